What follows belongs to an exercise in optimizing a design on an open flow for small area; a production flow would make more cautious choices.
At most, simulation tests tie the RTL to the original design; equivalence was not proved.
The runs stand in the order in which they began. Some may have run side by side, so a run need not build on the results above it, and the first need not be the original design.
Not every run is shown, and edits may drop behaviour that the tests do not exercise.
For run 6, only the layout was checked, not whether the RTL still works.
The clock port is modelled as an ideal driver, which makes a skipped or thinned clock tree look cheaper than it is; a real chip needs a root buffer or a tree.
Power and IR drop assume default switching activity.

**design/flow/run.sh**
```bash
#!/bin/bash
# synth_recipe.tcl (not shown) runs the flow's synth.tcl, then flattens the netlist and writes it again
# the make line also repeats each setting of config.mk as NAME=value (left out here)
make -C /OpenROAD-flow-scripts/flow DESIGN_CONFIG=/design/flow/config.mk WORK_HOME=/design/flow/orfs CLKGATE_MAP_FILE= SYNTH_SCRIPT=/design/flow/synth_recipe.tcl finish
```
**design/flow/config.mk**
```make
export PLATFORM = sky130hd
export DESIGN_NAME = smc_dbcodec
export DESIGN_NICKNAME = smc_dbcodec
export VERILOG_FILES = /design/flow/design.v
export SDC_FILE = /design/flow/constraint.sdc
export NUM_CORES = 4
export LEC_CHECK = 0
export CAP_MARGIN = 20
export CORE_MARGIN = 2
export CORE_UTILIZATION = 40
export SLEW_MARGIN = 20
```
**design/flow/constraint.sdc**
```tcl
create_clock -name core_clock -period 8.0 [get_ports {clk}]
set_input_delay 1.6000 -clock core_clock [delete_from_list [all_inputs] [get_ports {clk}]]
set_output_delay 1.6000 -clock core_clock [all_outputs]
set_load 0.01 [all_outputs]
```
**design/flow/design.v**
```verilog
module smc_dbcodec (
    input  wire        clk,
    input  wire        rst,
    input  wire        in_valid,
    input  wire        in_gain,
    input  wire [63:0] in_db,
    output reg         out_valid,
    output reg  [15:0] out_word,
    output reg         out_nan
);
    reg        s1_valid;
    reg        s1_gain;
    reg [63:0] s1_db;
    always @(posedge clk) begin
        if (rst) begin
            s1_valid <= 1'b0;
        end else begin
            s1_valid <= in_valid;
        end
        s1_gain <= in_gain;
        s1_db   <= in_db;
    end
    wire        sgn  = s1_db[63];
    wire [10:0] expo = s1_db[62:52];
    wire [51:0] frac = s1_db[51:0];
    wire is_nan  = (expo == 11'h7FF) && (frac != 52'd0);
    wire is_zero = (expo == 11'd0) && (frac == 52'd0);
    wire [10:0] a_sh = expo - 11'd1015;      
    wire [10:0] g_sh = expo - 11'd1023;      
    wire [52:0] mant = {1'b1, frac};
    reg  [15:0] att_word;
    reg  [15:0] att_int;      
    reg         att_sticky;   
    reg  [15:0] att_ceil;
    reg  [52:0] att_shifted;
    reg  [5:0]  att_rs;       
    integer     i;
    always @(*) begin
        att_int    = 16'd0;
        att_shifted = 53'd0;
        att_sticky = 1'b0;
        att_rs     = 6'd0;
        att_ceil   = 16'd1;
        if (!sgn || is_zero) begin
            att_word = 16'h0000;                  
        end else if (expo >= 11'd1030) begin
            att_word = 16'h8000;                  
        end else begin
            if (expo < 11'd1015) begin
                att_ceil = 16'd1;
            end else begin
                att_rs  = 6'd52 - a_sh[5:0];          
                att_shifted = mant >> att_rs;
                att_int     = att_shifted[15:0];
                att_sticky = 1'b0;
                for (i = 0; i < 53; i = i + 1)
                    if (i < att_rs && mant[i])
                        att_sticky = 1'b1;
                att_ceil = att_int + {15'd0, att_sticky};
            end
            att_word = 16'd1 - att_ceil;
        end
    end
    reg  [8:0]  g_mag;        
    reg         g_big;        
    reg  [8:0]  g_int;
    reg  [52:0] g_shifted;
    reg         g_half;
    reg  [5:0]  g_rs;         
    reg  [7:0]  g_val;
    reg  [15:0] gain_word;
    always @(*) begin
        g_int  = 9'd0;
        g_shifted = 53'd0;
        g_half = 1'b0;
        g_rs   = 6'd0;
        g_big  = 1'b0;
        g_mag  = 9'd0;
        if (expo >= 11'd1031) begin
            g_big = 1'b1;                         
        end else if (expo >= 11'd1023) begin
            g_rs   = 6'd52 - g_sh[5:0];            
            g_shifted = mant >> g_rs;
            g_int  = g_shifted[8:0];
            g_half = mant[g_rs - 6'd1];
            g_mag  = g_int + {8'd0, g_half};
        end else if (expo == 11'd1022) begin
            g_mag = 9'd1;                         
        end else begin
            g_mag = 9'd0;                         
        end
        if (!sgn) begin
            if (g_big || g_mag > 9'd6) g_val = 8'd6;
            else                       g_val = g_mag[7:0];
        end else begin
            if (g_big || g_mag >= 9'd128) g_val = 8'h80;
            else                          g_val = 8'd0 - g_mag[7:0];
        end
        gain_word = {g_val, 8'h00};
    end
    always @(posedge clk) begin
        if (rst) begin
            out_valid <= 1'b0;
        end else begin
            out_valid <= s1_valid;
        end
        out_nan  <= is_nan;
        out_word <= is_nan ? 16'h0000 : (s1_gain ? gain_word : att_word);
    end
endmodule
```
==> results.cfg, run 1 <==
[run_status]
status = timing/DRC/antenna clean

[global_route]
grt_remaining_overflow = 0
grt_use_total_pct = 29.2
grt_first_pass_wirelength_mm = 48.7
first_global_vias = 7994
antenna_violations_before_repair = 0
maximum_number_of_pins_on_one_net_before_global_route_repair = 52

[timing]
post-route-min-period_ns = 5.85
finalWorstSetupSlack_ns = 2.15
setup_repair_after_global_routing_missed_its_margin = false
worst_slew_margin_rel_pct = 20.0
whs_ns = 0.446
hold_viol_final = 0
final.period_utilization_pct = 73.1
setup_total_negative_slack_ns = 0
fmaxAchievable_mhz = 171
fin_skew_ns = 0.0154
worst_slew_pin_tran_ns = 1.20
setup_viol = 0
slew_viol_final = 0

[drt]
routed-via-count = 8521
drt_drc_violations_left = 0
first_iter_violations = 1247
drt_first_pass_iters = 6
finalWirelength_mm = 31.9
remaining_antenna_violation_count_after_routing = 0
via_per_inst = 6.76
wire_per_inst_um = 25.3

[clocking]
cts_hold_repair.buffers = 0
cts_setup_buffers = 0
cts-buffers-inserted = 9
clock_tree.root_cell = sky130_fd_sc_hd__clkbuf_16
cts.htree.levels = 3
worst_setup_hold_path_clk_slew_ns = 0.08
cts_tree = built
worstSkewPairLatency_ns = 0.38
clkSinkCount = 84
postCtsResizedCells = 0
clk_path_buf_depth = 2

[critical_path]
worstPathRequired_ns = 8.28
timing.critical_path.from_type = flip-flop
timing_worst_setup_path_type = flip-flop to flip-flop
critical_path.cell_chain = ha_1 > xor2_1 > nor2_1 > nand2_1 > o211ai_1 > o2111ai_1 > a2111oi_0 > nand4_1 > or4_1 > ha_1 > ha_1 > xnor2_1 > nand2_1 > ha_1 > o31ai_1 > a21oi_1 > o21ai_2 > or3_1 > a31o_1
slowest_delay_ns = 0.60
critical-path-slowest-cell = sky130_fd_sc_hd__nor2_1
crit_buf_inv = 0
cp_arrival_ns = 6.12
crit_fanout = 11
crit_start = s1_db[55]$_DFF_P_
cp_top_family = simple AND/OR/NAND/NOR gates
worst_path_most_repeated_cell = sky130_fd_sc_hd__ha_1
cp-end-kind = flip-flop
r2r-start = s1_db[55]$_DFF_P_

[synth]
synth-edff-count = 0
post_synth_num_cell_types = 103
yosysWarnings = 1
synth_area_mm2 = 0.00833
predominant_post_synthesis_flop_cell = sky130_fd_sc_hd__dfxtp_1
synth_fp_nets = 1013
synth-seq-area-share_pct = 20.2
ys_seq_elements = 84
synth-async-reset-ratio_pct = 0
postSynthCellCount = 927
average_cell_area_after_synthesis_um2 = 8.99

[floorplan]
fp.coreArea_mm2 = 0.0204
floorplan.initialDensity_pct = 40.9
die-height_um = 148
die_x_um = 148
pin_count = 86
fp.dieArea_mm2 = 0.0220
num_rows = 52

[power_and_ir_drop]
pwr_density_cell_mw_per_mm2 = 171
cellLeakagePower_uw = 0.00344
vdd.ir_drop.worst_mv = 0.0987
report.power.total_uw = 1630

[layout]
n_fill_cell = 1981
nets = 1071
postLayoutCoreUtil_pct = 46.8
post_route_cells_drive_above_1_share_pct = 14.4
area_delta_synth_final_pct = 14.3
antenna_cells = 0

[placement]
preCtsSetupSlack_ns = 2.35
placement.io_buffers = 85
globalplace.congestion = 1.02
dp_hpwl_mm = 24.5

[min_path]
hp-start = s1_valid$_SDFF_PP0_
hp-class = flip-flop to flip-flop

[job]
total_of_max_cap_violations = 0
-- routing by layer --
layer  global-route usage [%]  part of all wire [%]
met5                        0                     0
met4                     15.6                   5.7
met3                     6.50                    11
met2                     43.0                    42
met1                     39.8                    41
-- area by class of cell --
type | instances | area, um2 | share of cell area [%]
repair buffers | 100 | 963 | 10.1
multi-input cells | 772 | 6170 | 64.8
well taps | 270 | 338 | 3.55
clock buffers | 9 | 225 | 2.36
clock inverters | 7 | 76.3 | 0.801
flip-flops and latches | 84 | 1690 | 17.7
inverters | 18 | 67.6 | 0.709
-- kinds of logic (layout without fill, tap and decap cells) --
logic type                 after synthesis  after routing  synth area share, %
and+or+nand+nor                        317            317                 19.8
buffers and inverters                   71            134                 5.77
AOI/OAI and AO/OA                      270            270                 22.3
adders and majority gates               18             18                 2.70
xor gates and xnor gates                31             31                 3.26
DFF                                     84             84                 20.2
muxes                                  136            136                 26.0
-- layout by cell type, fill, tap and decap left out, types with 8 or more instances in the layout --
cell type	Yosys	routed
sky130_fd_sc_hd__nor4_1	20	20
sky130_fd_sc_hd__nand2b_1	12	12
sky130_fd_sc_hd__a21oi_1	48	48
sky130_fd_sc_hd__nor3_1	19	19
sky130_fd_sc_hd__xnor2_1	20	20
sky130_fd_sc_hd__mux2_2	28	28
sky130_fd_sc_hd__dfxtp_1	84	82
sky130_fd_sc_hd__xor2_1	11	11
sky130_fd_sc_hd__a211oi_1	14	14
sky130_fd_sc_hd__nand4_1	8	8
sky130_fd_sc_hd__nand2_1	79	79
sky130_fd_sc_hd__nand3_1	27	27
sky130_fd_sc_hd__mux4_2	48	48
sky130_fd_sc_hd__nor2_1	75	75
sky130_fd_sc_hd__or3_1	8	8
sky130_fd_sc_hd__o211ai_1	10	10
sky130_fd_sc_hd__a221oi_1	11	11
sky130_fd_sc_hd__and3_1	8	8
sky130_fd_sc_hd__mux2i_1	45	45
sky130_fd_sc_hd__mux4_1	10	10
sky130_fd_sc_hd__buf_4	3	15
sky130_fd_sc_hd__nor2b_1	8	8
sky130_fd_sc_hd__and2_1	9	9
sky130_fd_sc_hd__clkbuf_16	0	9
sky130_fd_sc_hd__o221ai_1	8	8
sky130_fd_sc_hd__inv_1	15	15
sky130_fd_sc_hd__clkdlybuf4s50_1	0	85
sky130_fd_sc_hd__o21ai_0	65	65
sky130_fd_sc_hd__o22ai_1	16	16
sky130_fd_sc_hd__ha_1	18	18
-- synth_stat cells, types with 11 or more instances --
cell type	count	area [um2]
sky130_fd_sc_hd__o22ai_1	16	100
sky130_fd_sc_hd__nand2b_1	12	75.1
sky130_fd_sc_hd__nor3_1	19	95.1
sky130_fd_sc_hd__nor4_1	20	125
sky130_fd_sc_hd__nand2_1	79	297
sky130_fd_sc_hd__o21ai_0	65	325
sky130_fd_sc_hd__ha_1	18	225
sky130_fd_sc_hd__xnor2_1	20	175
sky130_fd_sc_hd__nor2_1	75	282
sky130_fd_sc_hd__dfxtp_1	84	1680
sky130_fd_sc_hd__a21oi_1	48	240
sky130_fd_sc_hd__inv_1	15	56.3
sky130_fd_sc_hd__mux2i_1	45	450
sky130_fd_sc_hd__clkbuf_1	27	101
sky130_fd_sc_hd__nand3_1	27	135
sky130_fd_sc_hd__mux2_2	28	315
sky130_fd_sc_hd__a211oi_1	14	105
sky130_fd_sc_hd__a221oi_1	11	96.3
sky130_fd_sc_hd__xor2_1	11	96.3
sky130_fd_sc_hd__mux4_2	48	1080
-- metrics by stage --
stage	cell area [um2]	instances
after global routing	9530	1260
after global placement	9230	1244
final	9530	1260
after CTS	9530	1260
after detailed placement	9230	1244
after floorplan	8330	927
-- power by group --
| group | switching (uW) | leakage (uW) | internal (uW) |
|---|---|---|---|
| Combinational | 408 | 0.00259 | 294 |
| Clock | 213 | 0.000149 | 222 |
| Sequential | 44.4 | 0.000705 | 445 |
| Total | 665 | 0.00344 | 961 |
-- flip-flops by register name, indices dropped and copies added, names as in the netlist --
name and count:
s1_db 64, out_word 16, s1_gain 1, out_valid 1
out_nan 1, s1_valid 1
-- worst paths after layout --
kind,endpoint,slack [ns],depth (start not counted)
setup reg to reg,out_word[11]$_SDFF_PP0_,2.15,19
hold / removal,out_valid$_SDFF_PP0_,0.45,1
hold reg to reg,out_valid$_SDFF_PP0_,0.45,1
setup / recovery,out_word[11]$_SDFF_PP0_,2.15,19
==> run 2: changes to the inputs <==
==> design/flow/design.v (replaced) <==
module smc_dbcodec (
    input  wire        clk,
    input  wire        rst,
    input  wire        in_valid,
    input  wire        in_gain,
    input  wire [63:0] in_db,
    output reg         out_valid,
    output reg  [15:0] out_word,
    output reg         out_nan
);
    wire        sgn  = in_db[63];
    wire [10:0] e    = in_db[62:52];
    wire [51:0] frac = in_db[51:0];
    wire f_lo   = |frac[37:0];
    wire is_nan = (&e) & (f_lo | (|frac[51:38]));
    wire big    = e[10] & ((|e[9:3]) | (e[2] & e[1]));              
    wire ge1015 = e[10] | ((&e[9:4]) & (e[3] | (&e[2:0])));         
    wire in_rng = ge1015 & ~big;
    wire ge1026 = e[10] & (|e[9:1]);                                 
    wire [3:0]  rs = 4'd5 - e[3:0];
    wire [14:0] t0 = {1'b1, frac[51:38]};
    wire [14:0] t1 = rs[0] ? {1'b0, t0[14:1]} : t0;
    wire [14:0] t2 = rs[1] ? {2'b0, t1[14:2]} : t1;
    wire [14:0] t3 = rs[2] ? {4'b0, t2[14:4]} : t2;
    wire [14:0] a  = rs[3] ? {8'b0, t3[14:8]} : t3;
    wire sticky = f_lo | (rs[0] & t0[0]) | (rs[1] & (|t1[1:0])) |
                  (rs[2] & (|t2[3:0])) | (rs[3] & (|t3[7:0]));
    wire [7:0] lo_p;            
    wire [7:0] lo_w;
    assign lo_w[0] = ~a[0] ^ sticky;
    wire c1 = ~(a[0] & sticky);
    assign lo_p[1] = c1;
    genvar k;
    generate
        for (k = 1; k < 8; k = k + 1) begin : g_lo
            assign lo_w[k] = ~a[k] ^ lo_p[k];
            if (k < 7) begin : g_p
                assign lo_p[k+1] = lo_p[k] & ~a[k];
            end
        end
    endgenerate
    wire c8 = lo_p[7] & ~a[7];
    wire ch = in_gain ? ~a[7] : c8;
    wire [8:0] hi_p;
    wire [7:0] hi_w;
    assign hi_p[0] = ch;
    generate
        for (k = 0; k < 7; k = k + 1) begin : g_hi
            assign hi_w[k] = ~a[8+k] ^ hi_p[k];
            assign hi_p[k+1] = hi_p[k] & ~a[8+k];
        end
    endgenerate
    assign hi_w[7] = ~hi_p[7];
    wire [2:0] pm = a[10:8];
    wire p_sat = (&pm) | (pm[2] & pm[1] & a[7]);
    wire [2:0] p_inc = {pm[2] ^ (pm[1] & pm[0] & a[7]), pm[1] ^ (pm[0] & a[7]), pm[0] ^ a[7]};
    wire [2:0] p_v = ge1026 ? 3'd6 : (!in_rng ? 3'd0 : p_sat ? 3'd6 : p_inc);
    reg [15:0] word;
    always @(*) begin
        if (is_nan) word = 16'h0000;
        else if (!sgn) word = {5'd0, in_gain ? p_v : 3'd0, 8'h00};
        else if (big) word = 16'h8000;
        else if (!in_rng) word = 16'h0000;
        else word = {hi_w, in_gain ? 8'h00 : lo_w};
    end
    always @(posedge clk) begin
        out_valid <= in_valid & ~rst;
        out_nan   <= is_nan;
        out_word  <= word;
    end
endmodule
--- a/design/flow/config.mk
+++ b/design/flow/config.mk
@@ -6,4 +6,5 @@
 export NUM_CORES = 4
 export LEC_CHECK = 0
+export ABC_AREA = 1
 export CAP_MARGIN = 20
 export CORE_MARGIN = 2
==> run 2 against run 1 <==
Effect of this change: sequential share of layout area fell by 4.7 points; highest routed layer unchanged; total power fell by 82%; die area down 76%; still clean on timing, DRC and antenna; cell count down 65%; synthesized area is 78% lower; via count fell by 75%.
==> results.cfg, run 2 <==
[run_status]
status = timing/DRC/antenna clean

[layout]
post_route_cells_drive_above_1_share_pct = 4.95
area_delta_synth_final_pct = 47.7
largestRegisters = out_word (16), out_nan (1), out_valid (1)
nets = 473
largest_reg_flops = 16
antenna_cells = 0
n_fill_cell = 450
layout_commonest_cell = sky130_fd_sc_hd__nand2_1
max_flop_register = out_word
most-common-layout-cells = sky130_fd_sc_hd__nand2_1, sky130_fd_sc_hd__clkdlybuf4s50_1, sky130_fd_sc_hd__inv_1

[synth]
ys_seq_elements = 18
synth_fp_nets = 392
postSynthCellCount = 305
synth_top_area_cell = sky130_fd_sc_hd__nand2_1
synth-async-reset-ratio_pct = 0
post_synth_main_area_contributors = sky130_fd_sc_hd__nand2_1, sky130_fd_sc_hd__dfxtp_1, sky130_fd_sc_hd__ha_1
predominant_post_synthesis_flop_cell = sky130_fd_sc_hd__dfxtp_1
netlist.area_leader.share_pct = 19.6
synth-compound-area-share_pct = 8.48
adder_cell_share_of_the_synthesized_area_pct = 12.7
synth-seq-area-share_pct = 19.2
yosysWarnings = 1
synth-edff-count = 0
synth.mux.area_fraction_pct = 0
synth_comb_area_leader = simple AND/OR/NAND/NOR gates
yosys.area_share.xor_xnor_pct = 1.74
post_synth_num_cell_types = 33
yosys.cell_count.top_type = sky130_fd_sc_hd__nand2_1
yosys-top-cells-count = sky130_fd_sc_hd__nand2_1, sky130_fd_sc_hd__inv_1, sky130_fd_sc_hd__nor2_1, sky130_fd_sc_hd__nand3_1, sky130_fd_sc_hd__ha_1
average_cell_area_after_synthesis_um2 = 6.15
synth_area_mm2 = 0.00187
simple_gate_share_of_the_synthesized_area_pct = 45.9

[timing]
fmaxAchievable_mhz = 149
post-route-min-period_ns = 6.73
worst_slew_pin_tran_ns = 0.695
setup_repair_after_global_routing_missed_its_margin = false
slew_viol_final = 0
worst_slew_margin_rel_pct = 53.5
setup_total_negative_slack_ns = 0
setup_viol = 0
final.period_utilization_pct = 84.2
whs_ns = 1.87
hold_viol_final = 0

[floorplan]
die_x_um = 72.5
num_rows = 24
fp.dieArea_mm2 = 0.00525
die-height_um = 72.5
pin_count = 86
floorplan.initialDensity_pct = 42.2
fp.coreArea_mm2 = 0.00444

[global_route]
global_route.usage.met1_pct = 26.6
use_met3_pct = 3.89
grt_use_met2_pct = 36.0
first_global_vias = 2018
grt_first_pass_wirelength_mm = 8.70
top_usage_layer = met2
antenna_violations_before_repair = 0
maximum_number_of_pins_on_one_net_before_global_route_repair = 22
grt_use_total_pct = 20.2
grt_remaining_overflow = 0

[critical_path]
crit_fanout = 17
timing_worst_setup_path_type = input port to flip-flop
cp-end-kind = flip-flop
critical-path-slowest-cell = sky130_fd_sc_hd__ha_1
worst_path_most_repeated_cell = sky130_fd_sc_hd__ha_1
cp_arrival_ns = 6.88
worstPathRequired_ns = 8.14
slowest_delay_ns = 0.60
timing.critical_path.from_type = input port

[min_path]
timing.hold.worst_path_depth = 3
hp-class = input port to flip-flop
hp-start = in_valid
hold_end = out_valid$_DFF_P_

[placement]
placement.io_buffers = 85
globalplace.congestion = 0.863
dp_hpwl_mm = 4.28

[drt]
wire_per_inst_um = 11.5
routed-via-count = 2131
first_iter_violations = 170
via_per_inst = 4.89
drt_first_pass_iters = 4
remaining_antenna_violation_count_after_routing = 0
finalWirelength_mm = 5.02
drt_drc_violations_left = 0

[clocking]
cts.htree.levels = 1
clk_path_buf_depth = 2
cts-buffers-inserted = 3
postCtsResizedCells = 0
cts_tree = built
clkSinkCount = 18
cts_hold_repair.buffers = 0
clock_tree.root_cell = sky130_fd_sc_hd__clkbuf_8
cts_setup_buffers = 0
worst_setup_hold_path_clk_slew_ns = 0.06

[power_and_ir_drop]
pwr_density_cell_mw_per_mm2 = 108
cellLeakagePower_uw = 0.00132
vdd.ir_drop.worst_mv = 0.0662

[job]
total_of_max_cap_violations = 0
==> run 2: critical path, delay by kind of cell <==
kind / cells / cell delay (ns)
AOI/OAI and AO/OA: 2 / 0.15
adders and majority gates: 16 / 3.61
buffers and inverters: 5 / 0.98
and+or+nand+nor: 6 / 0.55
==> run 2: through the flow <==
step	cells	util [%]	area, um2	total power (uW)	setup slack [ns]
after floorplan	305	-	1870	179	1.90
after global placement	433	61.3	2730	237	1.17
after detailed placement	433	61.3	2730	237	1.05
after CTS	436	62.3	2770	300	1.28
after global routing	436	62.3	2770	325	0.823
final	436	62.3	2770	298	1.27
==> run 2: layout make-up <==
cell class / count / area [um2] / area share (%)
clock buffer: 3 / 41.3 / 1.49
inverter: 40 / 153 / 5.52
multi-input combinational: 237 / 1290 / 46.6
sequential: 18 / 360 / 13.0
tap: 52 / 65.1 / 2.35
timing repair buffer: 86 / 858 / 31.0
==> run 2: worst max path at each step <==
stage,endpoint,start
after detailed placement,out_word[14]$_SDFF_PP0_,in_db[52]
after global placement,out_word[14]$_SDFF_PP0_,in_db[52]
after CTS,out_word[14]$_SDFF_PP0_,in_db[52]
after floorplan,out_word[14]$_SDFF_PP0_,in_db[53]
after global routing,out_word[14]$_SDFF_PP0_,in_db[53]
final,out_word[14]$_SDFF_PP0_,in_db[53]
==> run 2: layer usage <==
metal | part of all wire (%) | vias to the layer above
li1 | - | 1151
met1 | 47 | 912
met2 | 48 | 66
met3 | 5.4 | 2
met4 | 0.38 | 0
met5 | 0 | -
==> run 2: cell families (layout without fill, tap and decap cells) <==
group | Yosys count | after routing
compound gates | 27 | 27
xor+xnor | 2 | 2
fa+ha+maj | 19 | 19
buf+inv | 50 | 129
flops | 18 | 18
simple gates | 189 | 189
==> run 2: report_power, final <==
group	internal (uW)	leakage, uW	switching [uW]
logic	69.2	0.00116	72.7
clock network	33.4	0.0000216	27.7
registers	94.0	0.000147	1.14
total	197	0.00132	102
==> run 3: changes to the inputs <==
==> design/flow/design.v (replaced) <==
module smc_dbcodec (
    input  wire        clk,
    input  wire        rst,
    input  wire        in_valid,
    input  wire        in_gain,
    input  wire [63:0] in_db,
    output reg         out_valid,
    output reg  [15:0] out_word,
    output reg         out_nan
);
    wire        sgn  = in_db[63];
    wire [10:0] e    = in_db[62:52];
    wire [51:0] frac = in_db[51:0];
    wire f_lo   = |frac[37:0];
    wire f_mid  = |frac[45:38];
    wire is_nan = (&e) & (f_lo | f_mid | (|frac[51:46]));
    wire big    = e[10] & ((|e[9:3]) | (e[2] & e[1]));              
    wire ge1015 = e[10] | ((&e[9:4]) & (e[3] | (&e[2:0])));         
    wire in_rng = ge1015 & ~big;
    wire ge1026 = e[10] & (|e[9:1]);                                 
    wire [3:0]  rs = in_rng ? (4'd5 - e[3:0]) : 4'd15;
    wire [14:0] t0 = {1'b1, frac[51:38]};
    wire [14:0] t1 = rs[3] ? {8'b0, t0[14:8]} : t0;
    wire [14:0] t2 = rs[2] ? {4'b0, t1[14:4]} : t1;
    wire [14:0] t3 = rs[1] ? {2'b0, t2[14:2]} : t2;
    wire [14:0] a  = rs[0] ? {1'b0, t3[14:1]} : t3;
    wire sticky = f_lo | (rs[3] & f_mid) | (rs[2] & (|t1[3:0])) |
                  (rs[1] & (|t2[1:0])) | (rs[0] & t3[0]);
    wire [7:0] lo_p;            
    wire [7:0] lo_w;
    assign lo_w[0] = ~a[0] ^ sticky;
    assign lo_p[1] = ~(a[0] & sticky);
    genvar k;
    generate
        for (k = 1; k < 8; k = k + 1) begin : g_lo
            assign lo_w[k] = ~a[k] ^ lo_p[k];
            if (k < 7) begin : g_p
                assign lo_p[k+1] = lo_p[k] & ~a[k];
            end
        end
    endgenerate
    wire c8 = lo_p[7] & ~a[7];
    wire [8:0] hi_p;
    wire [7:0] hi_w;
    assign hi_p[0] = in_gain ? ~a[7] : c8;
    generate
        for (k = 0; k < 7; k = k + 1) begin : g_hi
            assign hi_w[k] = ~a[8+k] ^ hi_p[k];
            assign hi_p[k+1] = hi_p[k] & ~a[8+k];
        end
    endgenerate
    assign hi_w[7] = ~hi_p[7];
    wire [2:0] pm = a[10:8];
    wire p_sat = (ge1026 & ~is_nan) | (&pm) | (pm[2] & pm[1] & a[7]);
    wire [2:0] p_inc = {pm[2] ^ (pm[1] & pm[0] & a[7]), pm[1] ^ (pm[0] & a[7]), pm[0] ^ a[7]};
    wire [2:0] p_v = p_sat ? 3'd6 : p_inc;
    wire [15:0] word;
    assign word[7:0]   = (sgn & ~in_gain) ? lo_w : 8'h00;
    assign word[10:8]  = sgn ? hi_w[2:0] : (in_gain ? p_v : 3'd0);
    assign word[14:11] = sgn ? hi_w[6:3] : 4'd0;
    assign word[15]    = sgn & (hi_w[7] | (big & ~is_nan));
    always @(posedge clk) begin
        out_valid <= in_valid & ~rst;
        out_nan   <= is_nan;
        out_word  <= word;
    end
endmodule
==> design/flow/flow/run.sh (new file) <==
#!/bin/bash
# Own layout flow: the standard synthesis, then the combinational logic between the
# registers is mapped again with an area-oriented ABC script (registers, their names and cell
# types untouched), checked equivalent to the standard netlist, and laid out by the standard
# flow with the smallest buffer on the ports.
set -euo pipefail
WORK=$(pwd)
YOSYS="$FLOW_HOME/../tools/install/yosys/bin/yosys"
[[ -x "$YOSYS" ]] || YOSYS=yosys
export LIB="$FLOW_HOME/platforms/sky130hd/lib/sky130_fd_sc_hd__tt_025C_1v80.lib"
R="$WORK/orfs/results/$FLOW_PLATFORM/smc_dbcodec/base"

# 1. standard synthesis
bash standard.sh synth > "$WORK/std_synth.log" 2>&1

# 2. remap the combinational logic
mkdir -p "$WORK/resynth"
cp "$R/1_2_yosys.v" "$WORK/resynth/std.v"
cp "$WORK/flow/abc.script" "$WORK/resynth/abc.script"
( cd "$WORK/resynth" && "$YOSYS" -c "$WORK/flow/resynth.tcl" ) > "$WORK/resynth.log" 2>&1
( cd "$WORK/resynth" && "$YOSYS" -c "$WORK/flow/equiv.tcl" ) > "$WORK/equiv.log" 2>&1
grep -q "SUCCESS" "$WORK/equiv.log"

# 3. the rest of the standard flow on the remapped netlist
cp "$WORK/resynth/new.v" "$R/1_2_yosys.v"
rm -f "$R/1_synth.odb" "$R/1_synth.sdc"
bash standard.sh "BUFFER_PORTS_ARGS=-buffer_cell sky130_fd_sc_hd__buf_1" finish > "$WORK/std_layout.log" 2>&1
==> design/flow/flow/abc.script (new file) <==
strash
&get -n
&deepsyn -T 30
&put
dch
amap
==> design/flow/flow/equiv.tcl (new file) <==
yosys read_liberty -ignore_miss_func $::env(LIB)
yosys read_verilog std.v
yosys rename $::env(FLOW_TOP) gold
yosys read_verilog new.v
yosys rename $::env(FLOW_TOP) gate
yosys hierarchy -check
yosys flatten
yosys opt_clean
yosys miter -equiv -flatten -make_outputs gold gate miter
yosys hierarchy -top miter
yosys sat -verify -seq 2 -prove trigger 0 -set-init-zero miter
==> design/flow/flow/resynth.tcl (new file) <==
yosys read_liberty -ignore_miss_func $::env(LIB)
yosys blackbox sky130_fd_sc_hd__dfxtp_1
yosys read_verilog std.v
yosys hierarchy -top $::env(FLOW_TOP)
yosys flatten
yosys opt_clean -purge
yosys abc -script abc.script -liberty $::env(LIB) -dont_use sky130_fd_sc_hd__lpflow_bleeder_1 -dont_use sky130_fd_sc_hd__lpflow_clkbufkapwr_1 -dont_use sky130_fd_sc_hd__lpflow_clkbufkapwr_16 -dont_use sky130_fd_sc_hd__lpflow_clkbufkapwr_2 -dont_use sky130_fd_sc_hd__lpflow_clkbufkapwr_4 -dont_use sky130_fd_sc_hd__lpflow_clkbufkapwr_8 -dont_use sky130_fd_sc_hd__lpflow_clkinvkapwr_1 -dont_use sky130_fd_sc_hd__lpflow_clkinvkapwr_16 -dont_use sky130_fd_sc_hd__lpflow_clkinvkapwr_2 -dont_use sky130_fd_sc_hd__lpflow_clkinvkapwr_4 -dont_use sky130_fd_sc_hd__lpflow_clkinvkapwr_8 -dont_use sky130_fd_sc_hd__lpflow_decapkapwr_12 -dont_use sky130_fd_sc_hd__lpflow_decapkapwr_3 -dont_use sky130_fd_sc_hd__lpflow_decapkapwr_4 -dont_use sky130_fd_sc_hd__lpflow_decapkapwr_6 -dont_use sky130_fd_sc_hd__lpflow_decapkapwr_8 -dont_use sky130_fd_sc_hd__lpflow_inputiso0n_1 -dont_use sky130_fd_sc_hd__lpflow_inputiso0p_1 -dont_use sky130_fd_sc_hd__lpflow_inputiso1n_1 -dont_use sky130_fd_sc_hd__lpflow_inputiso1p_1 -dont_use sky130_fd_sc_hd__lpflow_inputisolatch_1 -dont_use sky130_fd_sc_hd__lpflow_isobufsrc_1 -dont_use sky130_fd_sc_hd__lpflow_isobufsrc_16 -dont_use sky130_fd_sc_hd__lpflow_isobufsrc_2 -dont_use sky130_fd_sc_hd__lpflow_isobufsrc_4 -dont_use sky130_fd_sc_hd__lpflow_isobufsrc_8 -dont_use sky130_fd_sc_hd__lpflow_isobufsrckapwr_16 -dont_use sky130_fd_sc_hd__lpflow_lsbuf_lh_hl_isowell_tap_1 -dont_use sky130_fd_sc_hd__lpflow_lsbuf_lh_hl_isowell_tap_2 -dont_use sky130_fd_sc_hd__lpflow_lsbuf_lh_hl_isowell_tap_4 -dont_use sky130_fd_sc_hd__lpflow_lsbuf_lh_isowell_4 -dont_use sky130_fd_sc_hd__lpflow_lsbuf_lh_isowell_tap_1 -dont_use sky130_fd_sc_hd__lpflow_lsbuf_lh_isowell_tap_2 -dont_use sky130_fd_sc_hd__lpflow_lsbuf_lh_isowell_tap_4 -dont_use sky130_fd_sc_hd__probe_p_8 -dont_use sky130_fd_sc_hd__probec_p_8
yosys opt_clean -purge
yosys hilomap -singleton -hicell sky130_fd_sc_hd__conb_1 HI -locell sky130_fd_sc_hd__conb_1 LO
yosys setundef -zero
yosys splitnets
yosys opt_clean -purge
yosys insbuf -buf sky130_fd_sc_hd__buf_1 A X
yosys read_liberty -lib $::env(LIB)
yosys tee -o stat.txt stat -liberty $::env(LIB)
yosys check -assert
yosys write_verilog -noattr -nohex -nodec new.v
==> design/flow/standard.sh (new file) <==
#!/bin/bash
# synth_recipe.tcl (not shown) runs the flow's synth.tcl, then flattens the netlist and writes it again
# the make line also repeats each setting of config.mk as NAME=value (left out here)
make -C /OpenROAD-flow-scripts/flow DESIGN_CONFIG=/design/flow/config.mk WORK_HOME=/design/flow/orfs CLKGATE_MAP_FILE= SYNTH_SCRIPT=/design/flow/synth_recipe.tcl "${@:-finish}"
removed: design/flow/run.sh
==> run 3 against run 2 <==
Effect of this change: count of clock-buffer cells in the layout is 1 higher; synthesized area shrank 33%; first-iteration DRC count fell by 76%; critical path depth up 4; via count decreased by 24%; flip-flop and latch count unchanged; routed wire length decreased by 31%; sequential power down 2%; non-clock buffer count decreased by 1; critical path type unchanged; largest power group is now registers; core utilization decreased by 7.2 points; still clean; cell count down 26%; cell area fell by 40%.
==> results.cfg, run 3 <==
[critical_path]
timing.critical_path.from_type = input port
timing_worst_setup_path_type = input port to flip-flop
slowest_delay_ns = 0.51
worst_path_most_repeated_cell = sky130_fd_sc_hd__nor2_1
cp-end-kind = flip-flop
worstPathRequired_ns = 8.13
crit_fanout = 10
critical-path-slowest-cell = sky130_fd_sc_hd__a21oi_1
cp_arrival_ns = 7.01

[timing]
finalWorstSetupSlack_ns = 1.13
whs_ns = 1.46
setup_total_negative_slack_ns = 0
setup_repair_after_global_routing_missed_its_margin = false
slew_viol_final = 0
post-route-min-period_ns = 6.87
fmaxAchievable_mhz = 145
worst_slew_pin_tran_ns = 0.923
final.period_utilization_pct = 85.9
hold_viol_final = 0
setup_viol = 0
worst_slew_margin_rel_pct = 38.4

[layout]
nets = 348
largestRegisters = out_word (16), out_nan (1), out_valid (1)
n_fill_cell = 330
post_route_cells_drive_above_1_share_pct = 1.43
largest_reg_flops = 16
combined_area_of_the_multi_input_logic_cells_um2 = 823
area_delta_synth_final_pct = 32.6
regArea_um2 = 360
most-common-layout-cells = sky130_fd_sc_hd__buf_1, sky130_fd_sc_hd__nor2_1, sky130_fd_sc_hd__clkinv_1, sky130_fd_sc_hd__o22ai_1, sky130_fd_sc_hd__dfxtp_1
finish.cell_count_without_fillers = 323
layout_commonest_cell = sky130_fd_sc_hd__buf_1
antenna_cells = 0
max_flop_register = out_word

[clocking]
cts_hold_repair.buffers = 0
postCtsResizedCells = 0
cts_tree = built
cts_setup_buffers = 0
clock_tree.root_cell = sky130_fd_sc_hd__clkbuf_4
cts.htree.levels = 1
cts-buffers-inserted = 3
clkSinkCount = 18
clk_path_buf_depth = 2
worst_setup_hold_path_clk_slew_ns = 0.10

[min_path]
hp-class = input port to flip-flop
hp-start = rst
timing.hold.worst_path_depth = 2
hold_end = out_valid$_DFF_P_

[drt]
via_per_inst = 5.03
finalWirelength_mm = 3.46
first_iter_violations = 40
routed-via-count = 1626
drt_drc_violations_left = 0
drt_first_pass_iters = 4
wire_per_inst_um = 10.7
remaining_antenna_violation_count_after_routing = 0

[power_and_ir_drop]
pwr_density_cell_mw_per_mm2 = 111
cellLeakagePower_uw = 0.000514
switching_share_pct = 26.4
intPower_uw = 136
clock_power_share_pct = 29.3
comb_power_share_pct = 20.0
total_switching_power_uw = 48.7
vdd.ir_drop.worst_mv = 0.0372
seq_power_share_pct = 50.7

[run_status]
status = timing/DRC/antenna clean

[placement]
globalplace.congestion = 0.927
post-place-cells = 319
placement.io_buffers = 85
preCtsSetupSlack_ns = 0.859
dp_hpwl_mm = 2.98

[synth]
average_cell_area_after_synthesis_um2 = 6.62
synth_fp_nets = 258
postSynthCellCount = 190
yosysWarnings = 1
synth_area_mm2 = 0.00126

[job]
total_of_max_cap_violations = 0

[floorplan]
pin_count = 86
die-height_um = 60.1
num_rows = 20
die_x_um = 60.1
fp.dieArea_mm2 = 0.00361
fp.coreArea_mm2 = 0.00303
floorplan.initialDensity_pct = 41.6

[global_route]
grt_first_pass_wirelength_mm = 5.84
first_global_vias = 1411
grt_use_total_pct = 20.5
maximum_number_of_pins_on_one_net_before_global_route_repair = 16
grt_remaining_overflow = 0
antenna_violations_before_repair = 0
-- run 3: how the worst max path moves through the flow --
stage | start | to | slack [ns] | cells after the start
detailed placement | in_db[53] | out_word[14]$_SDFF_PN0_ | 0.86 | 33
global route | in_db[53] | out_word[14]$_SDFF_PN0_ | 0.30 | 33
floorplan | in_db[60] | out_word[13]$_SDFF_PN0_ | 1.92 | 34
global placement | in_db[53] | out_word[14]$_SDFF_PN0_ | 1.05 | 33
CTS | in_db[53] | out_word[14]$_SDFF_PN0_ | 1.17 | 33
finish | in_db[53] | out_word[14]$_SDFF_PN0_ | 1.13 | 33
-- run 3: per-layer routing --
layer	global-route usage, %	wire (um)	vias up
li1	-	-	902
met1	28.0	1690	673
met2	34.3	1580	49
met3	0.649	157	2
met4	6.67	29	0
met5	0	0	-
-- run 3: final cells by class --
class	count	area share (%)
inverters	20	4.50
well taps	44	3.30
flip-flops and latches	18	21.6
repair buffers	85	19.1
multi-input cells	152	49.3
clock buffers	4	2.17
-- run 3: per-stage QoR --
stage / area (um2) / total power (uW) / util [%]
6_report: 1670 / 184 / 55.1
5_1_grt: 1670 / 197 / 55.1
4_1_cts: 1670 / 187 / 55.1
3_5_place_dp: 1630 / 132 / 53.9
3_3_place_gp: 1630 / 132 / 53.9
2_1_floorplan: 1260 / 112 / -
-- run 3: critical path: cells and delay by family --
| kind | cells | cell delay, ns |
|---|---|---|
| AND/OR/NAND/NOR | 18 | 2.67 |
| AO/OA/AOI/OAI | 8 | 1.61 |
| buffers and inverters | 7 | 1.12 |
-- run 3: power by group through the flow --
stage | Sequential [uW] | Clock [uW] | Combinational, uW
floorplan | 97.5 | 0 | 14.9
global placement | 95.6 | 0 | 36.4
detailed placement | 95.7 | 0 | 36.7
CTS | 93.6 | 56.8 | 36.8
global route | 94.0 | 60.5 | 42.2
finish | 93.5 | 54.0 | 36.9
==> run 4: changes to the inputs <==
--- a/design/flow/config.mk
+++ b/design/flow/config.mk
@@ -10,3 +10,6 @@
 export CORE_MARGIN = 2
 export CORE_UTILIZATION = 40
+export CTS_BUF_LIST = sky130_fd_sc_hd__clkbuf_4
+export CTS_CLUSTER_DIAMETER = 200
+export CTS_CLUSTER_SIZE = 30
 export SLEW_MARGIN = 20
==> run 4 against run 3 <==
Effect of this change: still clean on timing, DRC and antenna; non-clock buffer count did not move; sequential power barely moved; cell area fell by 0.60%; clock power fell by 19%; synthesized cell count did not move; total power fell by 5.6%; global-route usage barely moved; worst hold slack got worse by 0.0012 ns; largest cell class unchanged.
==> results.cfg, run 4 <==
[clocking]
cts_tree = built
clock_tree.root_cell = sky130_fd_sc_hd__clkbuf_4
postCtsResizedCells = 0
worst_setup_hold_path_clk_slew_ns = 0.09
cts_setup_buffers = 0
clk_path_buf_depth = 2
cts_hold_repair.buffers = 0
clkSinkCount = 18
cts.htree.levels = 1
cts-buffers-inserted = 3

[layout]
max_flop_register = out_word
area_delta_synth_final_pct = 31.8
largestRegisters = out_word (16), out_nan (1), out_valid (1)
post_route_cells_drive_above_1_share_pct = 1.08
layout_commonest_cell = sky130_fd_sc_hd__buf_1
antenna_cells = 0
most-common-layout-cells = sky130_fd_sc_hd__buf_1, sky130_fd_sc_hd__nor2_1, sky130_fd_sc_hd__clkinv_1
largest_reg_flops = 16
nets = 348
finish.cell_count_without_fillers = 323
postLayoutCoreUtil_pct = 54.8

[drt]
drt_drc_violations_left = 0
drt_first_pass_iters = 4
finalWirelength_mm = 3.47
remaining_antenna_violation_count_after_routing = 0
routed-via-count = 1632
via_per_inst = 5.05
wire_per_inst_um = 10.7
first_iter_violations = 48

[job]
total_of_max_cap_violations = 0

[critical_path]
worstPathRequired_ns = 8.13
crit_fanout = 10
cp_arrival_ns = 6.99
crit_buf_inv = 7
timing_worst_setup_path_type = input port to flip-flop
cp_top_family = simple AND/OR/NAND/NOR gates
cp-end-kind = flip-flop
worst_path_most_repeated_cell = sky130_fd_sc_hd__nor2_1
slowest_delay_ns = 0.50
timing.critical_path.from_type = input port
critical-path-slowest-cell = sky130_fd_sc_hd__a21oi_1

[floorplan]
floorplan.initialDensity_pct = 41.6
die_x_um = 60.1
fp.coreArea_mm2 = 0.00303
die-height_um = 60.1
pin_count = 86
fp.dieArea_mm2 = 0.00361
num_rows = 20

[timing]
final.period_utilization_pct = 85.8
fmaxAchievable_mhz = 146
whs_ns = 1.46
worst_slew_pin_tran_ns = 0.911
slew_viol_final = 0
setup_total_negative_slack_ns = 0
hold_viol_final = 0
setup_viol = 0
setup_repair_after_global_routing_missed_its_margin = false
post-route-min-period_ns = 6.86
worst_slew_margin_rel_pct = 39.2

[global_route]
grt_first_pass_wirelength_mm = 5.83
grt_use_total_pct = 20.4
maximum_number_of_pins_on_one_net_before_global_route_repair = 16
antenna_violations_before_repair = 0
first_global_vias = 1401
grt_remaining_overflow = 0

[power_and_ir_drop]
report.power.total_uw = 174
cellLeakagePower_uw = 0.000508
vdd.ir_drop.worst_mv = 0.0355
pwr_density_cell_mw_per_mm2 = 105

[synth]
synth_area_mm2 = 0.00126
average_cell_area_after_synthesis_um2 = 6.62
postSynthCellCount = 190
synth_fp_nets = 258
yosysWarnings = 1

[placement]
globalplace.congestion = 0.927
post-place-cells = 319
dp_hpwl_mm = 2.98
placement.io_buffers = 85

[run_status]
status = timing/DRC/antenna clean

[min_path]
hp-class = input port to flip-flop
## run 4: metrics by stage
step	instance area, um2	setup WS [ns]
2_1_floorplan	1260	1.92
5_1_grt	1660	0.293
3_3_place_gp	1630	1.05
6_report	1660	1.14
4_1_cts	1660	1.16
3_5_place_dp	1630	0.859
## run 4: path summary, 6_finish.rpt
check / start / to / cells past startpoint
max: in_db[53] / out_word[14]$_SDFF_PN0_ / 33
min: rst / out_valid$_DFF_P_ / 2
## run 4: layer usage
metal | up-vias | global-route usage (%) | part of all wire [%]
li1 | 902 | - | -
met1 | 679 | 28.2 | 48
met2 | 49 | 34.0 | 46
met3 | 2 | 0.649 | 5.1
met4 | 0 | 6.67 | 0.84
met5 | - | 0 | 0
## run 4: final cells by class
type                            count  area [um2]
Clock buffer                        3        22.5
Clock inverter                      1        3.75
Fill cell                         331        1370
Inverter                           20        75.1
Multi-Input combinational cell    152         823
Sequential cell                    18         360
Tap cell                           44        55.1
Timing Repair Buffer               85         319
## run 4: where the power goes
group | internal (uW) | total [uW] | switching [uW]
clock network | 18.1 | 43.7 | 25.6
logic | 15.3 | 36.9 | 21.6
registers | 92.8 | 93.5 | 0.706
==> run 5: changes to the inputs <==
--- a/design/flow/config.mk
+++ b/design/flow/config.mk
@@ -9,6 +9,6 @@
 export CAP_MARGIN = 20
 export CORE_MARGIN = 2
-export CORE_UTILIZATION = 40
-export CTS_BUF_LIST = sky130_fd_sc_hd__clkbuf_4
+export CORE_UTILIZATION = 70
+export CTS_BUF_LIST = sky130_fd_sc_hd__clkbuf_2 sky130_fd_sc_hd__clkbuf_4
 export CTS_CLUSTER_DIAMETER = 200
 export CTS_CLUSTER_SIZE = 30
==> run 5 against run 4 <==
Effect of this change: the flow now stops in 3_3_place_gp; synthesized cell count is the same; synthesized area is the same.
==> results.cfg, run 5 <==
[floorplan]
num_rows = 15
die-height_um = 46.4
floorplan.initialDensity_pct = 73.7
die_x_um = 46.4
pin_count = 86

[run_status]
last-stage-reached = 3_3_place_gp
status = aborted with a tool error
stop_error = [ERROR GPL-0301] Utilization 108.717 % exceeds 100%.

[synth]
synth_fp_nets = 258
average_cell_area_after_synthesis_um2 = 6.62
yosysWarnings = 1
synth_area_mm2 = 0.00126
postSynthCellCount = 190

[placement]
placement.io_buffers = 85
==> run 6: changes to the inputs <==
--- a/design/flow/design.v
+++ b/design/flow/design.v
@@ -21,8 +21,32 @@
     wire [3:0]  rs = in_rng ? (4'd5 - e[3:0]) : 4'd15;
     wire [14:0] t0 = {1'b1, frac[51:38]};
-    wire [14:0] t1 = rs[3] ? {8'b0, t0[14:8]} : t0;
-    wire [14:0] t2 = rs[2] ? {4'b0, t1[14:4]} : t1;
-    wire [14:0] t3 = rs[1] ? {2'b0, t2[14:2]} : t2;
-    wire [14:0] a  = rs[0] ? {1'b0, t3[14:1]} : t3;
+    wire [14:0] n1, t2, n3, a;
+    genvar k;
+    generate
+        for (k = 0; k < 15; k = k + 1) begin : g_sh
+            if (k + 8 < 15) begin : s8
+                assign n1[k] = ~((rs[3] | t0[k]) & (~rs[3] | t0[k+8]));
+            end else begin : z8
+                assign n1[k] = rs[3] | ~t0[k];
+            end
+            if (k + 4 < 15) begin : s4
+                assign t2[k] = ~((rs[2] | n1[k]) & (~rs[2] | n1[k+4]));
+            end else begin : z4
+                assign t2[k] = ~rs[2] & ~n1[k];
+            end
+            if (k + 2 < 15) begin : s2
+                assign n3[k] = ~((rs[1] | t2[k]) & (~rs[1] | t2[k+2]));
+            end else begin : z2
+                assign n3[k] = rs[1] | ~t2[k];
+            end
+            if (k + 1 < 15) begin : s1
+                assign a[k] = ~((rs[0] | n3[k]) & (~rs[0] | n3[k+1]));
+            end else begin : z1
+                assign a[k] = ~rs[0] & ~n3[k];
+            end
+        end
+    endgenerate
+    wire [14:0] t1 = ~n1;
+    wire [14:0] t3 = ~n3;
     wire sticky = f_lo | (rs[3] & f_mid) | (rs[2] & (|t1[3:0])) |
                   (rs[1] & (|t2[1:0])) | (rs[0] & t3[0]);
@@ -31,5 +55,4 @@
     assign lo_w[0] = ~a[0] ^ sticky;
     assign lo_p[1] = ~(a[0] & sticky);
-    genvar k;
     generate
         for (k = 1; k < 8; k = k + 1) begin : g_lo
==> design/flow/flow/run.sh (replaced) <==
#!/bin/bash
# Own layout flow:
#  2. candidate netlists: the standard netlist's combinational logic mapped again with
#     area-oriented ABC scripts, and a structure-keeping synthesis of the design mapped with the
#     same scripts (its registers renamed after the standard ones, matched by the net they drive);
#     each candidate must be proven equivalent to the standard netlist, the smallest is kept;
#  3. the standard layout flow on that netlist, with the smallest buffer on the ports.
# Each tool writes its full output to its own log file here.
set -uo pipefail
WORK=$(pwd)
export FLOWDIR="$WORK/flow"
YOSYS="$FLOW_HOME/../tools/install/yosys/bin/yosys"
[[ -x "$YOSYS" ]] || YOSYS=yosys
export LIB="$FLOW_HOME/platforms/sky130hd/lib/sky130_fd_sc_hd__tt_025C_1v80.lib"
R="$WORK/orfs/results/$FLOW_PLATFORM/smc_dbcodec/base"

bash standard.sh synth > "$WORK/std_synth.log" 2>&1 || exit 1

C="$WORK/cand"
mkdir -p "$C"
cp "$R/1_2_yosys.v" "$C/std.v"
cd "$C"
for s in "$FLOWDIR"/scripts/*.abc; do
  n=$(basename "$s" .abc)
  ( OUT="$C/remap_$n.v" SCRIPT="$s" "$YOSYS" -c "$FLOWDIR/remap.tcl" > "$WORK/yosys_remap_$n.log" 2>&1 ) &
  ( OUT="$C/own_$n.raw.v" SCRIPT="$s" "$YOSYS" -c "$FLOWDIR/own.tcl" > "$WORK/yosys_own_$n.log" 2>&1 &&
    python3 "$FLOWDIR/rename_ff.py" "$C/std.v" "$C/own_$n.raw.v" "$C/own_$n.v" > "$WORK/rename_own_$n.log" 2>&1 &&
    cp "$C/own_$n.raw.v.stat" "$C/own_$n.v.stat" ) &
  while (( $(jobs -r | wc -l) >= ${NUM_CORES:-4} )); do sleep 1; done
done
wait

best=""; best_area=""
for v in "$C"/remap_*.v "$C"/own_*.v; do
  [[ "$v" == *.raw.v ]] && continue
  [[ -f "$v" && -f "$v.stat" ]] || continue
  n=$(basename "$v" .v)
  if grep -qE 'lpflow_|probe_p|probec_p' "$v"; then continue; fi
  if grep -qE '\\[^ ]*[/:]' "$v"; then continue; fi
  CAND="$v" "$YOSYS" -c "$FLOWDIR/equiv.tcl" > "$WORK/yosys_equiv_$n.log" 2>&1 || continue
  grep -q "SUCCESS" "$WORK/yosys_equiv_$n.log" || continue
  a=$(awk '/Chip area/ {print $NF}' "$v.stat")
  echo "$n $a" >> "$WORK/candidates.txt"
  if [[ -z "$best" ]] || awk "BEGIN{exit !($a < $best_area)}"; then best="$v"; best_area="$a"; fi
done
cd "$WORK"
echo "chosen: ${best:-standard} ${best_area}" >> "$WORK/candidates.txt"

if [[ -n "$best" ]]; then
  cp "$best" "$R/1_2_yosys.v"
  rm -f "$R/1_synth.odb" "$R/1_synth.sdc"
fi
bash standard.sh "BUFFER_PORTS_ARGS=-buffer_cell sky130_fd_sc_hd__buf_1" finish > "$WORK/std_layout.log" 2>&1
==> design/flow/flow/common.tcl (new file) <==
# shared by remap.tcl and own.tcl: the don't-use cells and the final clean-up
set dont_use {}
set f [open $::env(LIB) r]
foreach {- name} [regexp -all -inline {cell\s*\(\s*"?(sky130_fd_sc_hd__(?:lpflow_\w+|probec?_p_8))"?\s*\)} [read $f]] {
  lappend dont_use -dont_use $name
}
close $f
proc finish_netlist {} {
  yosys opt_clean -purge
  yosys hilomap -singleton -hicell sky130_fd_sc_hd__conb_1 HI -locell sky130_fd_sc_hd__conb_1 LO
  yosys setundef -zero
  yosys splitnets
  yosys opt_clean -purge
  yosys insbuf -buf sky130_fd_sc_hd__buf_1 A X
  yosys read_liberty -lib $::env(LIB)
  yosys tee -o $::env(OUT).stat stat -liberty $::env(LIB)
  yosys check -assert
  yosys write_verilog -noattr -nohex -nodec $::env(OUT)
}
--- a/design/flow/flow/equiv.tcl
+++ b/design/flow/flow/equiv.tcl
@@ -1,6 +1,8 @@
+# the candidate netlist against the standard one: all registers are fed from the inputs only,
+# so two cycles from a zero state cover every reachable behaviour
 yosys read_liberty -ignore_miss_func $::env(LIB)
 yosys read_verilog std.v
 yosys rename $::env(FLOW_TOP) gold
-yosys read_verilog new.v
+yosys read_verilog $::env(CAND)
 yosys rename $::env(FLOW_TOP) gate
 yosys hierarchy -check
==> design/flow/flow/own.tcl (new file) <==
# synthesis of the design that keeps its structure for ABC (no abc -fast inside synth)
source $::env(FLOWDIR)/common.tcl
yosys read_verilog -sv $::env(FLOW_DESIGN)
yosys hierarchy -check -top $::env(FLOW_TOP)
yosys synth -flatten -nofsm -noshare -noabc -top $::env(FLOW_TOP)
yosys opt -purge
yosys dfflibmap -liberty $::env(LIB) {*}$dont_use
yosys opt
yosys abc -script $::env(SCRIPT) -liberty $::env(LIB) {*}$dont_use
finish_netlist
==> design/flow/flow/remap.tcl (new file) <==
# map again the combinational logic of the standard netlist (registers kept as they are)
source $::env(FLOWDIR)/common.tcl
yosys read_liberty -ignore_miss_func $::env(LIB)
yosys blackbox sky130_fd_sc_hd__dfxtp_1
yosys read_verilog std.v
yosys hierarchy -top $::env(FLOW_TOP)
yosys flatten
yosys opt_clean -purge
yosys abc -script $::env(SCRIPT) -liberty $::env(LIB) {*}$dont_use
finish_netlist
==> design/flow/flow/rename_ff.py (new file) <==
#!/usr/bin/env python3
"""rename_ff.py STD CAND OUT: give each flip-flop in CAND the instance name of the flip-flop in
STD whose Q pin drives the same net; fail unless the two sets of flip-flops then match one to one
with the same cell types."""
import re, sys

FF = re.compile(r'^(\s*)(sky130_fd_sc_hd__(?:df|sdf|edf)\w+)\s+(\S+)\s*\((.*?)\);', re.M | re.S)


def flops(text):
    out = {}
    for m in FF.finditer(text):
        q = re.search(r'\.Q\(\s*(.*?)\s*\)', m.group(4))
        if not q:
            sys.exit('flip-flop without Q: ' + m.group(3))
        out[q.group(1)] = (m.group(2), m.group(3))
    return out


std = open(sys.argv[1]).read()
cand = open(sys.argv[2]).read()
fs, fc = flops(std), flops(cand)
if set(fs) != set(fc):
    sys.exit('flip-flop Q nets differ')
for q in fs:
    if fs[q][0] != fc[q][0]:
        sys.exit('cell type differs for ' + q)


def sub(m):
    q = re.search(r'\.Q\(\s*(.*?)\s*\)', m.group(4)).group(1)
    return f'{m.group(1)}{m.group(2)} {fs[q][1]} ({m.group(4)});'


new = FF.sub(sub, cand)
names = sorted(n for _, n in flops(new).values())
if names != sorted(n for _, n in fs.values()):
    sys.exit('names differ after renaming')
open(sys.argv[3], 'w').write(new)
==> design/flow/flow/scripts/s1.abc (new file) <==
strash
&get -n
&deepsyn -T 30
&put
dch
amap
==> design/flow/flow/scripts/s2.abc (new file) <==
strash
dch
amap
mfs2 -a
strash
dch
amap
==> design/flow/flow/scripts/s3.abc (new file) <==
strash
dch
amap
==> design/flow/flow/scripts/s4.abc (new file) <==
strash
dch
fraig_store
&get -n
&deepsyn -T 30
&put
dch
fraig_store
fraig_restore
amap
--- a/design/flow/config.mk
+++ b/design/flow/config.mk
@@ -9,6 +9,6 @@
 export CAP_MARGIN = 20
 export CORE_MARGIN = 2
-export CORE_UTILIZATION = 70
-export CTS_BUF_LIST = sky130_fd_sc_hd__clkbuf_2 sky130_fd_sc_hd__clkbuf_4
+export CORE_UTILIZATION = 40
+export CTS_BUF_LIST = sky130_fd_sc_hd__clkbuf_4
 export CTS_CLUSTER_DIAMETER = 200
 export CTS_CLUSTER_SIZE = 30
removed: design/flow/flow/abc.script
removed: design/flow/flow/resynth.tcl
==> run 6 against run 5 <==
Effect of this change: now clean on timing, DRC and antenna; synthesized area up 0.20%; synthesized cell count up 0.53%.
==> results.cfg, run 6 <==
[floorplan]
num_rows = 20
floorplan.initialDensity_pct = 41.7
die_x_um = 60.2
die-height_um = 60.2
fp.dieArea_mm2 = 0.00362
fp.coreArea_mm2 = 0.00303
pin_count = 86

[critical_path]
crit_start = in_db[53]
worst_path_most_repeated_cell = sky130_fd_sc_hd__nor2_1
cp-end-kind = flip-flop
critical_path_cell_count = 28
critical-path-slowest-cell = sky130_fd_sc_hd__a21oi_1
cp_arrival_ns = 6.72
crit_buf_inv = 4
worst_setup_path_endpoint = out_word[14]$_SDFF_PN0_
crit_fanout = 10
slowest_delay_ns = 0.52
cp_top_family = simple AND/OR/NAND/NOR gates
worstPathRequired_ns = 8.19
timing_worst_setup_path_type = input port to flip-flop
timing.critical_path.from_type = input port

[layout]
max_flop_register = out_word
largestRegisters = out_word (16), out_nan (1), out_valid (1)
post_route_cells_drive_above_1_share_pct = 1.08
antenna_cells = 0
postLayoutCoreUtil_pct = 54.8
nets = 349
largest_reg_flops = 16
most-common-layout-cells = sky130_fd_sc_hd__buf_1, sky130_fd_sc_hd__nor2_1, sky130_fd_sc_hd__o22ai_1
finish.cell_count_without_fillers = 323
area_delta_synth_final_pct = 31.4
layout_commonest_cell = sky130_fd_sc_hd__buf_1

[global_route]
use_met3_pct = 4.98
grt_use_met2_pct = 38.5
first_global_vias = 1525
maximum_number_of_pins_on_one_net_before_global_route_repair = 19
antenna_violations_before_repair = 0
grt_remaining_overflow = 0
grt_first_pass_wirelength_mm = 6.08
grt_use_total_pct = 21.6
top_usage_layer = met2
global_route.usage.met1_pct = 25.7

[placement]
globalplace.congestion = 0.917
post-place-cells = 320
placement.io_buffers = 85
dp_hpwl_mm = 3.08

[clocking]
clkSinkCount = 18
cts_tree = built
cts_hold_repair.buffers = 0
cts_setup_buffers = 0
clk_path_buf_depth = 2
cts.htree.levels = 1
worst_setup_hold_path_clk_slew_ns = 0.09
clock_tree.root_cell = sky130_fd_sc_hd__clkbuf_4
postCtsResizedCells = 0
cts-buffers-inserted = 3

[timing]
worst_slew_margin_rel_pct = 53.4
final.period_utilization_pct = 81.7
fmaxAchievable_mhz = 153
setup_total_negative_slack_ns = 0
post-route-min-period_ns = 6.54
hold_viol_final = 0
setup_repair_after_global_routing_missed_its_margin = false
worst_slew_pin_tran_ns = 0.696
setup_viol = 0
slew_viol_final = 0

[power_and_ir_drop]
vdd.ir_drop.worst_mv = 0.0739
cellLeakagePower_uw = 0.000501
pwr_density_cell_mw_per_mm2 = 105

[drt]
drt_first_pass_iters = 4
wire_per_inst_um = 11.1
drt_drc_violations_left = 0
remaining_antenna_violation_count_after_routing = 0
routed-via-count = 1687
finalWirelength_mm = 3.57
first_iter_violations = 70
via_per_inst = 5.22

[synth]
synth_area_mm2 = 0.00126
yosysWarnings = 1
postSynthCellCount = 191
synth_fp_nets = 259
average_cell_area_after_synthesis_um2 = 6.60

[min_path]
hp-class = input port to flip-flop
hp-start = rst

[job]
total_of_max_cap_violations = 0

[run_status]
status = timing/DRC/antenna clean
run 6: layer usage:
layer  up-vias  part of all wire, %  wire length [um]
li1        907                    -                 -
met4         0                 0.70                25
met3         4                  5.3               189
met1       726                   43              1540
met2        50                   51              1820
met5         -                    0                 0
run 6: through the flow:
step / hold slack (ns) / worst slack, ns / total power [uW] / area (um2)
final: 1.45 / 1.46 / 175 / 1660
after global routing: 1.47 / 0.724 / 187 / 1660
after CTS: 1.45 / 1.48 / 176 / 1660
after detailed placement: 1.76 / 1.16 / 133 / 1640
after global placement: 1.76 / 1.32 / 134 / 1640
after floorplan: 1.67 / 2.15 / 113 / 1260
run 6: power by group:
group	total (uW)	internal, uW	switching (uW)
logic	37.9	15.7	22.2
registers	93.6	92.9	0.671
clock network	43.2	17.5	25.7
total	175	126	48.5
run 6: how the worst min path moves through the flow:
stage	endpoint	cells past startpoint
finish	out_valid$_DFF_P_	2
global route	out_valid$_DFF_P_	2
CTS	out_valid$_DFF_P_	2
detailed placement	out_valid$_DFF_P_	2
global placement	out_valid$_DFF_P_	2
floorplan	out_valid$_DFF_P_	1
run 6: cell type report:
class	instances	area [um2]
Sequential cell	18	360
Clock buffer	3	22.5
Timing Repair Buffer	85	319
Inverter	18	67.6
Tap cell	44	55.1
Fill cell	323	1370
Multi-Input combinational cell	155	833
==> run 7: changes to the inputs <==
--- a/design/flow/design.v
+++ b/design/flow/design.v
@@ -21,32 +21,8 @@
     wire [3:0]  rs = in_rng ? (4'd5 - e[3:0]) : 4'd15;
     wire [14:0] t0 = {1'b1, frac[51:38]};
-    wire [14:0] n1, t2, n3, a;
-    genvar k;
-    generate
-        for (k = 0; k < 15; k = k + 1) begin : g_sh
-            if (k + 8 < 15) begin : s8
-                assign n1[k] = ~((rs[3] | t0[k]) & (~rs[3] | t0[k+8]));
-            end else begin : z8
-                assign n1[k] = rs[3] | ~t0[k];
-            end
-            if (k + 4 < 15) begin : s4
-                assign t2[k] = ~((rs[2] | n1[k]) & (~rs[2] | n1[k+4]));
-            end else begin : z4
-                assign t2[k] = ~rs[2] & ~n1[k];
-            end
-            if (k + 2 < 15) begin : s2
-                assign n3[k] = ~((rs[1] | t2[k]) & (~rs[1] | t2[k+2]));
-            end else begin : z2
-                assign n3[k] = rs[1] | ~t2[k];
-            end
-            if (k + 1 < 15) begin : s1
-                assign a[k] = ~((rs[0] | n3[k]) & (~rs[0] | n3[k+1]));
-            end else begin : z1
-                assign a[k] = ~rs[0] & ~n3[k];
-            end
-        end
-    endgenerate
-    wire [14:0] t1 = ~n1;
-    wire [14:0] t3 = ~n3;
+    wire [14:0] t1 = rs[3] ? {8'b0, t0[14:8]} : t0;
+    wire [14:0] t2 = rs[2] ? {4'b0, t1[14:4]} : t1;
+    wire [14:0] t3 = rs[1] ? {2'b0, t2[14:2]} : t2;
+    wire [14:0] a  = rs[0] ? {1'b0, t3[14:1]} : t3;
     wire sticky = f_lo | (rs[3] & f_mid) | (rs[2] & (|t1[3:0])) |
                   (rs[1] & (|t2[1:0])) | (rs[0] & t3[0]);
@@ -55,4 +31,5 @@
     assign lo_w[0] = ~a[0] ^ sticky;
     assign lo_p[1] = ~(a[0] & sticky);
+    genvar k;
     generate
         for (k = 1; k < 8; k = k + 1) begin : g_lo
==> design/flow/flow/scripts/s2.abc (replaced) <==
strash
&get -n
&deepsyn -T 30 -S 1
&put
dch
amap
==> design/flow/flow/scripts/s3.abc (replaced) <==
strash
&get -n
&deepsyn -T 30 -S 2
&put
dch
amap
==> design/flow/flow/scripts/s4.abc (replaced) <==
strash
&get -n
&deepsyn -T 30 -S 3
&put
dch
amap
==> design/flow/flow/scripts/s5.abc (new file) <==
strash
dch
amap
mfs2 -a
strash
dch
amap
==> design/flow/flow/scripts/s6.abc (new file) <==
strash
dch
fraig_store
&get -n
&deepsyn -T 30
&put
dch
fraig_store
fraig_restore
amap
==> run 7 against run 6 <==
Effect of this change: still clean on timing, DRC and antenna; cell area is 1.8% lower; non-clock buffer count stayed put; sequential power about the same; die area fell by 1.5%; cell count down 6.5%; synthesized cell count is 5.8% lower; worst setup slack got worse by 0.57 ns; critical path type unchanged; highest routed layer unchanged.
==> results.cfg, run 7 <==
[clocking]
postCtsResizedCells = 0
cts_tree = built
clkSinkCount = 18
cts_hold_repair.buffers = 0
clk_path_buf_depth = 2
worst_setup_hold_path_clk_slew_ns = 0.09
cts-buffers-inserted = 3
cts.htree.levels = 1
clock_tree.root_cell = sky130_fd_sc_hd__clkbuf_4
cts_setup_buffers = 0

[timing]
post-route-min-period_ns = 7.11
setup_viol = 0
setup_total_negative_slack_ns = 0
hold_viol_final = 0
setup_repair_after_global_routing_missed_its_margin = false
worst_slew_pin_tran_ns = 0.920
slew_viol_final = 0
worst_slew_margin_rel_pct = 38.5
whs_ns = 1.46
fmaxAchievable_mhz = 141
finalWorstSetupSlack_ns = 0.893
final.period_utilization_pct = 88.8

[placement]
globalplace.congestion = 0.877
preCtsSetupSlack_ns = 0.686
placement.io_buffers = 85
place_area_mm2 = 0.00160
dp_hpwl_mm = 2.95

[power_and_ir_drop]
cellLeakagePower_uw = 0.000494
vdd.ir_drop.worst_mv = 0.0374
pwr_density_cell_mw_per_mm2 = 108

[critical_path]
cp-end-kind = flip-flop
cp_arrival_ns = 7.32
worst_path_most_repeated_cell = sky130_fd_sc_hd__nor2_1
crit_fanout = 12
cp_top_family = simple AND/OR/NAND/NOR gates
worstPathRequired_ns = 8.22
critical-path-slowest-cell = sky130_fd_sc_hd__a21oi_1
timing_worst_setup_path_type = input port to flip-flop
timing.critical_path.from_type = input port
critical_path_cell_count = 34
crit_buf_inv = 8
slowest_delay_ns = 0.66

[drt]
drt_first_pass_iters = 4
finalWirelength_mm = 3.47
first_iter_violations = 74
routed-via-count = 1689
remaining_antenna_violation_count_after_routing = 0
drt_drc_violations_left = 0
via_per_inst = 5.59
wire_per_inst_um = 11.5

[layout]
largestRegisters = out_word (16), out_nan (1), out_valid (1)
largest_reg_flops = 16
most-common-layout-cells = sky130_fd_sc_hd__buf_1, sky130_fd_sc_hd__nor2_1, sky130_fd_sc_hd__o22ai_1
antenna_cells = 0
final_area_mm2 = 0.00163
nets = 338
max_flop_register = out_word
layout_commonest_cell = sky130_fd_sc_hd__buf_1
post_route_cells_drive_above_1_share_pct = 1.12
area_delta_synth_final_pct = 31.1
postLayoutCoreUtil_pct = 54.2

[floorplan]
pin_count = 86
num_rows = 20
die_x_um = 59.7
fp.coreArea_mm2 = 0.00300
floorplan.initialDensity_pct = 41.3
die-height_um = 59.7
fp.dieArea_mm2 = 0.00356

[synth]
postSynthCellCount = 180
synth_fp_nets = 248
average_cell_area_after_synthesis_um2 = 6.90
yosysWarnings = 1
synth_area_mm2 = 0.00124

[global_route]
first_global_vias = 1371
grt_use_met2_pct = 32.5
grt_remaining_overflow = 0
antenna_violations_before_repair = 0
global_route.usage.met1_pct = 28.2
grt_first_pass_wirelength_mm = 5.69
grt_use_total_pct = 20.0
maximum_number_of_pins_on_one_net_before_global_route_repair = 16
use_met3_pct = 1.52
top_usage_layer = met2

[min_path]
hp-start = rst
hp-class = input port to flip-flop
hold_end = out_valid$_DFF_P_
timing.hold.worst_path_depth = 2

[job]
total_of_max_cap_violations = 0

[run_status]
status = timing/DRC/antenna clean
[run 7: layout make-up]
class                           instances  area, um2
Clock buffer                            3       22.5
Clock inverter                          1       3.75
Multi-Input combinational cell        141        802
Tap cell                               33       41.3
Fill cell                             319       1380
Timing Repair Buffer                   85        319
Inverter                               21       78.8
Sequential cell                        18        360
[run 7: where the power goes]
part | internal (uW) | switching, uW
sequential | 93.0 | 0.714
clock | 18.1 | 25.3
combinational | 15.8 | 22.5
[run 7: per-stage QoR]
step | std cells | total power [uW]
3_3_place_gp | 298 | 134
6_report | 302 | 175
5_1_grt | 302 | 190
4_1_cts | 302 | 178
3_5_place_dp | 298 | 134
2_1_floorplan | 180 | 114
[run 7: worst max-delay path by stage]
stage	startpoint	to	slack, ns
final	in_db[53]	out_word[14]$_SDFF_PN0_	0.89
after global routing	in_db[53]	out_word[14]$_SDFF_PN0_	0.12
after CTS	in_db[53]	out_word[14]$_SDFF_PN0_	0.99
after detailed placement	in_db[53]	out_word[14]$_SDFF_PN0_	0.69
after global placement	in_db[53]	out_word[14]$_SDFF_PN0_	0.78
after floorplan	in_db[60]	out_word[13]$_SDFF_PN0_	1.79
[run 7: per-layer routing]
metal,vias to the layer above,share of wire [%]
met1,745,47
met5,-,0
met3,2,5.0
met4,0,0.49
li1,885,-
met2,57,47
==> run 8: changes to the inputs <==
--- a/design/flow/flow/run.sh
+++ b/design/flow/flow/run.sh
@@ -51,3 +51,3 @@
   rm -f "$R/1_synth.odb" "$R/1_synth.sdc"
 fi
-bash standard.sh "BUFFER_PORTS_ARGS=-buffer_cell sky130_fd_sc_hd__buf_1" finish > "$WORK/std_layout.log" 2>&1
+bash standard.sh "BUFFER_PORTS_ARGS=-buffer_cell sky130_fd_sc_hd__buf_1" "CTS_ARGS=-buf_list sky130_fd_sc_hd__clkbuf_8 -root_buf sky130_fd_sc_hd__clkbuf_8 -sink_clustering_enable -sink_clustering_size 30 -sink_clustering_max_diameter 500 -repair_clock_nets" finish > "$WORK/std_layout.log" 2>&1
==> run 8 against run 7 <==
Effect of this change: critical path depth is the same; still clean; worst hold slack better by 0.046 ns; flip-flop and latch count is the same; via count fell by 0.47%; routed wire length about the same; maximum frequency fell by 0.14%; non-clock buffer count unchanged; critical path type unchanged; synthesized area stayed put; largest power group unchanged; total power increased by 16%.
==> results.cfg, run 8 <==
[drt]
drt_drc_violations_left = 0
finalWirelength_mm = 3.47
first_iter_violations = 103
drt_first_pass_iters = 4
remaining_antenna_violation_count_after_routing = 0
routed-via-count = 1681
wire_per_inst_um = 11.5
via_per_inst = 5.57

[timing]
setup_viol = 0
setup_total_negative_slack_ns = 0
worst_slew_margin_rel_pct = 38.8
hold_viol_final = 0
setup_repair_after_global_routing_missed_its_margin = false
slew_viol_final = 0
worst_slew_pin_tran_ns = 0.915
final.period_utilization_pct = 89.0
fmaxAchievable_mhz = 141
post-route-min-period_ns = 7.12

[layout]
final_area_mm2 = 0.00166
largestRegisters = out_word (16), out_nan (1), out_valid (1)
n_fill_cell = 318
post_route_cells_drive_above_1_share_pct = 1.49
layout_commonest_cell = sky130_fd_sc_hd__buf_1
most-common-layout-cells = sky130_fd_sc_hd__buf_1, sky130_fd_sc_hd__nor2_1, sky130_fd_sc_hd__o22ai_1
nets = 338
max_flop_register = out_word
largest_reg_flops = 16
area_delta_synth_final_pct = 33.5
combined_area_of_the_multi_input_logic_cells_um2 = 802
antenna_cells = 0
regArea_um2 = 360

[critical_path]
worst_path_most_repeated_cell = sky130_fd_sc_hd__nor2_1
worst_setup_path_endpoint = out_word[14]$_SDFF_PN0_
cp_arrival_ns = 7.29
critical-path-slowest-cell = sky130_fd_sc_hd__a21oi_1
crit_start = in_db[53]
slowest_delay_ns = 0.66
timing_worst_setup_path_type = input port to flip-flop
timing.critical_path.from_type = input port
crit_fanout = 12
worstPathRequired_ns = 8.18
cp-end-kind = flip-flop

[clocking]
clk_path_buf_depth = 2
cts-buffers-inserted = 3
cts_setup_buffers = 0
cts_hold_repair.buffers = 0
clock_tree.root_cell = sky130_fd_sc_hd__clkbuf_8
postCtsResizedCells = 0
worst_setup_hold_path_clk_slew_ns = 0.06
clkSinkCount = 18
cts.htree.levels = 1
cts_tree = built

[floorplan]
die_x_um = 59.7
floorplan.initialDensity_pct = 41.3
die-height_um = 59.7
pin_count = 86
num_rows = 20
fp.coreArea_mm2 = 0.00300
fp.dieArea_mm2 = 0.00356

[global_route]
grt_use_total_pct = 20.1
grt_remaining_overflow = 0
top_usage_layer = met2
grt_first_pass_wirelength_mm = 5.69
first_global_vias = 1368
use_met3_pct = 1.52
grt_use_met2_pct = 32.5
antenna_violations_before_repair = 0
global_route.usage.met1_pct = 28.1
maximum_number_of_pins_on_one_net_before_global_route_repair = 16

[placement]
globalplace.congestion = 0.877
place_area_mm2 = 0.00160
placement.io_buffers = 85
dp_hpwl_mm = 2.95

[min_path]
hp-class = input port to flip-flop

[synth]
yosysWarnings = 1
synth_area_mm2 = 0.00124
average_cell_area_after_synthesis_um2 = 6.90
postSynthCellCount = 180
synth_fp_nets = 248

[power_and_ir_drop]
cellLeakagePower_uw = 0.000507
vdd.ir_drop.worst_mv = 0.0482
pwr_density_cell_mw_per_mm2 = 123

[job]
total_of_max_cap_violations = 0

[run_status]
status = timing/DRC/antenna clean
-- run 8: per-stage QoR --
| step | hold slack, ns | util (%) | total power (uW) | setup WS [ns] | cells |
|---|---|---|---|---|---|
| CTS | 1.51 | 55.2 | 205 | 0.944 | 302 |
| floorplan | 1.67 | - | 114 | 1.79 | 180 |
| global placement | 1.76 | 53.3 | 134 | 0.780 | 298 |
| global route | 1.53 | 55.2 | 216 | 0.0653 | 302 |
| detailed placement | 1.77 | 53.3 | 134 | 0.686 | 298 |
| finish | 1.51 | 55.2 | 203 | 0.883 | 302 |
-- run 8: how the worst min path moves through the flow --
stage               from           endpoint  slack, ns  cells after the start
floorplan            rst  out_valid$_DFF_P_       1.67                      1
global placement     rst  out_valid$_DFF_P_       1.76                      2
detailed placement   rst  out_valid$_DFF_P_       1.77                      2
CTS                  rst  out_valid$_DFF_P_       1.51                      2
global route         rst  out_valid$_DFF_P_       1.53                      2
finish               rst  out_valid$_DFF_P_       1.51                      2
-- run 8: report_power, final --
part	internal, uW	switching (uW)
Clock	43.6	27.4
Combinational	15.8	22.5
Sequential	93.1	0.714
Total	153	50.6
-- run 8: layer usage --
metal / vias to the layer above / wire length [um] / share of wire, %
li1: 885 / - / -
met1: 744 / 1660 / 48
met2: 52 / 1670 / 48
met3: 0 / 141 / 4.1
met4: 0 / 0 / 0
met5: - / 0 / 0
-- run 8: worst max-delay path: cells and delay by family --
family / cells / cell delay [ns]
AO/OA/AOI/OAI: 7 / 1.72
buffers and inverters: 8 / 1.25
AND/OR/NAND/NOR: 19 / 2.72
-- run 8: cell type report --
type | count | area share (%)
Clock buffer | 4 | 3.32
Inverter | 21 | 4.76
Multi-Input combinational cell | 141 | 48.4
Sequential cell | 18 | 21.8
Tap cell | 33 | 2.49
Timing Repair Buffer | 85 | 19.3
==> run 9: changes to the inputs <==
--- a/design/flow/flow/run.sh
+++ b/design/flow/flow/run.sh
@@ -51,3 +51,3 @@
   rm -f "$R/1_synth.odb" "$R/1_synth.sdc"
 fi
-bash standard.sh "BUFFER_PORTS_ARGS=-buffer_cell sky130_fd_sc_hd__buf_1" "CTS_ARGS=-buf_list sky130_fd_sc_hd__clkbuf_8 -root_buf sky130_fd_sc_hd__clkbuf_8 -sink_clustering_enable -sink_clustering_size 30 -sink_clustering_max_diameter 500 -repair_clock_nets" finish > "$WORK/std_layout.log" 2>&1
+bash standard.sh "BUFFER_PORTS_ARGS=-buffer_cell sky130_fd_sc_hd__buf_1" "CTS_ARGS=-buf_list sky130_fd_sc_hd__clkbuf_8 -root_buf sky130_fd_sc_hd__clkbuf_8 -repair_clock_nets" finish > "$WORK/std_layout.log" 2>&1
==> run 9 against run 8 <==
Effect of this change: non-clock buffer count stayed put; cell area is the same; count of clock-buffer cells in the layout did not move; synthesized cell count stayed put; clock power barely moved; first-iteration DRC count unchanged; sequential share of layout area unchanged; critical path type unchanged; critical endpoint unchanged.
==> results.cfg, run 9 <==
[min_path]
hp-class = input port to flip-flop
hold_end = out_valid$_DFF_P_
timing.hold.worst_path_depth = 2
hp-start = rst

[clocking]
worst_setup_hold_path_clk_slew_ns = 0.06
postCtsResizedCells = 0
clk_path_buf_depth = 2
cts.htree.levels = 1
cts-buffers-inserted = 3
cts_hold_repair.buffers = 0
clock_tree.root_cell = sky130_fd_sc_hd__clkbuf_8
cts_tree = built
cts_setup_buffers = 0
clkSinkCount = 18

[critical_path]
critical-path-slowest-cell = sky130_fd_sc_hd__a21oi_1
crit_start = in_db[53]
worst_path_most_repeated_cell = sky130_fd_sc_hd__nor2_1
worstPathRequired_ns = 8.18
crit_buf_inv = 8
cp_arrival_ns = 7.29
cp-end-kind = flip-flop
timing_worst_setup_path_type = input port to flip-flop
slowest_delay_ns = 0.66
timing.critical_path.from_type = input port
cp_top_family = simple AND/OR/NAND/NOR gates
crit_fanout = 12

[floorplan]
die-height_um = 59.7
floorplan.initialDensity_pct = 41.3
num_rows = 20
fp.dieArea_mm2 = 0.00356
die_x_um = 59.7
pin_count = 86
fp.coreArea_mm2 = 0.00300

[placement]
dp_hpwl_mm = 2.95
post-place-cells = 298
placement.io_buffers = 85
globalplace.congestion = 0.877
place_area_mm2 = 0.00160

[timing]
slew_viol_final = 0
worst_slew_margin_rel_pct = 38.8
setup_viol = 0
setup_repair_after_global_routing_missed_its_margin = false
final.period_utilization_pct = 89.0
post-route-min-period_ns = 7.12
hold_viol_final = 0
setup_total_negative_slack_ns = 0
worst_slew_pin_tran_ns = 0.915
fmaxAchievable_mhz = 141

[drt]
drt_first_pass_iters = 4
wire_per_inst_um = 11.5
routed-via-count = 1681
first_iter_violations = 103
finalWirelength_mm = 3.47
drt_drc_violations_left = 0
via_per_inst = 5.57
remaining_antenna_violation_count_after_routing = 0

[synth]
synth_fp_nets = 248
synth_area_mm2 = 0.00124
postSynthCellCount = 180
yosysWarnings = 1
average_cell_area_after_synthesis_um2 = 6.90

[layout]
final_area_mm2 = 0.00166
n_fill_cell = 318
post_route_cells_drive_above_1_share_pct = 1.49
max_flop_register = out_word
regArea_um2 = 360
largest_reg_flops = 16
layout_commonest_cell = sky130_fd_sc_hd__buf_1
largestRegisters = out_word (16), out_nan (1), out_valid (1)
nets = 338
most-common-layout-cells = sky130_fd_sc_hd__buf_1, sky130_fd_sc_hd__nor2_1, sky130_fd_sc_hd__o22ai_1
finish.cell_count_without_fillers = 302
area_delta_synth_final_pct = 33.5
antenna_cells = 0
combined_area_of_the_multi_input_logic_cells_um2 = 802

[job]
total_of_max_cap_violations = 0

[run_status]
status = timing/DRC/antenna clean

[global_route]
first_global_vias = 1368
grt_first_pass_wirelength_mm = 5.69
grt_remaining_overflow = 0
antenna_violations_before_repair = 0
grt_use_total_pct = 20.1
maximum_number_of_pins_on_one_net_before_global_route_repair = 16

[power_and_ir_drop]
vdd.ir_drop.worst_mv = 0.0482
cellLeakagePower_uw = 0.000507
pwr_density_cell_mw_per_mm2 = 123
run 9: cell counts in the layout (fill, tap and decap cells not counted):
Identical to the previous run, type by type.
run 9: where the power goes:
group	internal, uW	switching, uW	total (uW)
sequential	93.1	0.714	93.8
combinational	15.8	22.5	38.3
clock	43.6	27.4	71.0
total	153	50.6	203
run 9: final cells by class:
cell class                      count  area share (%)
Tap cell                           33            2.49
Timing Repair Buffer               85            19.3
Sequential cell                    18            21.8
Multi-Input combinational cell    141            48.4
Clock buffer                        4            3.32
Inverter                           21            4.76
run 9: routing by layer:
layer  vias to the layer above  GRT usage [%]  routed length, um
met2                        52           32.5               1670
met5                         -              0                  0
met4                         0           6.67                  0
met3                         0           1.52                141
met1                       744           28.1               1660
li1                        885              -                  -
run 9: through the flow:
stage               setup WS (ns)  power, uW  hold slack [ns]  util, %
finish                      0.883        203             1.51     55.2
CTS                         0.944        205             1.51     55.2
floorplan                    1.79        114             1.67        -
global placement            0.780        134             1.76     53.3
detailed placement          0.686        134             1.77     53.3
global route               0.0653        216             1.53     55.2
run 9: how the worst max path moves through the flow:
| stage | endpoint | slack, ns | cells after the start |
|---|---|---|---|
| final | out_word[14]$_SDFF_PN0_ | 0.88 | 34 |
| after global placement | out_word[14]$_SDFF_PN0_ | 0.78 | 33 |
| after CTS | out_word[14]$_SDFF_PN0_ | 0.94 | 34 |
| after global routing | out_word[14]$_SDFF_PN0_ | 0.07 | 34 |
| after detailed placement | out_word[14]$_SDFF_PN0_ | 0.69 | 34 |
| after floorplan | out_word[13]$_SDFF_PN0_ | 1.79 | 34 |
==> run 10: changes to the inputs <==
--- a/design/flow/flow/run.sh
+++ b/design/flow/flow/run.sh
@@ -51,3 +51,3 @@
   rm -f "$R/1_synth.odb" "$R/1_synth.sdc"
 fi
-bash standard.sh "BUFFER_PORTS_ARGS=-buffer_cell sky130_fd_sc_hd__buf_1" "CTS_ARGS=-buf_list sky130_fd_sc_hd__clkbuf_8 -root_buf sky130_fd_sc_hd__clkbuf_8 -repair_clock_nets" finish > "$WORK/std_layout.log" 2>&1
+bash standard.sh "BUFFER_PORTS_ARGS=-buffer_cell sky130_fd_sc_hd__buf_1" "CTS_ARGS=-buf_list sky130_fd_sc_hd__clkbuf_4 -root_buf sky130_fd_sc_hd__clkbuf_4 -distance_between_buffers 1000 -branching_point_buffers_distance 1000 -repair_clock_nets" finish > "$WORK/std_layout.log" 2>&1
==> run 10 against run 9 <==
Effect of this change: still clean on timing, DRC and antenna; cell area fell by 1.7%; cell count stayed put; sequential share of layout area grew 0.38 points; via count up 0.48%; die area is the same; flip-flop and latch count unchanged; critical path depth unchanged; clock power shrank 39%; core utilization shrank 0.96 points; worst setup slack improved by 0.010 ns; count of clock-buffer cells in the layout down 1; routed wire length about the same; largest power group unchanged.
==> results.cfg, run 10 <==
[power_and_ir_drop]
cellLeakagePower_uw = 0.000494
switching_share_pct = 27.6
vdd.ir_drop.worst_mv = 0.0374
clock_power_share_pct = 24.7
intPower_uw = 127
pwr_density_cell_mw_per_mm2 = 108
comb_power_share_pct = 21.8
total_switching_power_uw = 48.5
seq_power_share_pct = 53.4

[drt]
via_per_inst = 5.59
drt_drc_violations_left = 0
routed-via-count = 1689
wire_per_inst_um = 11.5
remaining_antenna_violation_count_after_routing = 0
first_iter_violations = 74
drt_first_pass_iters = 4
finalWirelength_mm = 3.47

[run_status]
status = timing/DRC/antenna clean

[timing]
setup_viol = 0
final.period_utilization_pct = 88.8
setup_total_negative_slack_ns = 0
worst_slew_margin_rel_pct = 38.5
hold_viol_final = 0
setup_repair_after_global_routing_missed_its_margin = false
worst_slew_pin_tran_ns = 0.920
post-route-min-period_ns = 7.11
slew_viol_final = 0
fmaxAchievable_mhz = 141
whs_ns = 1.46

[placement]
place_area_mm2 = 0.00160
placement.io_buffers = 85
post-place-cells = 298
dp_hpwl_mm = 2.95
globalplace.congestion = 0.877

[global_route]
grt_use_total_pct = 20.0
maximum_number_of_pins_on_one_net_before_global_route_repair = 16
grt_first_pass_wirelength_mm = 5.69
antenna_violations_before_repair = 0
first_global_vias = 1371
grt_remaining_overflow = 0

[synth]
postSynthCellCount = 180
synth_area_mm2 = 0.00124
yosysWarnings = 1
average_cell_area_after_synthesis_um2 = 6.90
synth_fp_nets = 248

[clocking]
cts.htree.levels = 1
cts_tree = built
clock_tree.root_cell = sky130_fd_sc_hd__clkbuf_4
cts_setup_buffers = 0
clk_path_buf_depth = 2
worst_setup_hold_path_clk_slew_ns = 0.09
postCtsResizedCells = 0
cts-buffers-inserted = 3
cts_hold_repair.buffers = 0
clkSinkCount = 18

[layout]
post_route_cells_drive_above_1_share_pct = 1.12
finish.cell_count_without_fillers = 302
postLayoutCoreUtil_pct = 54.2
final_area_mm2 = 0.00163
antenna_cells = 0
most-common-layout-cells = sky130_fd_sc_hd__buf_1, sky130_fd_sc_hd__nor2_1, sky130_fd_sc_hd__o22ai_1
largest_reg_flops = 16
area_delta_synth_final_pct = 31.1
layout_commonest_cell = sky130_fd_sc_hd__buf_1
max_flop_register = out_word
nets = 338
largestRegisters = out_word (16), out_nan (1), out_valid (1)

[critical_path]
critical-path-slowest-cell = sky130_fd_sc_hd__a21oi_1
worst_path_most_repeated_cell = sky130_fd_sc_hd__nor2_1
slowest_delay_ns = 0.66
crit_buf_inv = 8
crit_fanout = 12
timing.critical_path.from_type = input port
critical_path_cell_count = 34
cp-end-kind = flip-flop
worstPathRequired_ns = 8.22
timing_worst_setup_path_type = input port to flip-flop
cp_arrival_ns = 7.32
cp_top_family = simple AND/OR/NAND/NOR gates

[min_path]
timing.hold.worst_path_depth = 2
hp-class = input port to flip-flop

[floorplan]
die_x_um = 59.7
die-height_um = 59.7
fp.coreArea_mm2 = 0.00300
pin_count = 86
fp.dieArea_mm2 = 0.00356
floorplan.initialDensity_pct = 41.3
num_rows = 20

[job]
total_of_max_cap_violations = 0
## run 10: final cells by class
class                      instances  area (um2)
sequential                        18         360
clock inverter                     1        3.75
clock buffer                       3        22.5
inverter                          21        78.8
fill                             319        1380
tap                               33        41.3
multi-input combinational        141         802
timing repair buffer              85         319
## run 10: per-layer routing
metal	GRT usage, %	up-vias	part of all wire [%]	routed length, um
met5	0	-	0	0
met4	5.71	0	0.49	17
met3	1.52	2	5.0	172
met2	32.5	57	47	1650
met1	28.2	745	47	1630
li1	-	885	-	-
## run 10: power by group through the flow
| stage | Sequential, uW | Clock (uW) | Combinational [uW] |
|---|---|---|---|
| floorplan | 97.9 | 0 | 15.9 |
| global placement | 95.9 | 0 | 37.7 |
| detailed placement | 95.9 | 0 | 38.1 |
| CTS | 93.8 | 45.8 | 38.2 |
| global route | 94.3 | 51.6 | 43.6 |
| finish | 93.7 | 43.4 | 38.3 |
## run 10: path summary, 6_finish.rpt
kind / from / end / slack (ns)
setup / recovery: in_db[53] / out_word[14]$_SDFF_PN0_ / 0.89
hold / removal: rst / out_valid$_DFF_P_ / 1.46
## run 10: per-stage QoR
| step | setup slack (ns) | power [uW] |
|---|---|---|
| after floorplan | 1.79 | 114 |
| after global placement | 0.780 | 134 |
| after detailed placement | 0.686 | 134 |
| after CTS | 0.988 | 178 |
| after global routing | 0.118 | 190 |
| final | 0.893 | 175 |
==> run 11: changes to the inputs <==
--- a/design/flow/flow/run.sh
+++ b/design/flow/flow/run.sh
@@ -51,3 +51,3 @@
   rm -f "$R/1_synth.odb" "$R/1_synth.sdc"
 fi
-bash standard.sh "BUFFER_PORTS_ARGS=-buffer_cell sky130_fd_sc_hd__buf_1" "CTS_ARGS=-buf_list sky130_fd_sc_hd__clkbuf_4 -root_buf sky130_fd_sc_hd__clkbuf_4 -distance_between_buffers 1000 -branching_point_buffers_distance 1000 -repair_clock_nets" finish > "$WORK/std_layout.log" 2>&1
+bash standard.sh "BUFFER_PORTS_ARGS=-buffer_cell sky130_fd_sc_hd__buf_1" "CTS_ARGS=-buf_list sky130_fd_sc_hd__clkbuf_4 -root_buf sky130_fd_sc_hd__clkbuf_4 -sink_clustering_enable -sink_clustering_size 30 -sink_clustering_max_diameter 500 -sink_clustering_levels 1 -repair_clock_nets" finish > "$WORK/std_layout.log" 2>&1
==> run 11 against run 10 <==
Effect of this change: still clean on timing, DRC and antenna; synthesized area is the same; sequential share of layout area unchanged; global-route usage stayed put; worst hold slack unchanged; critical path depth unchanged; clock power about the same; critical endpoint unchanged.
==> results.cfg, run 11 <==
[layout]
most-common-layout-cells = sky130_fd_sc_hd__buf_1, sky130_fd_sc_hd__nor2_1, sky130_fd_sc_hd__o22ai_1
post_route_cells_drive_above_1_share_pct = 1.12
largestRegisters = out_word (16), out_nan (1), out_valid (1)
nets = 338
layout_commonest_cell = sky130_fd_sc_hd__buf_1
largest_reg_flops = 16
area_delta_synth_final_pct = 31.1
max_flop_register = out_word
postLayoutCoreUtil_pct = 54.2
antenna_cells = 0
n_fill_cell = 319

[synth]
yosysWarnings = 1
synth_fp_nets = 248
average_cell_area_after_synthesis_um2 = 6.90
synth_area_mm2 = 0.00124
postSynthCellCount = 180

[critical_path]
worstPathRequired_ns = 8.22
cp_arrival_ns = 7.32
cp-end-kind = flip-flop
cp_top_family = simple AND/OR/NAND/NOR gates
worst_path_most_repeated_cell = sky130_fd_sc_hd__nor2_1
timing.critical_path.from_type = input port
critical-path-slowest-cell = sky130_fd_sc_hd__a21oi_1
slowest_delay_ns = 0.66
crit_buf_inv = 8
crit_fanout = 12
timing_worst_setup_path_type = input port to flip-flop

[timing]
setup_repair_after_global_routing_missed_its_margin = false
setup_total_negative_slack_ns = 0
post-route-min-period_ns = 7.11
fmaxAchievable_mhz = 141
final.period_utilization_pct = 88.8
setup_viol = 0
whs_ns = 1.46
finalWorstSetupSlack_ns = 0.893
slew_viol_final = 0
worst_slew_margin_rel_pct = 38.5
hold_viol_final = 0
worst_slew_pin_tran_ns = 0.920

[global_route]
first_global_vias = 1371
grt_remaining_overflow = 0
grt_use_total_pct = 20.0
maximum_number_of_pins_on_one_net_before_global_route_repair = 16
grt_first_pass_wirelength_mm = 5.69
antenna_violations_before_repair = 0

[power_and_ir_drop]
total_switching_power_uw = 48.5
seq_power_share_pct = 53.4
vdd.ir_drop.worst_mv = 0.0374
switching_share_pct = 27.6
cellLeakagePower_uw = 0.000494
intPower_uw = 127
comb_power_share_pct = 21.8
report.power.total_uw = 175
pwr_density_cell_mw_per_mm2 = 108
clock_power_share_pct = 24.7

[drt]
first_iter_violations = 74
drt_first_pass_iters = 4
wire_per_inst_um = 11.5
remaining_antenna_violation_count_after_routing = 0
routed-via-count = 1689
via_per_inst = 5.59
drt_drc_violations_left = 0
finalWirelength_mm = 3.47

[clocking]
cts.htree.levels = 1
cts_hold_repair.buffers = 0
clk_path_buf_depth = 2
cts_setup_buffers = 0
cts_tree = built
clock_tree.root_cell = sky130_fd_sc_hd__clkbuf_4
clkSinkCount = 18
worst_setup_hold_path_clk_slew_ns = 0.09
cts-buffers-inserted = 3
postCtsResizedCells = 0

[floorplan]
pin_count = 86
fp.coreArea_mm2 = 0.00300
die-height_um = 59.7
floorplan.initialDensity_pct = 41.3
fp.dieArea_mm2 = 0.00356
die_x_um = 59.7
num_rows = 20

[job]
total_of_max_cap_violations = 0

[run_status]
status = timing/DRC/antenna clean

[placement]
globalplace.congestion = 0.877
placement.io_buffers = 85
preCtsSetupSlack_ns = 0.686
dp_hpwl_mm = 2.95

[min_path]
hp-class = input port to flip-flop
[run 11: final timing paths]
check                     start                      end  slack, ns  cells past startpoint
worst min-delay path        rst        out_valid$_DFF_P_       1.46                      2
worst max-delay path  in_db[53]  out_word[14]$_SDFF_PN0_       0.89                     34
[run 11: through the flow]
| stage | cell area (um2) | std cells |
|---|---|---|
| after floorplan | 1240 | 180 |
| after global placement | 1600 | 298 |
| after detailed placement | 1600 | 298 |
| after CTS | 1630 | 302 |
| after global routing | 1630 | 302 |
| final | 1630 | 302 |
[run 11: cell type report]
cell class                 count  area, um2  area share [%]
multi-input combinational    141        802            49.3
tap                           33       41.3            2.54
sequential                    18        360            22.1
timing repair buffer          85        319            19.6
clock inverter                 1       3.75           0.231
clock buffer                   3       22.5            1.38
inverter                      21       78.8            4.84
[run 11: metal layers]
layer	GRT usage [%]	vias to the layer above	part of all wire, %
li1	-	885	-
met1	28.2	745	47
met2	32.5	57	47
met3	1.52	2	5.0
met4	5.71	0	0.49
met5	0	-	0
[run 11: power groups by stage]
stage / logic [uW] / registers [uW] / clock network, uW
global route: 43.6 / 94.3 / 51.6
global placement: 37.7 / 95.9 / 0
floorplan: 15.9 / 97.9 / 0
CTS: 38.2 / 93.8 / 45.8
finish: 38.3 / 93.7 / 43.4
detailed placement: 38.1 / 95.9 / 0
==> run 12: changes to the inputs <==
--- a/design/flow/flow/run.sh
+++ b/design/flow/flow/run.sh
@@ -31,17 +31,32 @@
 wait
 
+# check each candidate against the standard netlist; keep the smallest that passes
 best=""; best_area=""
-for v in "$C"/remap_*.v "$C"/own_*.v; do
-  [[ "$v" == *.raw.v ]] && continue
-  [[ -f "$v" && -f "$v.stat" ]] || continue
-  n=$(basename "$v" .v)
-  if grep -qE 'lpflow_|probe_p|probec_p' "$v"; then continue; fi
-  if grep -qE '\\[^ ]*[/:]' "$v"; then continue; fi
-  CAND="$v" "$YOSYS" -c "$FLOWDIR/equiv.tcl" > "$WORK/yosys_equiv_$n.log" 2>&1 || continue
-  grep -q "SUCCESS" "$WORK/yosys_equiv_$n.log" || continue
-  a=$(awk '/Chip area/ {print $NF}' "$v.stat")
-  echo "$n $a" >> "$WORK/candidates.txt"
-  if [[ -z "$best" ]] || awk "BEGIN{exit !($a < $best_area)}"; then best="$v"; best_area="$a"; fi
-done
+pick() {
+  for v in "$@"; do
+    [[ "$v" == *.raw.v ]] && continue
+    [[ -f "$v" && -f "$v.stat" ]] || continue
+    n=$(basename "$v" .v)
+    if grep -qE 'lpflow_|probe_p|probec_p' "$v"; then continue; fi
+    if grep -qE '\\[^ ]*[/:]' "$v"; then continue; fi
+    CAND="$v" "$YOSYS" -c "$FLOWDIR/equiv.tcl" > "$WORK/yosys_equiv_$n.log" 2>&1 || continue
+    grep -q "SUCCESS" "$WORK/yosys_equiv_$n.log" || continue
+    a=$(awk '/Chip area/ {print $NF}' "$v.stat")
+    echo "$n $a" >> "$WORK/candidates.txt"
+    if [[ -z "$best" ]] || awk "BEGIN{exit !($a < $best_area)}"; then best="$v"; best_area="$a"; fi
+  done
+}
+pick "$C"/remap_*.v "$C"/own_*.v
+
+# second round: map the best candidate again
+if [[ -n "$best" ]]; then
+  cp "$best" "$C/round1.v"
+  for s in "$FLOWDIR"/scripts/s[1-4].abc; do
+    n=$(basename "$s" .abc)
+    ( OUT="$C/again_$n.v" SCRIPT="$s" IN="$C/round1.v" "$YOSYS" -c "$FLOWDIR/remap.tcl" > "$WORK/yosys_again_$n.log" 2>&1 ) &
+  done
+  wait
+  pick "$C"/again_*.v
+fi
 cd "$WORK"
 echo "chosen: ${best:-standard} ${best_area}" >> "$WORK/candidates.txt"
@@ -51,3 +66,3 @@
   rm -f "$R/1_synth.odb" "$R/1_synth.sdc"
 fi
-bash standard.sh "BUFFER_PORTS_ARGS=-buffer_cell sky130_fd_sc_hd__buf_1" "CTS_ARGS=-buf_list sky130_fd_sc_hd__clkbuf_4 -root_buf sky130_fd_sc_hd__clkbuf_4 -sink_clustering_enable -sink_clustering_size 30 -sink_clustering_max_diameter 500 -sink_clustering_levels 1 -repair_clock_nets" finish > "$WORK/std_layout.log" 2>&1
+bash standard.sh "BUFFER_PORTS_ARGS=-buffer_cell sky130_fd_sc_hd__buf_1" finish > "$WORK/std_layout.log" 2>&1
--- a/design/flow/flow/remap.tcl
+++ b/design/flow/flow/remap.tcl
@@ -3,5 +3,5 @@
 yosys read_liberty -ignore_miss_func $::env(LIB)
 yosys blackbox sky130_fd_sc_hd__dfxtp_1
-yosys read_verilog std.v
+if {[info exists ::env(IN)]} { yosys read_verilog $::env(IN) } else { yosys read_verilog std.v }
 yosys hierarchy -top $::env(FLOW_TOP)
 yosys flatten
==> design/flow/flow/scripts/s7.abc (new file) <==
strash
&get -n
&deepsyn -T 30 -S 5
&put
dch
amap
==> design/flow/flow/scripts/s8.abc (new file) <==
strash
amap
mfs2 -a -W 6 -M 5000
strash
dch
amap
==> run 12 against run 11 <==
Effect of this change: maximum frequency increased by 9.2%; still clean on timing, DRC and antenna; critical path depth decreased by 7; sequential power about the same; non-clock buffer count increased by 1; routed wire length increased by 6.3%; highest routed layer is now met3; critical endpoint unchanged; worst setup slack improved by 0.60 ns.
==> results.cfg, run 12 <==
[timing]
setup_total_negative_slack_ns = 0
final.period_utilization_pct = 81.3
fmaxAchievable_mhz = 154
setup_repair_after_global_routing_missed_its_margin = false
whs_ns = 1.44
worst_slew_pin_tran_ns = 0.740
setup_viol = 0
hold_viol_final = 0
slew_viol_final = 0
post-route-min-period_ns = 6.51
worst_slew_margin_rel_pct = 50.5

[power_and_ir_drop]
vdd.ir_drop.worst_mv = 0.0636
report.power.total_uw = 179
pwr_density_cell_mw_per_mm2 = 109
cellLeakagePower_uw = 0.000506

[placement]
post-place-cells = 295
placement.io_buffers = 85
globalplace.congestion = 0.956
dp_hpwl_mm = 3.22

[drt]
first_iter_violations = 59
via_per_inst = 5.66
route.top_layer_used = met3
met3WireLength_um = 183
wl_met1_mm = 1.73
drt_first_pass_iters = 4
wire_per_inst_um = 12.3
finalWirelength_mm = 3.69
remaining_antenna_violation_count_after_routing = 0
drt_drc_violations_left = 0
routed-via-count = 1691
wl_met2_mm = 1.78

[clocking]
cts.htree.levels = 1
worst_setup_hold_path_clk_slew_ns = 0.10
cts_setup_buffers = 0
cts_hold_repair.buffers = 0
clk_path_buf_depth = 2
postCtsResizedCells = 0
clkSinkCount = 18
clock_tree.root_cell = sky130_fd_sc_hd__clkbuf_4
cts-buffers-inserted = 3
cts_tree = built

[floorplan]
die-height_um = 59.6
die_x_um = 59.6
floorplan.initialDensity_pct = 41.2
pin_count = 86
fp.dieArea_mm2 = 0.00355
num_rows = 20
fp.coreArea_mm2 = 0.00300

[layout]
area_delta_synth_final_pct = 31.9
layout_commonest_cell = sky130_fd_sc_hd__buf_1
nets = 335
postLayoutCoreUtil_pct = 54.3
max_flop_register = out_word
post_route_cells_drive_above_1_share_pct = 1.50
largestRegisters = out_word (16), out_nan (1), out_valid (1)
largest_reg_flops = 16
antenna_cells = 0
most-common-layout-cells = sky130_fd_sc_hd__buf_1, sky130_fd_sc_hd__nor2_1, sky130_fd_sc_hd__o22ai_1
finish.cell_count_without_fillers = 299
n_fill_cell = 321

[global_route]
maximum_number_of_pins_on_one_net_before_global_route_repair = 17
grt_remaining_overflow = 0
antenna_violations_before_repair = 0
grt_first_pass_wirelength_mm = 6.00
grt_use_total_pct = 21.6
first_global_vias = 1453

[synth]
average_cell_area_after_synthesis_um2 = 7.02
synth_area_mm2 = 0.00124
yosysWarnings = 1
synth_fp_nets = 244
postSynthCellCount = 176

[critical_path]
cp_top_family = simple AND/OR/NAND/NOR gates
critical-path-slowest-cell = sky130_fd_sc_hd__a21oi_1
cp_arrival_ns = 6.73
worstPathRequired_ns = 8.22
timing.critical_path.from_type = input port
slowest_delay_ns = 0.52
cp-end-kind = flip-flop
timing_worst_setup_path_type = input port to flip-flop
crit_fanout = 10
crit_buf_inv = 4
worst_path_most_repeated_cell = sky130_fd_sc_hd__nor2_1

[run_status]
status = timing/DRC/antenna clean

[min_path]
hp-class = input port to flip-flop
timing.hold.worst_path_depth = 2
hold_end = out_valid$_DFF_P_
hp-start = rst

[job]
total_of_max_cap_violations = 0
-- run 12: metal layers --
layer / global-route usage [%] / vias up
met5: 0 / -
met4: 6.35 / 0
met3: 3.06 / 0
met2: 36.9 / 57
met1: 28.0 / 754
li1: - / 880
-- run 12: cell type report --
class	instances	area [um2]	area share [%]
clock buffers	3	22.5	1.38
clock inverters	1	3.75	0.230
inverters	12	45.0	2.76
multi-input cells	146	831	51.0
flip-flops and latches	18	360	22.1
well taps	33	41.3	2.53
repair buffers	86	327	20.0
-- run 12: worst max-delay path by stage --
stage / endpoint / startpoint / slack, ns / depth (start not counted)
2_1_floorplan: out_word[14]$_SDFF_PN0_ / in_db[62] / 2.18 / 26
3_3_place_gp: out_word[14]$_SDFF_PN0_ / in_db[53] / 1.38 / 27
3_5_place_dp: out_word[14]$_SDFF_PN0_ / in_db[53] / 1.25 / 27
4_1_cts: out_word[14]$_SDFF_PN0_ / in_db[53] / 1.54 / 27
5_1_grt: out_word[14]$_SDFF_PN0_ / in_db[53] / 0.76 / 27
6_report: out_word[14]$_SDFF_PN0_ / in_db[53] / 1.49 / 27
-- run 12: power breakdown --
part           internal, uW  switching [uW]
logic                  15.9            22.0
registers              93.2           0.844
clock network          18.1            28.4
total                   127            51.3
-- run 12: stage by stage --
stage	worst slack [ns]	instance area, um2
after floorplan	2.18	1240
after global placement	1.38	1600
after detailed placement	1.25	1600
after CTS	1.54	1630
after global routing	0.759	1630
final	1.49	1630
==> run 13: changes to the inputs <==
--- a/design/flow/flow/run.sh
+++ b/design/flow/flow/run.sh
@@ -66,3 +66,3 @@
   rm -f "$R/1_synth.odb" "$R/1_synth.sdc"
 fi
-bash standard.sh "BUFFER_PORTS_ARGS=-buffer_cell sky130_fd_sc_hd__buf_1" finish > "$WORK/std_layout.log" 2>&1
+bash standard.sh "BUFFER_PORTS_ARGS=-buffer_cell sky130_fd_sc_hd__buf_1" "CTS_ARGS=-sink_clustering_enable -repair_clock_nets -sink_clustering_size 30 -sink_clustering_max_diameter 200 -buf_list sky130_fd_sc_hd__clkbuf_4 -dont_use_dummy_load" finish > "$WORK/std_layout.log" 2>&1
--- a/design/flow/config.mk
+++ b/design/flow/config.mk
@@ -7,5 +7,5 @@
 export LEC_CHECK = 0
 export ABC_AREA = 1
-export CAP_MARGIN = 20
+export CAP_MARGIN = 0
 export CORE_MARGIN = 2
 export CORE_UTILIZATION = 40
@@ -13,3 +13,4 @@
 export CTS_CLUSTER_DIAMETER = 200
 export CTS_CLUSTER_SIZE = 30
-export SLEW_MARGIN = 20
+export GPL_TIMING_DRIVEN = 0
+export SLEW_MARGIN = 0
==> run 13 against run 12 <==
Effect of this change: clock power down 7.1%; cell area down 0.69%; critical path depth unchanged; critical endpoint unchanged; highest routed layer is now met4; count of clock-buffer cells in the layout unchanged; maximum frequency down 2.3%; first-iteration DRC count down 24%; via count down 2.1%; largest power group unchanged.
==> results.cfg, run 13 <==
[placement]
dp_hpwl_mm = 3.03
globalplace.congestion = 0.938
placement.io_buffers = 85
place_area_mm2 = 0.00160
post-place-cells = 294

[critical_path]
cp_arrival_ns = 6.87
timing.critical_path.from_type = input port
worstPathRequired_ns = 8.21
timing_worst_setup_path_type = input port to flip-flop
cp-end-kind = flip-flop
crit_fanout = 10

[power_and_ir_drop]
vdd.ir_drop.worst_mv = 0.0320
cellLeakagePower_uw = 0.000499
pwr_density_cell_mw_per_mm2 = 108

[drt]
routed-via-count = 1655
first_iter_violations = 45
drt_first_pass_iters = 4
remaining_antenna_violation_count_after_routing = 0
wl_met2_mm = 1.55
drt_drc_violations_left = 0
route.top_layer_used = met4
finalWirelength_mm = 3.46
wl_met1_mm = 1.64
via_per_inst = 5.57
met3WireLength_um = 230
wire_per_inst_um = 11.7

[layout]
layout_commonest_cell = sky130_fd_sc_hd__buf_1
final_area_mm2 = 0.00162
nets = 334
combined_area_of_the_multi_input_logic_cells_um2 = 831
post_route_cells_drive_above_1_share_pct = 1.14
max_flop_register = out_word
area_delta_synth_final_pct = 31.0
largest_reg_flops = 16
most-common-layout-cells = sky130_fd_sc_hd__buf_1, sky130_fd_sc_hd__nor2_1, sky130_fd_sc_hd__o22ai_1
n_fill_cell = 330
regArea_um2 = 360
largestRegisters = out_word (16), out_nan (1), out_valid (1)
antenna_cells = 0
finish.cell_count_without_fillers = 297

[global_route]
grt_first_pass_wirelength_mm = 5.80
antenna_violations_before_repair = 0
grt_remaining_overflow = 0
grt_use_total_pct = 20.8
maximum_number_of_pins_on_one_net_before_global_route_repair = 17
first_global_vias = 1418

[min_path]
hp-class = input port to flip-flop
timing.hold.worst_path_depth = 2

[clocking]
cts_tree = built
cts.htree.levels = 1
worst_setup_hold_path_clk_slew_ns = 0.10
cts_setup_buffers = 0
cts-buffers-inserted = 3
clk_path_buf_depth = 2
clock_tree.root_cell = sky130_fd_sc_hd__clkbuf_4
postCtsResizedCells = 0
clkSinkCount = 18
cts_hold_repair.buffers = 0

[floorplan]
fp.dieArea_mm2 = 0.00355
floorplan.initialDensity_pct = 41.2
die_x_um = 59.6
die-height_um = 59.6
pin_count = 86
fp.coreArea_mm2 = 0.00300
num_rows = 20

[timing]
fmaxAchievable_mhz = 150
setup_repair_after_global_routing_missed_its_margin = false
whs_ns = 1.45
setup_total_negative_slack_ns = 0
hold_viol_final = 0
worst_slew_pin_tran_ns = 0.971
post-route-min-period_ns = 6.66
worst_slew_margin_rel_pct = 35.1
slew_viol_final = 0
final.period_utilization_pct = 83.2
setup_viol = 0

[synth]
synth_fp_nets = 244
postSynthCellCount = 176
average_cell_area_after_synthesis_um2 = 7.02
synth_area_mm2 = 0.00124
yosysWarnings = 1

[run_status]
status = timing/DRC/antenna clean

[job]
total_of_max_cap_violations = 0
==> run 13: cell types whose count changed in the layout (fill, tap and decap cells not counted) <==
cell	delta
sky130_fd_sc_hd__buf_4	-1
sky130_fd_sc_hd__clkinv_1	-1
==> run 13: final timing paths <==
| path | from | endpoint |
|---|---|---|
| setup / recovery | in_db[53] | out_word[14]$_SDFF_PN0_ |
| hold / removal | rst | out_valid$_DFF_P_ |
==> run 13: layout make-up <==
cell class | count | share of cell area [%]
multi-input cells | 146 | 51.3
flip-flops and latches | 18 | 22.3
repair buffers | 85 | 19.7
well taps | 33 | 2.55
clock buffers | 3 | 1.39
inverters | 12 | 2.78
==> run 13: critical path, stage by stage <==
cell and delay [ns]:
sky130_fd_sc_hd__buf_1 0.27, sky130_fd_sc_hd__a21oi_1 0.17, sky130_fd_sc_hd__nor3_1 0.19, sky130_fd_sc_hd__a31oi_1 0.11, sky130_fd_sc_hd__a21oi_1 0.52, sky130_fd_sc_hd__clkinv_1 0.33, sky130_fd_sc_hd__o22ai_1 0.26, sky130_fd_sc_hd__o22ai_1 0.14
sky130_fd_sc_hd__nor2_1 0.13, sky130_fd_sc_hd__nor2_1 0.05, sky130_fd_sc_hd__nor3_1 0.34, sky130_fd_sc_hd__o21ai_0 0.27, sky130_fd_sc_hd__a21oi_1 0.29, sky130_fd_sc_hd__nand2_1 0.12, sky130_fd_sc_hd__nor2_1 0.16, sky130_fd_sc_hd__clkinv_1 0.10
sky130_fd_sc_hd__nor2_1 0.18, sky130_fd_sc_hd__nand2_1 0.12, sky130_fd_sc_hd__nor2_1 0.23, sky130_fd_sc_hd__o21a_1 0.19, sky130_fd_sc_hd__nand2_1 0.10, sky130_fd_sc_hd__or3_1 0.41, sky130_fd_sc_hd__nor2_1 0.18, sky130_fd_sc_hd__nand2_1 0.09
sky130_fd_sc_hd__clkinv_1 0.10, sky130_fd_sc_hd__nand2_1 0.06, sky130_fd_sc_hd__a31oi_1 0.17
==> run 13: per-stage QoR <==
stage	utilization, %	worst slack (ns)	total power (uW)
global route	53.9	0.511	186
floorplan	-	2.18	113
global placement	53.2	0.983	133
detailed placement	53.2	1.08	133
finish	53.9	1.34	174
CTS	53.9	1.36	177
==> run 13: where the power goes <==
part	internal, uW	switching, uW	total (uW)
clock	17.5	25.7	43.2
combinational	15.9	21.5	37.4
sequential	93.2	0.784	93.9
total	127	48.0	174
==> run 13: metal layers <==
metal | GRT usage, % | vias up
met4 | 7.94 | 0
met5 | 0 | -
met1 | 29.2 | 714
met2 | 31.7 | 62
li1 | - | 875
met3 | 3.28 | 4
==> run 14: changes to the inputs <==
--- a/design/flow/flow/run.sh
+++ b/design/flow/flow/run.sh
@@ -10,4 +10,6 @@
 WORK=$(pwd)
 export FLOWDIR="$WORK/flow"
+OPENROAD="$FLOW_HOME/../tools/install/OpenROAD/bin/openroad"
+[[ -x "$OPENROAD" ]] || OPENROAD=openroad
 YOSYS="$FLOW_HOME/../tools/install/yosys/bin/yosys"
 [[ -x "$YOSYS" ]] || YOSYS=yosys
@@ -66,3 +68,5 @@
   rm -f "$R/1_synth.odb" "$R/1_synth.sdc"
 fi
+bash standard.sh "BUFFER_PORTS_ARGS=-buffer_cell sky130_fd_sc_hd__buf_1" "CTS_ARGS=-sink_clustering_enable -repair_clock_nets -sink_clustering_size 30 -sink_clustering_max_diameter 200 -buf_list sky130_fd_sc_hd__clkbuf_4 -dont_use_dummy_load" cts > "$WORK/std_layout_cts.log" 2>&1 || exit 1
+CTS_ODB="$R/4_cts.odb" CLK_PORT=clk ROOT_CELL=sky130_fd_sc_hd__clkbuf_8 "$OPENROAD" -no_init -exit "$FLOWDIR/onebuf.tcl" > "$WORK/openroad_onebuf.log" 2>&1 || exit 1
 bash standard.sh "BUFFER_PORTS_ARGS=-buffer_cell sky130_fd_sc_hd__buf_1" "CTS_ARGS=-sink_clustering_enable -repair_clock_nets -sink_clustering_size 30 -sink_clustering_max_diameter 200 -buf_list sky130_fd_sc_hd__clkbuf_4 -dont_use_dummy_load" finish > "$WORK/std_layout.log" 2>&1
==> design/flow/flow/onebuf.tcl (new file) <==
# Clock tree with one buffer: the flip-flops on the leaf buffers that CTS made are moved to the
# buffer the clock port drives, and the leaf buffers are removed.
read_db $::env(CTS_ODB)
set block [ord::get_db_block]
set clknet [[$block findBTerm $::env(CLK_PORT)] getNet]
set root ""
foreach it [$clknet getITerms] {
  if {[[$it getMTerm] getName] eq "A" && [string match "sky130_fd_sc_hd__clkbuf_*" [[[$it getInst] getMaster] getName]]} {
    set root [$it getInst]
  }
}
if {$root eq ""} { puts "no root clock buffer"; exit 1 }
set rootnet [[$root findITerm X] getNet]
set leaves {}
foreach it [$rootnet getITerms] {
  set inst [$it getInst]
  if {$inst ne $root && [string match "sky130_fd_sc_hd__clkbuf_*" [[$inst getMaster] getName]]} {
    lappend leaves $inst
  }
}
foreach leaf $leaves {
  set out [$leaf findITerm X]
  set net [$out getNet]
  foreach it [$net getITerms] {
    if {[$it getInst] ne $leaf} {
      $it disconnect
      $it connect $rootnet
    }
  }
  [$leaf findITerm A] disconnect
  $out disconnect
  puts "removed [$leaf getName]"
  odb::dbInst_destroy $leaf
  odb::dbNet_destroy $net
}
if {[info exists ::env(ROOT_CELL)]} {
  $root swapMaster [[ord::get_db] findMaster $::env(ROOT_CELL)]
}
puts "root [$root getName] [[$root getMaster] getName] drives [llength [$rootnet getITerms]] pins"
write_db $::env(CTS_ODB)
==> run 14 against run 13 <==
Effect of this change: flip-flop and latch count did not move; synthesized cell count did not move; worst setup slack got worse by 0.11 ns; sequential power barely moved; worst hold slack improved by 0.13 ns; critical path depth did not move; non-clock buffer count did not move; die area did not move; critical path type unchanged.
==> results.cfg, run 14 <==
[clocking]
cts_hold_repair.buffers = 0
worst_setup_hold_path_clk_slew_ns = 0.11
postCtsResizedCells = 0
cts_setup_buffers = 0
clkSinkCount = 18

[placement]
globalplace.congestion = 0.938
placement.io_buffers = 85
dp_hpwl_mm = 3.03

[floorplan]
die-height_um = 59.6
fp.dieArea_mm2 = 0.00355
die_x_um = 59.6
pin_count = 86
num_rows = 20
fp.coreArea_mm2 = 0.00300
floorplan.initialDensity_pct = 41.2

[job]
total_of_max_cap_violations = 0

[power_and_ir_drop]
pwr_density_cell_mw_per_mm2 = 103
vdd.ir_drop.worst_mv = 0.0460
cellLeakagePower_uw = 0.000492

[timing]
fmaxAchievable_mhz = 148
setup_viol = 0
worst_slew_margin_rel_pct = 35.9
whs_ns = 1.58
slew_viol_final = 0
setup_total_negative_slack_ns = 0
post-route-min-period_ns = 6.77
setup_repair_after_global_routing_missed_its_margin = false
final.period_utilization_pct = 84.7
hold_viol_final = 0
worst_slew_pin_tran_ns = 0.959

[synth]
synth_area_mm2 = 0.00124
synth_fp_nets = 244
average_cell_area_after_synthesis_um2 = 7.02
postSynthCellCount = 176
yosysWarnings = 1

[layout]
most-common-layout-cells = sky130_fd_sc_hd__buf_1, sky130_fd_sc_hd__nor2_1, sky130_fd_sc_hd__o22ai_1
area_delta_synth_final_pct = 30.3
nets = 332
layout_commonest_cell = sky130_fd_sc_hd__buf_1
largest_reg_flops = 16
antenna_cells = 0
post_route_cells_drive_above_1_share_pct = 0.382
largestRegisters = out_word (16), out_nan (1), out_valid (1)
max_flop_register = out_word

[min_path]
hp-class = input port to flip-flop

[global_route]
antenna_violations_before_repair = 0
grt_use_total_pct = 22.1
grt_first_pass_wirelength_mm = 5.76
use_met3_pct = 2.62
grt_remaining_overflow = 0
maximum_number_of_pins_on_one_net_before_global_route_repair = 19
top_usage_layer = met2
first_global_vias = 1388
global_route.usage.met1_pct = 32.8
grt_use_met2_pct = 33.9

[critical_path]
timing_worst_setup_path_type = input port to flip-flop
cp_arrival_ns = 6.87
crit_fanout = 10
worstPathRequired_ns = 8.10
timing.critical_path.from_type = input port
cp-end-kind = flip-flop

[run_status]
status = timing/DRC/antenna clean

[drt]
finalWirelength_mm = 3.51
first_iter_violations = 150
remaining_antenna_violation_count_after_routing = 0
drt_first_pass_iters = 6
wire_per_inst_um = 11.9
drt_drc_violations_left = 0
via_per_inst = 5.63
routed-via-count = 1662
-- run 14: per-layer routing --
metal | up-vias | routed length [um]
met4 | 0 | 27
li1 | 871 | -
met5 | - | 0
met3 | 2 | 287
met1 | 714 | 1620
met2 | 75 | 1570
-- run 14: final timing paths --
check                 endpoint  depth (start not counted)  slack (ns)       from
max    out_word[14]$_SDFF_PN0_                         27        1.23  in_db[53]
min          out_valid$_DFF_P_                          2        1.58        rst
-- run 14: area by class of cell --
cell class | instances | area [um2]
clock buffer | 1 | 13.8
fill | 331 | 1390
inverter | 12 | 45.0
multi-input combinational | 146 | 831
sequential | 18 | 360
tap | 33 | 41.3
timing repair buffer | 85 | 319
-- run 14: metrics by stage --
stage          power (uW)  std cells  worst slack [ns]  util (%)  area [um2]
2_1_floorplan         113        176              2.18         -        1240
6_report              166        295              1.23      53.6        1610
3_3_place_gp          133        294             0.983      53.2        1600
3_5_place_dp          133        294              1.08      53.2        1600
4_1_cts               177        297              1.36      53.9        1620
5_1_grt               176        295             0.398      53.6        1610
-- run 14: critical path: stages --
cell,delay (ns)
sky130_fd_sc_hd__buf_1,0.27
sky130_fd_sc_hd__a21oi_1,0.17
sky130_fd_sc_hd__nor3_1,0.19
sky130_fd_sc_hd__a31oi_1,0.11
sky130_fd_sc_hd__a21oi_1,0.52
sky130_fd_sc_hd__clkinv_1,0.33
sky130_fd_sc_hd__o22ai_1,0.26
sky130_fd_sc_hd__o22ai_1,0.14
sky130_fd_sc_hd__nor2_1,0.12
sky130_fd_sc_hd__nor2_1,0.05
sky130_fd_sc_hd__nor3_1,0.34
sky130_fd_sc_hd__o21ai_0,0.27
sky130_fd_sc_hd__a21oi_1,0.30
sky130_fd_sc_hd__nand2_1,0.12
sky130_fd_sc_hd__nor2_1,0.16
sky130_fd_sc_hd__clkinv_1,0.10
sky130_fd_sc_hd__nor2_1,0.18
sky130_fd_sc_hd__nand2_1,0.12
sky130_fd_sc_hd__nor2_1,0.23
sky130_fd_sc_hd__o21a_1,0.18
sky130_fd_sc_hd__nand2_1,0.10
sky130_fd_sc_hd__or3_1,0.41
sky130_fd_sc_hd__nor2_1,0.18
sky130_fd_sc_hd__nand2_1,0.09
sky130_fd_sc_hd__clkinv_1,0.10
sky130_fd_sc_hd__nand2_1,0.06
sky130_fd_sc_hd__a31oi_1,0.17
-- run 14: power breakdown --
| group | total [uW] | internal [uW] | switching, uW |
|---|---|---|---|
| Clock | 34.2 | 11.7 | 22.5 |
| Sequential | 94.0 | 93.2 | 0.783 |
| Combinational | 37.5 | 15.9 | 21.6 |

[static timing again, ports no longer ideal]
Ports are ideal in the flow. The routed layouts listed here were re-timed in OpenROAD. Step 1, drivers: a clkbuf_16 drives clk and a buf_2 each remaining input, both assumed. Step 2 adds t to the input delays and takes it off the output delays; t is the mean of the earliest and latest rising clock arrival at the registers after step 1. Input paths then give back, and output paths get back, about the clock's delay inside the block. Three values: ideal ports, drivers, drivers and shift; two values: the first two.
run	t, ns	setup WS [ns]	worst hold slack (ns)	worst register clock-pin slew, ns
run 1	0.418	2.154 / 2.154 / 2.154	0.446 / 0.446 / 0.446	0.08 / 0.08
run 2	0.269	1.268 / 1.250 / 0.981	1.870 / 1.870 / 2.139	0.06 / 0.06
run 3	0.301	1.125 / 1.120 / 0.818	1.459 / 1.464 / 1.766	0.10 / 0.10
run 4	0.300	1.137 / 1.131 / 0.831	1.458 / 1.463 / 1.764	0.09 / 0.09
run 6	0.309	1.462 / 1.461 / 1.152	1.450 / 1.452 / 1.761	0.09 / 0.09
run 7	0.301	0.893 / 0.891 / 0.589	1.459 / 1.464 / 1.766	0.09 / 0.09
run 8	0.268	0.883 / 0.885 / 0.618	1.505 / 1.506 / 1.774	0.06 / 0.06
run 9	0.268	0.883 / 0.885 / 0.618	1.505 / 1.506 / 1.774	0.06 / 0.06
run 10	0.301	0.893 / 0.891 / 0.589	1.459 / 1.464 / 1.766	0.09 / 0.09
run 11	0.301	0.893 / 0.891 / 0.589	1.459 / 1.464 / 1.766	0.09 / 0.09
run 12	0.311	1.493 / 1.486 / 1.175	1.444 / 1.444 / 1.755	0.10 / 0.10
run 13	0.304	1.340 / 1.329 / 1.025	1.453 / 1.454 / 1.759	0.10 / 0.10
run 14	0.185	1.228 / 1.219 / 1.034	1.579 / 1.578 / 1.763	0.11 / 0.11
After both steps setup and hold are still met in every run listed. The setup slack of run 12, which loses most, moves by -0.007 ns with the drivers and by -0.318 ns with both steps.
